This design comes from an exercise in tuning for small area on the open sky130 flow, not from production work.
At most, simulation tests tie the RTL to the original design; equivalence was not proved.
Runs are listed by start time; runs that overlapped did not see each other's results, and the first one shown may already differ from the original design.
Not every run is shown, and edits may drop behaviour that the tests do not exercise.
No functional check of the RTL was part of run 2.
The clock port is modelled as an ideal driver; clocking choices that lean on that would not hold on a real chip.
Power is estimated from default activity; no workload was simulated.

$ cat design/flow/run.sh
#!/bin/bash
# synth_recipe.tcl (not shown) runs the flow's synth.tcl, then flattens the netlist and writes it again
# the make line also repeats each setting of config.mk as NAME=value (left out here)
make -C /OpenROAD-flow-scripts/flow DESIGN_CONFIG=/design/flow/config.mk WORK_HOME=/design/flow/orfs CLKGATE_MAP_FILE= SYNTH_SCRIPT=/design/flow/synth_recipe.tcl finish
$ cat design/flow/config.mk
export PLATFORM = sky130hd
export DESIGN_NAME = teatime_tpb
export DESIGN_NICKNAME = teatime_tpb
export VERILOG_FILES = /design/flow/design.v
export SDC_FILE = /design/flow/constraint.sdc
export NUM_CORES = 4
export LEC_CHECK = 0
export ABC_AREA = 1
export CAP_MARGIN = 20
export CORE_MARGIN = 2
export CORE_UTILIZATION = 70
export SLEW_MARGIN = 20
$ cat design/flow/constraint.sdc
create_clock -name core_clock -period 10.0 [get_ports {clk}]
set_input_delay 2.0000 -clock core_clock [delete_from_list [all_inputs] [get_ports {clk}]]
set_output_delay 2.0000 -clock core_clock [all_outputs]
set_load 0.01 [all_outputs]
$ cat design/flow/design.v
module teatime_tpb #(
    parameter QDIV       = 5,
    parameter TICK_DIV   = 8,
    parameter LONG_ADD   = 32,
    parameter LONG_SET   = 64,
    parameter ACTIVE_ADD = 1'b0,
    parameter ACTIVE_SET = 1'b0
) (
    input  wire        clk,
    input  wire        rst,
    input  wire        tb_en,
    input  wire        pd,
    output reg         sda_o,
    output reg         scl_o,
    input  wire        sda_in,
    input  wire        scl_in,
    input  wire [1:0]  btn_in,
    input  wire        host_valid,
    input  wire [31:0] host_word,
    output reg  [15:0] host_rdata,
    output wire [15:0] mem_addr,
    output wire        mem_re,
    output wire        mem_we,
    output wire [7:0]  mem_wdata,
    input  wire [7:0]  mem_rdata,
    output wire        irq_tick,
    output wire        irq_second,
    output wire        pending
);
    localparam [2:0] S_IDLE = 3'd0, S_ADDRESSING = 3'd1, S_WRITING = 3'd2,
                     S_READING = 3'd3, S_STOPPING = 3'd4;
    localparam [1:0] O_SUCCESS = 2'd0, O_IN_PROGRESS = 2'd1,
                     O_ARB_LOST = 2'd2, O_ADDR_NACK = 2'd3;
    localparam [3:0] EV_NONE = 4'd0, EV_ADDR_ACK = 4'd1, EV_ADDR_NACK = 4'd2,
                     EV_DATA_ACK = 4'd3, EV_DATA_NACK = 4'd4, EV_DATA_RCVD = 4'd5,
                     EV_ARB_LOST = 4'd6, EV_BUS_ERROR = 4'd7, EV_STOP_DONE = 4'd8;
    localparam [2:0] A_NONE = 3'd0, A_START_ADDR = 3'd1, A_SEND = 3'd2,
                     A_RECV = 3'd3, A_ACK_RECV = 3'd4, A_NACK_STOP = 3'd5,
                     A_STOP = 3'd6;
    localparam [3:0] P_IDLE = 4'd0, P_ST0 = 4'd1, P_ST1 = 4'd2, P_ST2 = 4'd3,
                     P_Q1 = 4'd4, P_Q2 = 4'd5, P_Q3 = 4'd6, P_Q4 = 4'd7,
                     P_HOLD = 4'd8, P_SP0 = 4'd9, P_SP1 = 4'd10, P_SP2 = 4'd11,
                     P_SP3 = 4'd12;
    localparam [2:0] U_ADDR = 3'd0, U_TX = 3'd1, U_RX = 3'd2, U_ACK = 3'd3,
                     U_NACK = 3'd4;
    localparam [3:0] R_CMD = 4'd0, R_STATUS = 4'd1, R_TREQ = 4'd2, R_TPTR = 4'd3,
                     R_TLEN = 4'd4, R_TIDX = 4'd5, R_TCOUNT = 4'd6, R_TSTAT = 4'd7,
                     R_TCNT = 4'd8, R_BEV = 4'd9, R_BCNT_ADD = 4'd10,
                     R_BCNT_SET = 4'd11, R_BTN = 4'd12;
    localparam [3:0] C_SUBMIT = 4'd1, C_T_START = 4'd2, C_T_STOP = 4'd3,
                     C_ACK_TICK = 4'd4, C_ACK_SEC = 4'd5;
    localparam QW  = (QDIV > 1) ? $clog2(QDIV) : 1;
    localparam TW  = (TICK_DIV > 1) ? $clog2(TICK_DIV) : 1;
    localparam BAW = $clog2(LONG_ADD);    
    localparam BSW = $clog2(LONG_SET);
    reg [2:0]  state;
    reg [1:0]  oc;
    reg [7:0]  addr_byte;
    reg [15:0] maddr;
    reg [7:0]  rem;
    reg [7:0]  idx;
    reg        sub_acc;
    reg [7:0]  treq;
    reg [15:0] tptr;
    reg [7:0]  tlen;
    reg        ev_pending;
    reg [3:0]  ev_code;
    reg [2:0]  act;
    reg [3:0]  ph;
    reg [QW-1:0] qcnt;
    reg [2:0]  unit;
    reg [3:0]  bitcnt;
    reg [7:0]  shreg;
    reg        sda_q, scl_q;
    reg        busy_det;
    reg [7:0]  count;
    reg        running;
    reg [TW-1:0] tdiv;
    reg        tick_pending;
    reg        sec_pending;
    reg [7:0]  tcount;
    reg [BAW-1:0] active_add;
    reg [BSW-1:0] active_set;
    reg        lf_add, lf_set;
    reg [2:0]  bev_add, bev_set;
    reg [2:0]  n_state;
    reg [1:0]  n_oc;
    reg [7:0]  n_addr_byte;
    reg [15:0] n_maddr;
    reg [7:0]  n_rem;
    reg [7:0]  n_idx;
    reg        n_sub_acc;
    reg [7:0]  n_treq;
    reg [15:0] n_tptr;
    reg [7:0]  n_tlen;
    reg        n_ev_pending;
    reg [3:0]  n_ev_code;
    reg [2:0]  n_act;
    reg [3:0]  n_ph;
    reg [QW-1:0] n_qcnt;
    reg [2:0]  n_unit;
    reg [3:0]  n_bitcnt;
    reg [7:0]  n_shreg;
    reg        n_sda_o, n_scl_o;
    reg        n_sda_q, n_scl_q;
    reg        n_busy_det;
    reg [7:0]  n_count;
    reg        n_running;
    reg [TW-1:0] n_tdiv;
    reg        n_tick_pending;
    reg        n_sec_pending;
    reg [7:0]  n_tcount;
    reg [BAW-1:0] n_active_add;
    reg [BSW-1:0] n_active_set;
    reg        n_lf_add, n_lf_set;
    reg [2:0]  n_bev_add, n_bev_set;
    reg        start_det, stop_det;
    reg        txu;
    reg        pressed_add, pressed_set;
    reg        handler_rd, handler_wr;
    reg        bus_idle_now;
    reg        n_pend;
    reg [3:0]  acc_idx;
    reg [15:0] acc_data;
    wire pend = (state != S_IDLE);
    always @* begin
        n_state = state;         n_oc = oc;               n_addr_byte = addr_byte;
        n_maddr = maddr;         n_rem = rem;             n_idx = idx;
        n_sub_acc = sub_acc;
        n_treq = treq;           n_tptr = tptr;           n_tlen = tlen;
        n_ev_pending = ev_pending; n_ev_code = ev_code;   n_act = act;
        n_ph = ph;               n_qcnt = qcnt;           n_unit = unit;
        n_bitcnt = bitcnt;       n_shreg = shreg;
        n_sda_o = sda_o;         n_scl_o = scl_o;
        n_sda_q = sda_q;         n_scl_q = scl_q;         n_busy_det = busy_det;
        n_count = count;         n_running = running;     n_tdiv = tdiv;
        n_tick_pending = tick_pending; n_sec_pending = sec_pending;
        n_tcount = tcount;
        n_active_add = active_add; n_active_set = active_set;
        n_lf_add = lf_add;       n_lf_set = lf_set;
        n_bev_add = bev_add;     n_bev_set = bev_set;
        start_det  = 1'b0;
        stop_det   = 1'b0;
        handler_rd = 1'b0;
        handler_wr = 1'b0;
        host_rdata = 16'h0000;
        pressed_add = (btn_in[0] == ACTIVE_ADD);
        pressed_set = (btn_in[1] == ACTIVE_SET);
        acc_idx  = host_word[19:16];
        acc_data = host_word[15:0];
        txu = (unit == U_ADDR || unit == U_TX);
        if (tb_en) begin
            if (tdiv == TICK_DIV - 1) begin
                n_tdiv = 0;
                n_tick_pending = 1'b1;
                n_bev_add = 3'd0;
                if (pressed_add) begin
                    if (active_add == 0 && !lf_add)
                        n_bev_add = 3'd1;
                    n_active_add = active_add + 1'b1;
                    if (active_add == LONG_ADD - 1) begin
                        n_active_add = 0;
                        if (!lf_add) begin
                            n_bev_add = 3'd3;
                            n_lf_add  = 1'b1;
                        end
                    end
                end else if (active_add != 0 || lf_add) begin
                    n_bev_add    = lf_add ? 3'd6 : 3'd2;
                    n_active_add = 0;
                    n_lf_add     = 1'b0;
                end
                n_bev_set = 3'd0;
                if (pressed_set) begin
                    if (active_set == 0 && !lf_set)
                        n_bev_set = 3'd1;
                    n_active_set = active_set + 1'b1;
                    if (active_set == LONG_SET - 1) begin
                        n_active_set = 0;
                        if (!lf_set) begin
                            n_bev_set = 3'd3;
                            n_lf_set  = 1'b1;
                        end
                    end
                end else if (active_set != 0 || lf_set) begin
                    n_bev_set    = lf_set ? 3'd6 : 3'd2;
                    n_active_set = 0;
                    n_lf_set     = 1'b0;
                end
            end else begin
                n_tdiv = tdiv + 1'b1;
            end
            if (running) begin
                n_count = count + 8'd1;
                if (count == 8'hFF)
                    n_sec_pending = 1'b1;
            end
        end
        if (!pd) begin
            start_det = scl_q & scl_in & sda_q & ~sda_in;
            stop_det  = scl_q & scl_in & ~sda_q & sda_in;
            if (start_det) n_busy_det = 1'b1;
            if (stop_det)  n_busy_det = 1'b0;
            n_sda_q = sda_in;
            n_scl_q = scl_in;
            if (ph == P_IDLE) begin
                if (act != A_NONE) begin
                    n_act = A_NONE;
                    if (act == A_START_ADDR) begin
                        n_ph   = P_ST0;
                        n_qcnt = 0;
                    end
                end
            end else if (ph == P_HOLD) begin
                if (act != A_NONE) begin
                    n_act  = A_NONE;
                    n_qcnt = 0;
                    case (act)
                        A_SEND: begin
                            n_unit   = U_TX;
                            n_bitcnt = 4'd0;
                            n_ph     = P_Q1;
                        end
                        A_RECV: begin
                            n_unit   = U_RX;
                            n_bitcnt = 4'd0;
                            n_ph     = P_Q1;
                        end
                        A_ACK_RECV: begin
                            n_unit = U_ACK;
                            n_ph   = P_Q1;
                        end
                        A_NACK_STOP: begin
                            n_unit = U_NACK;
                            n_ph   = P_Q1;
                        end
                        A_STOP: begin
                            n_sda_o = 1'b0;
                            n_ph    = P_SP1;
                        end
                        default: ;
                    endcase
                end
            end else if ((ph == P_Q3 || ph == P_Q4) && (start_det || stop_det)) begin
                n_sda_o = 1'b1;  n_scl_o = 1'b1;
                n_ph = P_IDLE;   n_qcnt = 0;
                n_ev_code = EV_BUS_ERROR;  n_ev_pending = 1'b1;
            end else if ((ph == P_Q3 || ph == P_SP2) && !scl_in) begin
                n_qcnt = 0;
            end else if (qcnt != QDIV - 1) begin
                n_qcnt = qcnt + 1'b1;
            end else begin
                n_qcnt = 0;
                case (ph)
                    P_ST0: begin
                        if (!sda_in || !scl_in) begin
                            n_sda_o = 1'b1;  n_scl_o = 1'b1;
                            n_ph = P_IDLE;
                            n_ev_code = EV_ARB_LOST;  n_ev_pending = 1'b1;
                        end else begin
                            n_sda_o = 1'b0;
                            n_ph    = P_ST1;
                        end
                    end
                    P_ST1: begin
                        n_scl_o = 1'b0;
                        n_ph    = P_ST2;
                    end
                    P_ST2: begin
                        n_shreg  = addr_byte;
                        n_unit   = U_ADDR;
                        n_bitcnt = 4'd0;
                        n_ph     = P_Q1;
                    end
                    P_Q1: begin
                        if (txu)
                            n_sda_o = bitcnt[3] | shreg[7];
                        else if (unit == U_ACK)
                            n_sda_o = 1'b0;
                        else
                            n_sda_o = 1'b1;
                        n_ph = P_Q2;
                    end
                    P_Q2: begin
                        n_scl_o = 1'b1;
                        n_ph    = P_Q3;
                    end
                    P_Q3: begin
                        if ((txu && !bitcnt[3] && sda_o && !sda_in) ||
                            (unit == U_NACK && !sda_in)) begin
                            n_sda_o = 1'b1;  n_scl_o = 1'b1;
                            n_ph = P_IDLE;
                            n_ev_code = EV_ARB_LOST;  n_ev_pending = 1'b1;
                        end else begin
                            n_shreg = {shreg[6:0], sda_in};
                            n_ph = P_Q4;
                        end
                    end
                    P_Q4: begin
                        n_scl_o = 1'b0;
                        if (txu) begin
                            if (!bitcnt[3]) begin
                                n_bitcnt = bitcnt + 4'd1;
                                n_ph     = P_Q1;
                            end else begin
                                if (unit == U_ADDR)
                                    n_ev_code = shreg[0] ? EV_ADDR_NACK : EV_ADDR_ACK;
                                else
                                    n_ev_code = shreg[0] ? EV_DATA_NACK : EV_DATA_ACK;
                                n_ev_pending = 1'b1;
                                n_ph = P_HOLD;
                            end
                        end else if (unit == U_RX) begin
                            if (bitcnt[2:0] != 3'd7) begin
                                n_bitcnt = bitcnt + 4'd1;
                                n_ph     = P_Q1;
                            end else begin
                                n_ev_code    = EV_DATA_RCVD;
                                n_ev_pending = 1'b1;
                                n_ph         = P_HOLD;
                            end
                        end else if (unit == U_ACK) begin
                            n_unit   = U_RX;
                            n_bitcnt = 4'd0;
                            n_ph     = P_Q1;
                        end else begin
                            n_ph = P_SP0;
                        end
                    end
                    P_SP0: begin
                        n_sda_o = 1'b0;
                        n_ph    = P_SP1;
                    end
                    P_SP1: begin
                        n_scl_o = 1'b1;
                        n_ph    = P_SP2;
                    end
                    P_SP2: begin
                        n_sda_o = 1'b1;
                        n_ph    = P_SP3;
                    end
                    P_SP3: begin
                        if (sda_in) begin
                            n_ph = P_IDLE;
                            n_ev_code = EV_STOP_DONE;  n_ev_pending = 1'b1;
                        end else begin
                            n_qcnt = QDIV - 1;
                        end
                    end
                    default: ;
                endcase
            end
        end
        if (!pd && ev_pending) begin
            n_ev_pending = 1'b0;
            if (!pend) begin
            end else if (ev_code == EV_ARB_LOST || ev_code == EV_BUS_ERROR) begin
                n_oc    = O_ARB_LOST;
                n_state = S_IDLE;
            end else if ((ev_code == EV_ADDR_NACK || ev_code == EV_DATA_NACK) &&
                         (state == S_ADDRESSING || state == S_WRITING)) begin
                n_oc    = O_ADDR_NACK;
                n_act   = A_STOP;
                n_state = S_STOPPING;
            end else if (ev_code == EV_STOP_DONE && state == S_STOPPING) begin
                n_state = S_IDLE;
            end else if (!addr_byte[0] && ((ev_code == EV_ADDR_ACK && state == S_ADDRESSING) ||
                                           (ev_code == EV_DATA_ACK && state == S_WRITING))) begin
                if (rem != 8'd0) begin
                    handler_rd = 1'b1;
                    n_shreg    = mem_rdata;
                    n_idx      = idx + 8'd1;
                    n_rem      = rem - 8'd1;
                    n_maddr    = maddr + 16'd1;
                    n_act      = A_SEND;
                    n_state    = S_WRITING;
                end else begin
                    n_oc    = O_SUCCESS;
                    n_act   = A_STOP;
                    n_state = S_STOPPING;
                end
            end else if (addr_byte[0] && ev_code == EV_ADDR_ACK && state == S_ADDRESSING) begin
                n_act   = A_RECV;
                n_state = S_READING;
            end else if (addr_byte[0] && ev_code == EV_DATA_RCVD && state == S_READING) begin
                if (rem != 8'd0) begin
                    handler_wr = 1'b1;
                    n_idx      = idx + 8'd1;
                    n_rem      = rem - 8'd1;
                    n_maddr    = maddr + 16'd1;
                end
                if (rem[7:1] != 7'd0) begin
                    n_act = A_ACK_RECV;
                end else begin
                    n_oc    = O_SUCCESS;
                    n_act   = A_NACK_STOP;
                    n_state = S_STOPPING;
                end
            end
        end
        n_pend = (n_state != S_IDLE);
        bus_idle_now = (n_ph == P_IDLE) && !n_busy_det && sda_in && scl_in;
        case (acc_idx)
            R_STATUS:   host_rdata = {2'b00, n_ev_code, n_ev_pending, n_pend,
                                      n_state, (n_pend ? O_IN_PROGRESS : n_oc),
                                      n_sub_acc, bus_idle_now, n_pend};
            R_TREQ:     host_rdata = {8'h00, n_treq};
            R_TPTR:     host_rdata = n_tptr;
            R_TLEN:     host_rdata = {8'h00, n_tlen};
            R_TIDX:     host_rdata = {8'h00, n_idx};
            R_TCOUNT:   host_rdata = {8'h00, n_tcount};
            R_TSTAT:    host_rdata = {11'd0, n_tick_pending, n_sec_pending & n_running,
                                      n_tick_pending, n_sec_pending, n_running};
            R_TCNT:     host_rdata = {8'h00, n_count};
            R_BEV:      host_rdata = {9'd0, n_bev_set, 1'b0, n_bev_add};
            R_BCNT_ADD: host_rdata = {7'd0, n_lf_add, {(8-BAW){1'b0}}, n_active_add};
            R_BCNT_SET: host_rdata = {7'd0, n_lf_set, {(8-BSW){1'b0}}, n_active_set};
            R_BTN:      host_rdata = {14'd0, pressed_set, pressed_add};
            default:    host_rdata = 16'h0000;
        endcase
        if (host_valid && host_word[31]) begin
            case (acc_idx)
                R_CMD: begin
                    case (acc_data[3:0])
                        C_SUBMIT: begin
                            if (n_pend || !bus_idle_now) begin
                                n_sub_acc = 1'b0;
                            end else begin
                                n_addr_byte = {n_treq[6:0], n_treq[7]};
                                n_maddr     = n_tptr;
                                n_rem       = n_tlen;
                                n_idx       = 8'd0;
                                n_state     = S_ADDRESSING;
                                n_act       = A_START_ADDR;
                                n_sub_acc   = 1'b1;
                            end
                        end
                        C_T_START: begin
                            n_count   = n_tcount;
                            n_running = 1'b1;
                        end
                        C_T_STOP: begin
                            n_running = 1'b0;
                            n_tcount  = n_count;
                        end
                        C_ACK_TICK: n_tick_pending = 1'b0;
                        C_ACK_SEC:  n_sec_pending  = 1'b0;
                        default: ;
                    endcase
                end
                R_TREQ:   n_treq   = acc_data[7:0];
                R_TPTR:   n_tptr   = acc_data;
                R_TLEN:   n_tlen   = acc_data[7:0];
                R_TCOUNT: n_tcount = acc_data[7:0];
                default: ;
            endcase
        end
    end
    always @(posedge clk) begin
        if (rst) begin
            state <= S_IDLE;     oc <= O_SUCCESS;
            idx <= 8'h00;        sub_acc <= 1'b0;
            treq <= 8'h00;       tptr <= 16'h0000;   tlen <= 8'h00;
            ev_pending <= 1'b0;  ev_code <= EV_NONE; act <= A_NONE;
            ph <= P_IDLE;
            sda_o <= 1'b1;       scl_o <= 1'b1;
            sda_q <= 1'b1;       scl_q <= 1'b1;      busy_det <= 1'b0;
            count <= 8'h00;      running <= 1'b0;    tdiv <= 0;
            tick_pending <= 1'b0; sec_pending <= 1'b0; tcount <= 8'h00;
            active_add <= 0;     active_set <= 0;
            lf_add <= 1'b0;      lf_set <= 1'b0;
            bev_add <= 3'd0;     bev_set <= 3'd0;
        end else begin
            state <= n_state;    oc <= n_oc;
            idx <= n_idx;        sub_acc <= n_sub_acc;
            treq <= n_treq;      tptr <= n_tptr;     tlen <= n_tlen;
            ev_pending <= n_ev_pending; ev_code <= n_ev_code; act <= n_act;
            ph <= n_ph;
            sda_o <= n_sda_o;    scl_o <= n_scl_o;
            sda_q <= n_sda_q;    scl_q <= n_scl_q;   busy_det <= n_busy_det;
            count <= n_count;    running <= n_running; tdiv <= n_tdiv;
            tick_pending <= n_tick_pending; sec_pending <= n_sec_pending;
            tcount <= n_tcount;
            active_add <= n_active_add; active_set <= n_active_set;
            lf_add <= n_lf_add;  lf_set <= n_lf_set;
            bev_add <= n_bev_add; bev_set <= n_bev_set;
        end
    end
    always @(posedge clk) begin
        addr_byte <= n_addr_byte; maddr <= n_maddr; rem <= n_rem;
        qcnt <= n_qcnt;           unit <= n_unit;   bitcnt <= n_bitcnt;
        shreg <= n_shreg;
    end
    assign mem_addr   = maddr;
    assign mem_re     = handler_rd;
    assign mem_we     = handler_wr;
    assign mem_wdata  = shreg;
    assign irq_tick   = tick_pending;
    assign irq_second = sec_pending & running;
    assign pending    = pend;
endmodule
==> impl_results.md, run 1 <==
- Status: finished clean
- WL final: 27000 um
- First-pass GRT wire length: 43000 um
- Die Y: 118 um
- Hpwl dp: 19200 um
- Most frequent cells in the layout: nand2_1 (256), inv_1 (202), nor2_1 (167)
- Mapped Area: 9040 um^2
- Synth Instances: 1341
- Worst-margin pin slew: 0.786 ns
- Full die area: 13800 um^2
- H-tree levels: 4
- Starting Density: 0.717
- Min cycle time layout: 7.69 ns
- Most frequent CP cell: nor2_1
- Final Hold Viols: 0
- Core area: 12600 um^2
- GP Congestion: 1.04
- Top Usage Layer GRT: met2
- Met1 usage: 0.470
- Remaining antenna violation count: 0
- # setup viols final: 0
- Clock insertion delay at the later pin of the skew report: 0.44 ns
- Final period util: 0.769
- Dpl cell area: 9940 um^2
- Unrepaired setup endpoints after global routing: no
- Synth Warn #: 1
- Port-buffer cells: 84
- Vias in the first global route: 8978
- Arrival time worst endpoint: 5.69 ns
- CP endpoint kind: output port
- Clock Tree Buf Depth: 2
- Critical path type: in -> out
- Met3 Use GR: 0.0804
- CTS tree: done
- Gr ovfl total: 0
- Setup TNS Final: 0 ns
- Initial antenna violation count: 1
- Most common cell after layout, fill and taps aside: nand2_1
- Worst Hold Class: reg -> reg
- Hold-fix buffers, CTS: 0
- Routed via count: 9700
- Static leakage: 4.37 nW
- NumNets Final: 1478
- Wire per inst: 16.9 um
- Via density: 6.07
- GRT Overall Usage: 0.381
- Skew final: 0.00999 ns
- Final Instance Count excl. Fillers: 1597
- Syn Nets: 1407
- Ranking of synthesized cells by area: dfxtp_1 (30%), nand2_1 (11%), inv_1 (8.4%)
- FF+latch count, synth: 154
- Overall power: 1.37 mW
- Postcts setup bufs: 0
- Startpoint Class: input pin
- DRT Pass-1 Iters: 8
- CTS Buf Count: 17
- Sink Count: 154
- CTS root buffer: clkbuf_16
- Top_reg_cell synth: dfxtp_1
- P&R area growth vs syn: 16.6%
- Leading area contributor after synthesis: dfxtp_1
- Setup slack, reg-to-reg: 6.23 ns
- Met2 Usage GRT: 0.622
- Number of synthesized flops with an enable pin: 18
- Worst slew margin: 0.475
- Post-synth cell types: 57
- Diodes inserted: 0
- Critical path's top delay family: simple AND/OR/NAND/NOR gates
- Crit path largest cell delay: 0.68 ns
- Post-synth top area share: 0.301
- Post-synthesis average cell area: 6.74 um^2
- Share of cells above drive strength 1: 0.0561
- Design Area, Final: 10500 um^2
- Sequential area share after synthesis: 0.361
- CP bufs+invs: 4
- Slew Limit Fails: 0
- Max Freq: 130 MHz
- DRT iter0 DRCs: 1283
- Max_cap viols: 0
- CP cell instances: clkdlybuf4s50_1 > nor2_2 > inv_1 > nor2_1 > nand2_1 > nor2_1 > inv_1 > nor2_1 > xor2_1 > nand2_1 > o2111ai_1 > clkdlybuf4s50_1
- Row count: 41
- CP max-delay cell: clkdlybuf4s50_1
- Crit-path max FO: 14
- Die X: 118 um
- Peak VDD IR: 0.111 mV
- # IOs: 96
- Pwr/cell area: 130 nW/um^2
- Pin count of the biggest net entering global routing: 55
- Async set-reset flop share out of synthesis: 0
- Post-cts resize count: 0
- Fill cells: 864
- DRC Markers: 0
- Data required, critical path: 8.00 ns
- Clock Pin Slew Worst Setup and Hold Paths: 0.06 ns
- Dpl cells: 1565
==> final cells by class <==
type	count	area, um^2	area share
multi-input cells	937	4800	0.455
flip-flops and latches	154	3260	0.310
repair buffers	87	858	0.0814
inverters	215	810	0.0768
clock buffers	20	468	0.0444
well taps	172	215	0.0204
clock inverters	12	129	0.0122
==> worst paths after layout <==
check,cells past startpoint,end,startpoint
max,12,host_rdata[2],pd
min,0,addr_byte[2],treq[1]
max reg2reg,13,addr_byte[7],unit[2]
min reg2reg,0,addr_byte[2],treq[1]
==> layer usage <==
metal | up-vias | part of all wire
met2 | 640 | 0.46
li1 | 4600 | -
met3 | 147 | 0.10
met5 | - | 0.00059
met4 | 2 | 0.056
met1 | 4311 | 0.38
==> stage by stage <==
step / setup WS [ns] / hold WS (ns) / utilization
finish: 2.31 / 0.461 / 0.835
global route: 2.12 / 0.460 / 0.835
CTS: 2.45 / 0.455 / 0.835
detailed placement: 2.52 / 0.427 / 0.788
global placement: 2.57 / 0.415 / 0.788
floorplan: 4.55 / 0.408 / -
==> power by group <==
part | switching (mW) | leakage (nW) | internal (mW)
Clock | 0.277 | 0.287 | 0.371
Sequential | 0.00528 | 1.28 | 0.630
Combinational | 0.0567 | 2.80 | 0.0308
Total | 0.339 | 4.37 | 1.03
==> cells in the mapped netlist (2+ instances only) <==
library cell,count
nor2_2,6
buf_1,2
dfxtp_1,136
buf_6,4
nor4_1,3
o21bai_1,4
nand3_2,3
o211ai_1,7
buf_2,6
a211oi_1,5
mux2i_1,2
nor3_1,32
xnor2_1,3
nor2_1,167
clkbuf_1,21
nor3b_1,4
ha_1,17
and3_1,2
nand3_1,81
nand2_1,256
o22ai_1,24
o21ai_1,8
or2_2,2
clkinv_1,6
a32o_1,2
o21ai_2,5
buf_4,2
a22oi_1,3
a21oi_2,3
edfxtp_1,18
o21ai_0,98
a221oi_1,9
nand4_1,29
a22o_1,2
nand2_2,7
a21o_1,2
nor2_4,4
inv_2,6
o2111ai_1,5
inv_1,202
xor2_1,24
a21oi_1,93
a31oi_1,12
==> flip-flops by register name (all words and copies together), names as in the netlist, 4 cells and up <==
name and count:
active_add 5, tlen 8, active_set 6, rem 8, shreg 8, ph 4, maddr 16, treq 8
tcount 8, idx 8, ev_code 4, bitcnt 4, addr_byte 8, count 8, tptr 16
==> cell families after synthesis <==
family	share of synthesized area
and+or+nand+nor	0.288
AOI/OAI and AO/OA	0.189
buffers and inverters	0.109
DFF	0.361
xor gates and xnor gates	0.0261
adders and majority gates	0.0235
muxes	0.00346
==> run 2: changes to the inputs <==
--- a/design/flow/design.v
+++ b/design/flow/design.v
@@ -41,8 +41,6 @@
                      P_Q1 = 4'd4, P_Q2 = 4'd5, P_Q3 = 4'd6, P_Q4 = 4'd7,
                      P_HOLD = 4'd8, P_SP0 = 4'd9, P_SP1 = 4'd10, P_SP2 = 4'd11,
                      P_SP3 = 4'd12;
-    localparam [2:0] U_ADDR = 3'd0, U_TX = 3'd1, U_RX = 3'd2, U_ACK = 3'd3,
-                     U_NACK = 3'd4;
     localparam [3:0] R_CMD = 4'd0, R_STATUS = 4'd1, R_TREQ = 4'd2, R_TPTR = 4'd3,
                      R_TLEN = 4'd4, R_TIDX = 4'd5, R_TCOUNT = 4'd6, R_TSTAT = 4'd7,
                      R_TCNT = 4'd8, R_BEV = 4'd9, R_BCNT_ADD = 4'd10,
@@ -68,7 +66,6 @@
     reg [2:0]  act;
     reg [3:0]  ph;
     reg [QW-1:0] qcnt;
-    reg [2:0]  unit;
     reg [3:0]  bitcnt;
     reg [7:0]  shreg;
     reg        sda_q, scl_q;
@@ -98,7 +95,6 @@
     reg [2:0]  n_act;
     reg [3:0]  n_ph;
     reg [QW-1:0] n_qcnt;
-    reg [2:0]  n_unit;
     reg [3:0]  n_bitcnt;
     reg [7:0]  n_shreg;
     reg        n_sda_o, n_scl_o;
@@ -115,7 +111,7 @@
     reg        n_lf_add, n_lf_set;
     reg [2:0]  n_bev_add, n_bev_set;
     reg        start_det, stop_det;
-    reg        txu;
+    reg        txu, u_rx, u_ack;
     reg        pressed_add, pressed_set;
     reg        handler_rd, handler_wr;
     reg        bus_idle_now;
@@ -129,7 +125,7 @@
         n_sub_acc = sub_acc;
         n_treq = treq;           n_tptr = tptr;           n_tlen = tlen;
         n_ev_pending = ev_pending; n_ev_code = ev_code;   n_act = act;
-        n_ph = ph;               n_qcnt = qcnt;           n_unit = unit;
+        n_ph = ph;               n_qcnt = qcnt;
         n_bitcnt = bitcnt;       n_shreg = shreg;
         n_sda_o = sda_o;         n_scl_o = scl_o;
         n_sda_q = sda_q;         n_scl_q = scl_q;         n_busy_det = busy_det;
@@ -148,7 +144,9 @@
         pressed_set = (btn_in[1] == ACTIVE_SET);
         acc_idx  = host_word[19:16];
         acc_data = host_word[15:0];
-        txu = (unit == U_ADDR || unit == U_TX);
+        txu  = (state == S_ADDRESSING || state == S_WRITING);
+        u_rx = (state == S_READING) && !bitcnt[3];
+        u_ack = (state == S_READING) && bitcnt[3];
         if (tb_en) begin
             if (tdiv == TICK_DIV - 1) begin
                 n_tdiv = 0;
@@ -217,21 +215,18 @@
                     n_qcnt = 0;
                     case (act)
                         A_SEND: begin
-                            n_unit   = U_TX;
                             n_bitcnt = 4'd0;
                             n_ph     = P_Q1;
                         end
                         A_RECV: begin
-                            n_unit   = U_RX;
                             n_bitcnt = 4'd0;
                             n_ph     = P_Q1;
                         end
                         A_ACK_RECV: begin
-                            n_unit = U_ACK;
-                            n_ph   = P_Q1;
+                            n_bitcnt = 4'd8;
+                            n_ph     = P_Q1;
                         end
                         A_NACK_STOP: begin
-                            n_unit = U_NACK;
                             n_ph   = P_Q1;
                         end
                         A_STOP: begin
@@ -268,14 +263,13 @@
                     end
                     P_ST2: begin
                         n_shreg  = addr_byte;
-                        n_unit   = U_ADDR;
                         n_bitcnt = 4'd0;
                         n_ph     = P_Q1;
                     end
                     P_Q1: begin
                         if (txu)
                             n_sda_o = bitcnt[3] | shreg[7];
-                        else if (unit == U_ACK)
+                        else if (u_ack)
                             n_sda_o = 1'b0;
                         else
                             n_sda_o = 1'b1;
@@ -287,7 +281,7 @@
                     end
                     P_Q3: begin
                         if ((txu && !bitcnt[3] && sda_o && !sda_in) ||
-                            (unit == U_NACK && !sda_in)) begin
+                            (state == S_STOPPING && !sda_in)) begin
                             n_sda_o = 1'b1;  n_scl_o = 1'b1;
                             n_ph = P_IDLE;
                             n_ev_code = EV_ARB_LOST;  n_ev_pending = 1'b1;
@@ -303,14 +297,14 @@
                                 n_bitcnt = bitcnt + 4'd1;
                                 n_ph     = P_Q1;
                             end else begin
-                                if (unit == U_ADDR)
+                                if (state == S_ADDRESSING)
                                     n_ev_code = shreg[0] ? EV_ADDR_NACK : EV_ADDR_ACK;
                                 else
                                     n_ev_code = shreg[0] ? EV_DATA_NACK : EV_DATA_ACK;
                                 n_ev_pending = 1'b1;
                                 n_ph = P_HOLD;
                             end
-                        end else if (unit == U_RX) begin
+                        end else if (u_rx) begin
                             if (bitcnt[2:0] != 3'd7) begin
                                 n_bitcnt = bitcnt + 4'd1;
                                 n_ph     = P_Q1;
@@ -319,8 +313,7 @@
                                 n_ev_pending = 1'b1;
                                 n_ph         = P_HOLD;
                             end
-                        end else if (unit == U_ACK) begin
-                            n_unit   = U_RX;
+                        end else if (u_ack) begin
                             n_bitcnt = 4'd0;
                             n_ph     = P_Q1;
                         end else begin
@@ -488,7 +481,7 @@
     end
     always @(posedge clk) begin
         addr_byte <= n_addr_byte; maddr <= n_maddr; rem <= n_rem;
-        qcnt <= n_qcnt;           unit <= n_unit;   bitcnt <= n_bitcnt;
+        qcnt <= n_qcnt;           bitcnt <= n_bitcnt;
         shreg <= n_shreg;
     end
     assign mem_addr   = maddr;
==> design/flow/flow/run.sh (new file) <==
#!/bin/bash
# Standard layout, with two changes to how cells are picked:
#  - the port buffers are buf_1 cells
#  - clock tree synthesis inserts no dummy loads
cp standard.sh standard_sh.txt
export BUFFER_PORTS_ARGS="-buffer_cell sky130_fd_sc_hd__buf_1"
export CTS_ARGS="-sink_clustering_enable -repair_clock_nets -dont_use_dummy_load"
bash standard.sh > standard.log 2>&1
==> design/flow/standard.sh (new file) <==
#!/bin/bash
# synth_recipe.tcl (not shown) runs the flow's synth.tcl, then flattens the netlist and writes it again
# the make line also repeats each setting of config.mk as NAME=value (left out here)
make -C /OpenROAD-flow-scripts/flow DESIGN_CONFIG=/design/flow/config.mk WORK_HOME=/design/flow/orfs CLKGATE_MAP_FILE= SYNTH_SCRIPT=/design/flow/synth_recipe.tcl "${@:-finish}"
--- a/design/flow/config.mk
+++ b/design/flow/config.mk
@@ -5,7 +5,6 @@
 export SDC_FILE = /design/flow/constraint.sdc
 export NUM_CORES = 4
 export LEC_CHECK = 0
-export ABC_AREA = 1
 export CAP_MARGIN = 20
 export CORE_MARGIN = 2
 export CORE_UTILIZATION = 70
removed: design/flow/run.sh
==> run 2 against run 1 <==
  * Still clean on timing, DRC and antenna
  * Die area is 1.5% lower
  * Non-clock buffer count is 4 higher
  * Total power is 14% lower
  * Sequential power is 3% lower
  * Register-to-register slack worse by 0.58 ns
==> impl_results.md, run 2 <==
- Pin count of the biggest net entering global routing: 96 (+75%)
- Startpoint Class: input pin
- Max Freq: 152 MHz (+17%)
- P&R area growth vs syn: 8.14%
- Critical path type: in -> out
- CTS root buffer: clkbuf_16
- Post-cts resize count: 0 (unchanged)
- Met2 Usage GRT: 0.611 (-0.0109)
- Initial antenna violation count: 0 (-1)
- Met3 Use GR: 0.0798 (-0.000612)
- FF+latch count, synth: 151 (-1.9%)
- Diodes inserted: 0 (unchanged)
- CP bufs+invs: 3 (-1)
- Final Hold Viols: 0 (unchanged)
- Setup ws final: 3.41 ns (+1.11 ns)
- Setup TNS Final: 0 ns (unchanged)
- Ranking of synthesized cells by area: dfxtp_1 (31%), nor2_1 (5.6%), edfxtp_1 (5.1%)
- Final core occ: 0.769 (-0.0663)
- Top post-synthesis cells by count: dfxtp_1 (136), nor2_1 (132), nand2_1 (107)
- H-tree levels: 4 (unchanged)
- Pwr/cell area: 123 nW/um^2 (-5.8%)
- Sequential area share after synthesis: 0.356 (-0.00439)
- Vias in the first global route: 7974 (-11%)
- Synth Instances: 1090 (-19%)
- Overall power: 1.18 mW (-14%)
- Pint: 921 uW (-11%)
- Count leader, synth: dfxtp_1
- Syn Nets: 1156 (-18%)
- Die X: 117 um (-0.76%)
- Crit path largest cell delay: 0.49 ns (-0.19 ns)
- Slew Limit Fails: 0 (unchanged)
- Placement-stage worst setup slack: 3.42 ns (+0.894 ns)
- CP cell instances: buf_1 > inv_1 > maj3_1 > a21oi_1 > or3b_2 > a221oi_4 > nand3_1 > o221ai_1 > buf_1
- Static leakage: 3.52 nW (-19%)
- Number of synthesized flops with an enable pin: 15 (-3)
- Most common cell after layout, fill and taps aside: dfxtp_1
- Switching power: 259 uW (-24%)
- Design Area, Final: 9630 um^2 (-8.7%)
- Largest regs: maddr (16), tptr (16)
- CTS tree: done
- Synth Warn #: 1 (unchanged)
- CP max-delay cell: or3b_2
- Post-synthesis average cell area: 8.17 um^2 (+21%)
- DRT Pass-1 Iters: 8 (unchanged)
- Leading area contributor after synthesis: dfxtp_1
- Data required, critical path: 8.00 ns (about the same)
- CTS Buf Count: 17 (unchanged)
- Via density: 6.62 (+8.9%)
- Share of power burned in registers: 0.522 (+0.058)
- Postcts setup bufs: 0 (unchanged)
- Most frequent CP cell: buf_1
- Crit-path max FO: 12 (-2)
- Worst slew margin: 0.250 (-0.225)
- Gr ovfl total: 0 (unchanged)
- Top Usage Layer GRT: met2
- Hpwl dp: 18000 um (-6.1%)
- DRC Markers: 0 (unchanged)
- Clock Pin Slew Worst Setup and Hold Paths: 0.05 ns (about the same)
- CP endpoint kind: output port
- Critical path's top delay family: buffers and inverters
- First-pass GRT wire length: 39600 um (-7.9%)
- Switching Fraction: 0.219 (-0.0278)
- Die Y: 117 um (-0.76%)
- WL final: 25300 um (-6.1%)
- Max_cap viols: 0 (unchanged)
- GP Congestion: 0.979 (-6.3%)
- Skew final: 0.0195 ns (+0.00954 ns)
- Row count: 41 (unchanged)
- Async set-reset flop share out of synthesis: 0 (unchanged)
- Core area: 12500 um^2 (-0.81%)
- Met1 usage: 0.461 (-0.00936)
- Fill cells: 969 (+12%)
- Clock insertion delay at the later pin of the skew report: 0.43 ns (about the same)
- # setup viols final: 0 (unchanged)
- Logic pwr share: 0.041 (-0.023)
- DRT iter0 DRCs: 1069 (-17%)
- Final period util: 0.659 (-0.111)
- NumNets Final: 1197 (-19%)
- Mapped Area: 8900 um^2 (-1.6%)
- Status: finished clean
- Remaining antenna violation count: 0 (unchanged)
- Min cycle time layout: 6.59 ns (-1.11 ns)
- Clock Tree Buf Depth: 2 (unchanged)
- Port-buffer cells: 84 (unchanged)
- Clock power share: 0.436 (-0.037)
- Unrepaired setup endpoints after global routing: no
- Full die area: 13600 um^2 (-1.5%)
- Starting Density: 0.711 (-0.00542)
- # IOs: 96 (unchanged)
- Multi-input logic area: 5340 um^2 (+11%)
- Hold-fix buffers, CTS: 0 (unchanged)
- GRT Overall Usage: 0.372 (-0.00862)
- Routed via count: 8607 (-11%)
- Arrival time worst endpoint: 4.59 ns (-1.10 ns)
- Peak VDD IR: 0.0946 mV (-15%)
- Share of cells above drive strength 1: 0.0611 (+0.00498)
- Worst-margin pin slew: 1.12 ns (+0.335 ns)
- Top_reg_cell synth: dfxtp_1
- Worst Hold Class: reg -> reg
- Area taken by flip-flops and latches: 3170 um^2 (-2.8%)
- Dpl cell area: 9200 um^2 (-7.4%)
- Wire per inst: 19.5 um (+15%)
- Post-synth cell types: 77 (+35%)
- Most frequent cells in the layout: dfxtp_1 (136), nor2_1 (132), nand2_1 (107)
- Sink Count: 151 (-1.9%)
- Post-synth top area share: 0.306 (+0.00478)
run 2: cell types whose count changed after synthesis, moves of 17 or more:
cell      change
and3_1       +17
inv_1       -174
nand2_1     -149
mux2i_1      +31
and2_1       +21
clkbuf_1     +34
a21oi_1      -17
nor2_1       -35
xnor2_1      +17
o22ai_1      -19
o21ai_0      -51
nand3_1      -46
run 2: metal layers:
| metal | share of wire | wire (um) |
|---|---|---|
| met5 | 0 | 0 |
| met4 | 0.048 | 1220 |
| met3 | 0.077 | 1950 |
| met2 | 0.47 | 12000 |
| met1 | 0.40 | 10200 |
run 2: path summary, 6_finish.rpt:
| kind | start | endpoint | slack, ns | cells past startpoint |
|---|---|---|---|---|
| min | sub_acc | sub_acc | 0.47 | 2 |
| max | scl_in | host_rdata[1] | 3.41 | 9 |
| min reg2reg | sub_acc | sub_acc | 0.47 | 2 |
| max reg2reg | state[0] | addr_byte[1] | 5.65 | 7 |
run 2: per-stage QoR:
stage,hold WS (ns),cells
6_report,0.474,1301
5_1_grt,0.480,1301
2_1_floorplan,0.428,1090
3_5_place_dp,0.460,1284
3_3_place_gp,0.450,1284
4_1_cts,0.469,1301
run 2: area by class of cell:
class | instances | area share
multi-input cells | 841 | 0.554
flip-flops and latches | 151 | 0.330
clock buffers | 17 | 0.0442
repair buffers | 91 | 0.0383
well taps | 172 | 0.0224
inverters | 29 | 0.0113
run 2: cells by family (layout without fill, tap and decap cells):
logic type               count (synthesis)  count (layout)  synth area share
AND/OR/NAND/NOR                        456             456             0.256
AO/OA/AOI/OAI                          269             269             0.202
flip-flops                             151             151             0.356
buffers and inverters                   98             137            0.0448
multiplexers                            60              60            0.0780
XOR/XNOR                                38              38            0.0374
adder cells (fa/ha/maj)                 18              18            0.0250
run 2: tightest hold or removal path: stages (launching register included):
cell and delay [ns]:
dfxtp_1 0.30, nand2b_1 0.06, a21oi_1 0.06
run 2: power groups by stage:
stage	Clock (mW)	Sequential [mW]	Combinational, mW
detailed placement	0	0.628	0.0471
global route	0.538	0.616	0.0526
global placement	0	0.628	0.0464
finish	0.515	0.616	0.0487
floorplan	0	0.628	0.0302
CTS	0.512	0.616	0.0474
==> run 3: changes to the inputs <==
--- a/design/flow/design.v
+++ b/design/flow/design.v
@@ -63,6 +63,7 @@
     reg [7:0]  tlen;
     reg        ev_pending;
     reg [3:0]  ev_code;
+    reg        actv;
     reg [2:0]  act;
     reg [3:0]  ph;
     reg [QW-1:0] qcnt;
@@ -92,7 +93,7 @@
     reg [7:0]  n_tlen;
     reg        n_ev_pending;
     reg [3:0]  n_ev_code;
-    reg [2:0]  n_act;
+    reg        n_actv;
     reg [3:0]  n_ph;
     reg [QW-1:0] n_qcnt;
     reg [3:0]  n_bitcnt;
@@ -124,7 +125,7 @@
         n_maddr = maddr;         n_rem = rem;             n_idx = idx;
         n_sub_acc = sub_acc;
         n_treq = treq;           n_tptr = tptr;           n_tlen = tlen;
-        n_ev_pending = ev_pending; n_ev_code = ev_code;   n_act = act;
+        n_ev_pending = ev_pending; n_ev_code = ev_code;   n_actv = actv;
         n_ph = ph;               n_qcnt = qcnt;
         n_bitcnt = bitcnt;       n_shreg = shreg;
         n_sda_o = sda_o;         n_scl_o = scl_o;
@@ -147,6 +148,16 @@
         txu  = (state == S_ADDRESSING || state == S_WRITING);
         u_rx = (state == S_READING) && !bitcnt[3];
         u_ack = (state == S_READING) && bitcnt[3];
+        act = A_NONE;
+        if (actv) begin
+            case (state)
+                S_ADDRESSING: act = A_START_ADDR;
+                S_WRITING:    act = A_SEND;
+                S_READING:    act = bitcnt[3] ? A_RECV : A_ACK_RECV;
+                S_STOPPING:   act = bitcnt[3] ? A_STOP : A_NACK_STOP;
+                default:      act = A_NONE;
+            endcase
+        end
         if (tb_en) begin
             if (tdiv == TICK_DIV - 1) begin
                 n_tdiv = 0;
@@ -202,16 +213,16 @@
             n_sda_q = sda_in;
             n_scl_q = scl_in;
             if (ph == P_IDLE) begin
-                if (act != A_NONE) begin
-                    n_act = A_NONE;
+                if (actv) begin
+                    n_actv = 1'b0;
                     if (act == A_START_ADDR) begin
                         n_ph   = P_ST0;
                         n_qcnt = 0;
                     end
                 end
             end else if (ph == P_HOLD) begin
-                if (act != A_NONE) begin
-                    n_act  = A_NONE;
+                if (actv) begin
+                    n_actv = 1'b0;
                     n_qcnt = 0;
                     case (act)
                         A_SEND: begin
@@ -346,50 +357,49 @@
         end
         if (!pd && ev_pending) begin
             n_ev_pending = 1'b0;
-            if (!pend) begin
-            end else if (ev_code == EV_ARB_LOST || ev_code == EV_BUS_ERROR) begin
-                n_oc    = O_ARB_LOST;
-                n_state = S_IDLE;
-            end else if ((ev_code == EV_ADDR_NACK || ev_code == EV_DATA_NACK) &&
-                         (state == S_ADDRESSING || state == S_WRITING)) begin
-                n_oc    = O_ADDR_NACK;
-                n_act   = A_STOP;
-                n_state = S_STOPPING;
-            end else if (ev_code == EV_STOP_DONE && state == S_STOPPING) begin
-                n_state = S_IDLE;
-            end else if (!addr_byte[0] && ((ev_code == EV_ADDR_ACK && state == S_ADDRESSING) ||
-                                           (ev_code == EV_DATA_ACK && state == S_WRITING))) begin
-                if (rem != 8'd0) begin
-                    handler_rd = 1'b1;
-                    n_shreg    = mem_rdata;
-                    n_idx      = idx + 8'd1;
-                    n_rem      = rem - 8'd1;
-                    n_maddr    = maddr + 16'd1;
-                    n_act      = A_SEND;
-                    n_state    = S_WRITING;
-                end else begin
-                    n_oc    = O_SUCCESS;
-                    n_act   = A_STOP;
-                    n_state = S_STOPPING;
+            case (ev_code)
+                EV_ARB_LOST, EV_BUS_ERROR: begin
+                    n_oc    = O_ARB_LOST;
+                    n_state = S_IDLE;
                 end
-            end else if (addr_byte[0] && ev_code == EV_ADDR_ACK && state == S_ADDRESSING) begin
-                n_act   = A_RECV;
-                n_state = S_READING;
-            end else if (addr_byte[0] && ev_code == EV_DATA_RCVD && state == S_READING) begin
-                if (rem != 8'd0) begin
-                    handler_wr = 1'b1;
-                    n_idx      = idx + 8'd1;
-                    n_rem      = rem - 8'd1;
-                    n_maddr    = maddr + 16'd1;
+                EV_STOP_DONE: begin
+                    n_state = S_IDLE;
                 end
-                if (rem[7:1] != 7'd0) begin
-                    n_act = A_ACK_RECV;
-                end else begin
-                    n_oc    = O_SUCCESS;
-                    n_act   = A_NACK_STOP;
+                EV_ADDR_NACK, EV_DATA_NACK: begin
+                    n_oc    = O_ADDR_NACK;
+                    n_actv  = 1'b1;
                     n_state = S_STOPPING;
                 end
-            end
+                EV_DATA_RCVD: begin
+                    if (rem != 8'd0) begin
+                        handler_wr = 1'b1;
+                        n_idx      = idx + 8'd1;
+                        n_rem      = rem - 8'd1;
+                        n_maddr    = maddr + 16'd1;
+                    end
+                    n_actv = 1'b1;
+                    if (rem[7:1] == 7'd0) begin
+                        n_oc    = O_SUCCESS;
+                        n_state = S_STOPPING;
+                    end
+                end
+                default: begin    
+                    n_actv = 1'b1;
+                    if (addr_byte[0]) begin
+                        n_state = S_READING;
+                    end else if (rem != 8'd0) begin
+                        handler_rd = 1'b1;
+                        n_shreg    = mem_rdata;
+                        n_idx      = idx + 8'd1;
+                        n_rem      = rem - 8'd1;
+                        n_maddr    = maddr + 16'd1;
+                        n_state    = S_WRITING;
+                    end else begin
+                        n_oc    = O_SUCCESS;
+                        n_state = S_STOPPING;
+                    end
+                end
+            endcase
         end
         n_pend = (n_state != S_IDLE);
         bus_idle_now = (n_ph == P_IDLE) && !n_busy_det && sda_in && scl_in;
@@ -424,7 +434,7 @@
                                 n_rem       = n_tlen;
                                 n_idx       = 8'd0;
                                 n_state     = S_ADDRESSING;
-                                n_act       = A_START_ADDR;
+                                n_actv       = 1'b1;
                                 n_sub_acc   = 1'b1;
                             end
                         end
@@ -454,7 +464,7 @@
             state <= S_IDLE;     oc <= O_SUCCESS;
             idx <= 8'h00;        sub_acc <= 1'b0;
             treq <= 8'h00;       tptr <= 16'h0000;   tlen <= 8'h00;
-            ev_pending <= 1'b0;  ev_code <= EV_NONE; act <= A_NONE;
+            ev_pending <= 1'b0;  ev_code <= EV_NONE; actv <= 1'b0;
             ph <= P_IDLE;
             sda_o <= 1'b1;       scl_o <= 1'b1;
             sda_q <= 1'b1;       scl_q <= 1'b1;      busy_det <= 1'b0;
@@ -467,7 +477,7 @@
             state <= n_state;    oc <= n_oc;
             idx <= n_idx;        sub_acc <= n_sub_acc;
             treq <= n_treq;      tptr <= n_tptr;     tlen <= n_tlen;
-            ev_pending <= n_ev_pending; ev_code <= n_ev_code; act <= n_act;
+            ev_pending <= n_ev_pending; ev_code <= n_ev_code; actv <= n_actv;
             ph <= n_ph;
             sda_o <= n_sda_o;    scl_o <= n_scl_o;
             sda_q <= n_sda_q;    scl_q <= n_scl_q;   busy_det <= n_busy_det;
==> design/flow/flow/run.sh (replaced) <==
#!/bin/bash
# Standard ORFS layout (standard.sh's make call and the standard flow's synthesis script),
# with these changes:
#  - synthesis maps the combinational logic with flow/area.abc
#    (flow/abc_override.tcl is sourced ahead of synth_recipe.tcl)
#  - the port buffers are buf_1 cells
#  - clock tree synthesis uses small clock buffers and no dummy loads
set -euo pipefail
here=$(pwd)
cat flow/abc_override.tcl synth_recipe.tcl > my_synth.tcl
sed -e "s#SYNTH_SCRIPT=[^ ]*#SYNTH_SCRIPT=$here/my_synth.tcl#" standard.sh > my_standard.sh
export MY_ABC_SCRIPT=$here/flow/area.abc
export BUFFER_PORTS_ARGS="-buffer_cell sky130_fd_sc_hd__buf_1"
export CTS_ARGS="-sink_clustering_enable -repair_clock_nets -dont_use_dummy_load -buf_list {sky130_fd_sc_hd__clkbuf_4 sky130_fd_sc_hd__clkbuf_8} -root_buf sky130_fd_sc_hd__clkbuf_8"
bash my_standard.sh > standard.log 2>&1
==> design/flow/flow/abc_override.tcl (new file) <==
# Map the combinational logic with flow/area.abc (an area-oriented ABC script)
# instead of ORFS's abc script; every other argument is kept.
proc abc {args} {
  set out {}
  set skip 0
  foreach a $args {
    if {$skip} { set skip 0; continue }
    if {$a eq "-script"} { set skip 1; continue }
    lappend out $a
  }
  yosys abc -script $::env(MY_ABC_SCRIPT) {*}$out
}
==> design/flow/flow/area.abc (new file) <==
strash; &get -n; &deepsyn -T 300; &dch -f; &nf -R 1000 -p; &put
==> run 3 against run 2 <==
  * Clock-buffer cell count unchanged
  * Critical path depth up 2
  * Global-route usage up 2.4 points
  * Sequential share of layout area up 7.2 points
  * Via count down 17%
  * Synthesized cell count down 25%
  * Worst hold slack better by 0.015 ns
  * Worst setup slack worse by 0.29 ns
  * Register-to-register slack worse by 0.17 ns
  * Die area down 20%
  * Routed wire length down 17%
==> impl_results.md, run 3 <==
- Status: finished clean
- Sink Count: 149 (-1.3%)
- Slew Limit Fails: 0 (unchanged)
- DRC Markers: 0 (unchanged)
- Final Hold Viols: 0 (unchanged)
- Post-synth top area share: 0.382 (+0.0761)
- GRT Overall Usage: 0.397 (+0.0243)
- Multi-input logic area: 3810 um^2 (-29%)
- Full die area: 10900 um^2 (-20%)
- Max Freq: 145 MHz (-4.2%)
- Skew final: 0.0303 ns (+0.0108 ns)
- DRT iter0 DRCs: 890 (-17%)
- Starting Density: 0.719 (+0.00742)
- P&R area growth vs syn: 11.0%
- WL final: 21000 um (-17%)
- CTS tree: done
- Min cycle time layout: 6.87 ns (+0.287 ns)
- FF+latch count, synth: 149 (-1.3%)
- Met3 wire len: 1780 um (-9.0%)
- Setup TNS Final: 0 ns (unchanged)
- Unrepaired setup endpoints after global routing: no
- Via density: 6.78 (+2.4%)
- H-tree levels: 4 (unchanged)
- Startpoint Class: input pin
- Post-synth cell types: 54 (-30%)
- Adder-cell area share of the yosys netlist: 0.0321 (+0.00705)
- Leading area contributor after synthesis: dfxtp_1
- CP Depth: 11 (+2)
- CP endpoint kind: output port
- Hold-fix buffers, CTS: 0 (unchanged)
- Port-buffer cells: 84 (unchanged)
- DRT Pass-1 Iters: 6 (-2)
- Routed via count: 7136 (-17%)
- Final period util: 0.687 (+0.0287)
- CP max-delay cell: nor3_1
- Synth Warn #: 1 (unchanged)
- Critical Path End: host_rdata[1]
- Crit path from: scl_in
- Largest regs: maddr (16), tptr (16)
- Wire per inst: 20.0 um (+2.6%)
- Postcts setup bufs: 0 (unchanged)
- CTS root buffer: clkbuf_8
- First-pass GRT wire length: 34500 um (-13%)
- Dpl cells: 1036 (-19%)
- Clock insertion delay at the later pin of the skew report: 0.46 ns (+0.03 ns)
- Post-cts resize count: 0 (unchanged)
- Synth Instances: 815 (-25%)
- CP cell instances: buf_1 > nor2_1 > nor3_1 > nand2_1 > a311oi_1 > a21oi_1 > nand2_1 > mux2i_1 > nand4_1 > o221ai_1 > buf_1
- Compound-Gate Fraction of Synth Area: 0.214 (+0.0118)
- Worst R2R End: idx[4]
- Setup slack, reg-to-reg: 5.48 ns (-0.17 ns)
- Crit path largest cell delay: 0.45 ns (-0.04 ns)
- Share of cells above drive strength 1: 0.0283 (-0.0329)
- Crit-path max FO: 6 (-6)
- Mux cell area share after synthesis: 0.0103 (-0.0677)
- Critical path's top delay family: simple AND/OR/NAND/NOR gates
- Worst Hold Class: reg -> reg
- Final Instance Count excl. Fillers: 1053 (-19%)
- Mapped Area: 7020 um^2 (-21%)
- Static leakage: 2.83 nW (-20%)
- CTS Buf Count: 17 (unchanged)
- GP Congestion: 1.00 (+2.3%)
- Row count: 36 (-12%)
- # setup viols final: 0 (unchanged)
- Pwr/cell area: 127 nW/um^2 (+3.9%)
- Arrival time worst endpoint: 4.87 ns (+0.28 ns)
- Top sig layer: met4
- Ranking of synthesized cells by area: dfxtp_1 (38%), edfxtp_1 (6.4%), nor2_1 (6.0%)
- Peak VDD IR: 0.111 mV (+17%)
- Number of synthesized flops with an enable pin: 15 (unchanged)
- Combinational family with the most area after synthesis: simple AND/OR/NAND/NOR gates
- Die Y: 104 um (-11%)
- Pin count of the biggest net entering global routing: 40 (-58%)
- Fill cells: 664 (-31%)
- Area taken by flip-flops and latches: 3130 um^2 (-1.3%)
- Vias in the first global route: 7124 (-11%)
- Clock Pin Slew Worst Setup and Hold Paths: 0.06 ns (about the same)
- WL met1: 7650 um (-25%)
- CP bufs+invs: 2 (-1)
- Clock Tree Buf Depth: 2 (unchanged)
- Die X: 104 um (-11%)
- R2R cell count: 14 (+7)
- Critical path type: in -> out
- Top_reg_cell synth: dfxtp_1
- Max_cap viols: 0 (unchanged)
- Initial antenna violation count: 0 (unchanged)
- Worst slew margin: 0.354 (+0.104)
- Routed met2 length: 10300 um (-14%)
- Sequential area share after synthesis: 0.446 (+0.0896)
- # IOs: 96 (unchanged)
- Hpwl dp: 15500 um (-14%)
- Diodes inserted: 0 (unchanged)
- Async set-reset flop share out of synthesis: 0 (unchanged)
- Simple-Gate Fraction of Synth Area: 0.243 (-0.0129)
- Core area: 9770 um^2 (-22%)
- R2r startpoint: ph[2]
- NumNets Final: 989 (-17%)
- Syn Nets: 882 (-24%)
- Gr ovfl total: 0 (unchanged)
- Most frequent cells in the layout: dfxtp_1 (134), nor2_1 (112), nand2_1 (87)
- Top post-synthesis cells by count: dfxtp_1 (134), nor2_1 (113), nand2_1 (87)
- Data required, critical path: 8.00 ns (about the same)
- Most common cell after layout, fill and taps aside: dfxtp_1
- Worst-margin pin slew: 0.969 ns (-0.151 ns)
- Xor/xnor share of the synthesized area: 0.0399 (+0.00251)
- Count leader, synth: dfxtp_1
- Remaining antenna violation count: 0 (unchanged)
- Post-synthesis average cell area: 8.62 um^2 (+5.5%)
run 3: changes by cell type after synthesis, sizes merged, moves of 19 or more:
cell / before / now
a21oi: 76 / 45
a22o: 4 / 36
clkbuf: 55 / 0
clkinv: 1 / 27
inv: 28 / 0
mux2: 27 / 2
mux2i: 33 / 5
nand2: 107 / 87
nor2: 132 / 113
run 3: cell families (layout without fill, tap and decap cells):
kind of cell	count (synthesis)	count (layout)
AOI/OAI and AO/OA	223	223
xor gates and xnor gates	32	32
adders and majority gates	18	18
buffers and inverters	27	132
DFF	149	149
muxes	7	7
and+or+nand+nor	359	359
run 3: final cells by class:
class / count / share of cell area
inverters: 27 / 0.0130
clock buffers: 17 / 0.0300
repair buffers: 88 / 0.0445
flip-flops and latches: 149 / 0.402
well taps: 133 / 0.0213
multi-input cells: 639 / 0.489
run 3: worst min-delay path: stages, from the launching register on:
cell     delay, ns
dfxtp_1       0.32
nand2_1       0.05
o21ai_0       0.06
run 3: power breakdown:
group	switching [mW]	total, mW	internal, mW
Combinational	0.0315	0.0438	0.0123
Sequential	0.00392	0.610	0.606
Clock	0.189	0.338	0.149
run 3: per-layer routing:
layer | up-vias | track usage
met3 | 133 | 0.0858
met5 | - | 0
met2 | 486 | 0.674
li1 | 3231 | -
met1 | 3286 | 0.453
met4 | 0 | 0.253
run 3: per-stage QoR:
step	worst slack (ns)	total power, mW	utilization	hold WS (ns)	instance area [um^2]
floorplan	3.75	0.641	-	0.431	7020
global placement	3.21	0.662	0.772	0.447	7550
detailed placement	3.22	0.664	0.772	0.463	7550
CTS	3.20	0.987	0.796	0.475	7780
global route	2.81	1.02	0.797	0.499	7790
finish	3.13	0.992	0.797	0.489	7790
run 3: worst min path at each step:
stage / start / to / slack, ns / depth (start not counted)
after CTS: treq[7] / addr_byte[0] / 0.47 / 0
after global placement: sub_acc / sub_acc / 0.45 / 2
after global routing: treq[7] / addr_byte[0] / 0.50 / 0
after floorplan: sub_acc / sub_acc / 0.43 / 2
after detailed placement: treq[4] / addr_byte[5] / 0.46 / 0
final: tptr[14] / maddr[14] / 0.49 / 2
==> run 4: changes to the inputs <==
--- a/design/flow/config.mk
+++ b/design/flow/config.mk
@@ -7,5 +7,5 @@
 export LEC_CHECK = 0
 export CAP_MARGIN = 20
 export CORE_MARGIN = 2
-export CORE_UTILIZATION = 70
+export CORE_UTILIZATION = 85
 export SLEW_MARGIN = 20
==> run 4 against run 3 <==
  * The flow now stops in global placement
  * Area after synthesis did not move
  * Synthesized cell count stayed put
==> impl_results.md, run 4 <==
- Status: stopped before the end
- Stopping stage: global placement
- Stop Error: [ERROR GPL-0301] Utilization 103.230 % exceeds 100%.
- Post-synthesis average cell area: 8.62 um^2 (unchanged)
- Mapped Area: 7020 um^2 (unchanged)
- Sequential area share after synthesis: 0.446 (unchanged)
- FF+latch count, synth: 149 (unchanged)
- Port-buffer cells: 84 (unchanged)
- Post-synth top area share: 0.382 (unchanged)
- Number of synthesized flops with an enable pin: 15 (unchanged)
- Synth Instances: 815 (unchanged)
- # IOs: 96 (unchanged)
- Top post-synthesis cells by count: dfxtp_1 (134), nor2_1 (113), nand2_1 (87)
- Async set-reset flop share out of synthesis: 0 (unchanged)
- Syn Nets: 882 (unchanged)
- Die Y: 94.9 um (-8.9%)
- Row count: 33 (-8.3%)
- Count leader, synth: dfxtp_1
- Starting Density: 0.868 (+0.149)
- Ranking of synthesized cells by area: dfxtp_1 (38%), edfxtp_1 (6.4%), nor2_1 (6.0%)
- Leading area contributor after synthesis: dfxtp_1
- Die X: 94.9 um (-8.9%)
- Top_reg_cell synth: dfxtp_1
- Post-synth cell types: 54 (unchanged)
- Synth Warn #: 1 (unchanged)
-- run 4: cell counts after synthesis --
Identical to the previous run, type by type.
-- run 4: cells by family after synthesis --
logic type	after synthesis	share of synthesized area
simple gates	359	0.243
compound gates	223	0.214
flops	149	0.446
xor+xnor	32	0.0399
buf+inv	27	0.0144
fa+ha+maj	18	0.0321
mux	7	0.0103
==> run 5: changes to the inputs <==
--- a/design/flow/design.v
+++ b/design/flow/design.v
@@ -64,7 +64,6 @@
     reg        ev_pending;
     reg [3:0]  ev_code;
     reg        actv;
-    reg [2:0]  act;
     reg [3:0]  ph;
     reg [QW-1:0] qcnt;
     reg [3:0]  bitcnt;
@@ -148,16 +147,6 @@
         txu  = (state == S_ADDRESSING || state == S_WRITING);
         u_rx = (state == S_READING) && !bitcnt[3];
         u_ack = (state == S_READING) && bitcnt[3];
-        act = A_NONE;
-        if (actv) begin
-            case (state)
-                S_ADDRESSING: act = A_START_ADDR;
-                S_WRITING:    act = A_SEND;
-                S_READING:    act = bitcnt[3] ? A_RECV : A_ACK_RECV;
-                S_STOPPING:   act = bitcnt[3] ? A_STOP : A_NACK_STOP;
-                default:      act = A_NONE;
-            endcase
-        end
         if (tb_en) begin
             if (tdiv == TICK_DIV - 1) begin
                 n_tdiv = 0;
@@ -215,41 +204,24 @@
             if (ph == P_IDLE) begin
                 if (actv) begin
                     n_actv = 1'b0;
-                    if (act == A_START_ADDR) begin
-                        n_ph   = P_ST0;
-                        n_qcnt = 0;
-                    end
+                    n_ph   = P_ST0;
+                    n_qcnt = 0;
                 end
             end else if (ph == P_HOLD) begin
                 if (actv) begin
                     n_actv = 1'b0;
                     n_qcnt = 0;
-                    case (act)
-                        A_SEND: begin
-                            n_bitcnt = 4'd0;
-                            n_ph     = P_Q1;
-                        end
-                        A_RECV: begin
-                            n_bitcnt = 4'd0;
-                            n_ph     = P_Q1;
-                        end
-                        A_ACK_RECV: begin
-                            n_bitcnt = 4'd8;
-                            n_ph     = P_Q1;
-                        end
-                        A_NACK_STOP: begin
-                            n_ph   = P_Q1;
-                        end
-                        A_STOP: begin
-                            n_sda_o = 1'b0;
-                            n_ph    = P_SP1;
-                        end
-                        default: ;
-                    endcase
+                    if (state == S_STOPPING && bitcnt[3]) begin
+                        n_sda_o = 1'b0;
+                        n_ph    = P_SP1;
+                    end else begin
+                        n_bitcnt = {~bitcnt[3], 3'b000};
+                        n_ph     = P_Q1;
+                    end
                 end
             end else if ((ph == P_Q3 || ph == P_Q4) && (start_det || stop_det)) begin
                 n_sda_o = 1'b1;  n_scl_o = 1'b1;
-                n_ph = P_IDLE;   n_qcnt = 0;
+                n_ph = P_IDLE;
                 n_ev_code = EV_BUS_ERROR;  n_ev_pending = 1'b1;
             end else if ((ph == P_Q3 || ph == P_SP2) && !scl_in) begin
                 n_qcnt = 0;
--- a/design/flow/config.mk
+++ b/design/flow/config.mk
@@ -7,5 +7,5 @@
 export LEC_CHECK = 0
 export CAP_MARGIN = 20
 export CORE_MARGIN = 2
-export CORE_UTILIZATION = 85
+export CORE_UTILIZATION = 78
 export SLEW_MARGIN = 20
==> run 5 against run 4 <==
  * The run now finishes clean
  * Synthesized cell count fell by 2.9%
  * Area after synthesis fell by 0.98%
==> impl_results.md, run 5 <==
- Status: finished clean
- CTS tree: done
- # IOs: 96 (unchanged)
- Hold Path Sink: shreg[5]
- First-pass GRT wire length: 33300 um
- Worst R2R End: rem[0]
- Vias in the first global route: 6912
- Core area: 8680 um^2
- Sequential area share after synthesis: 0.450 (+0.00441)
- Worst Hold Class: reg -> reg
- Gr ovfl total: 0
- Worst-margin pin slew: 1.07 ns
- GRT Overall Usage: 0.428
- Synth Instances: 791 (-2.9%)
- Port-buffer cells: 84 (unchanged)
- CP bufs+invs: 2
- NumNets Final: 966
- Final Hold Viols: 0
- Dpl cells: 988
- Ranking of synthesized cells by area: dfxtp_1 (39%), edfxtp_1 (6.5%), nor2_1 (5.7%)
- Hpwl dp: 14500 um
- Critical path's top delay family: compound AO/OA/AOI/OAI gates
- GP Congestion: 1.01
- Sink Count: 149
- Row count: 34 (+3.0%)
- Share of cells above drive strength 1: 0.0256
- Static leakage: 2.87 nW
- Setup ws final: 2.62 ns
- Most frequent cells in the layout: dfxtp_1 (134), nor2_1 (104), nand2_1 (92)
- Max Freq: 135 MHz
- Remaining antenna violation count: 0
- Final period util: 0.738
- Critical path type: in -> out
- Hold Crit Depth: 2
- Number of synthesized flops with an enable pin: 15 (unchanged)
- DRT iter0 DRCs: 929
- Full die area: 9690 um^2
- H-tree levels: 4
- Final core occ: 0.885
- CP max-delay cell: a21boi_0
- Most frequent CP cell: buf_1
- WL final: 20700 um
- P&R area growth vs syn: 10.4%
- Final hold slack: 0.461 ns
- Initial antenna violation count: 0
- R2r startpoint: ph[0]
- Post-synth top area share: 0.386 (+0.00378)
- Clock insertion delay at the later pin of the skew report: 0.45 ns
- Most common cell after layout, fill and taps aside: dfxtp_1
- Min cycle time layout: 7.38 ns
- Post-cts resize count: 0
- Top_reg_cell synth: dfxtp_1
- Startpoint Class: input pin
- Synth Warn #: 1 (unchanged)
- Diodes inserted: 0
- CP endpoint kind: output port
- Mapped Area: 6960 um^2 (-0.98%)
- CP cell instances: buf_1 > nor2b_1 > nand2_1 > nor3b_1 > o21a_1 > o22ai_1 > a21boi_0 > o2111ai_1 > nor3_1 > a211oi_1 > o21ai_0 > buf_1
- Unrepaired setup endpoints after global routing: no
- Fill cells: 447
- Async set-reset flop share out of synthesis: 0 (unchanged)
- Via density: 7.24
- Peak VDD IR: 0.0925 mV
- Placement-stage worst setup slack: 2.87 ns
- Worst slew margin: 0.282
- Routed via count: 7275
- Post-synth cell types: 52 (-3.7%)
- DRT Pass-1 Iters: 7
- CTS root buffer: clkbuf_8
- Max_cap viols: 0
- Die Y: 98.4 um (+3.7%)
- Final Instance Count excl. Fillers: 1005
- Overall power: 1.01 mW
- Arrival time worst endpoint: 5.38 ns
- Setup slack, reg-to-reg: 5.01 ns
- Dpl cell area: 7440 um^2
- Postcts setup bufs: 0
- Leading area contributor after synthesis: dfxtp_1
- Pin count of the biggest net entering global routing: 39
- Die X: 98.4 um (+3.7%)
- Data required, critical path: 8.00 ns
- Top post-synthesis cells by count: dfxtp_1 (134), nor2_1 (105), nand2_1 (92)
- Count leader, synth: dfxtp_1
- Setup TNS Final: 0 ns
- Crit path from: pd
- Clock Tree Buf Depth: 2
- # setup viols final: 0
- Clock Pin Slew Worst Setup and Hold Paths: 0.07 ns
- Hold-fix buffers, CTS: 0
- Skew final: 0.0352 ns
- FF+latch count, synth: 149 (unchanged)
- Crit path largest cell delay: 0.87 ns
- Design Area, Final: 7680 um^2
- Post-synthesis average cell area: 8.79 um^2 (+2.0%)
- Min-delay src: shreg[5]
- Starting Density: 0.801 (-0.0665)
- Pwr/cell area: 132 nW/um^2
- Crit-path max FO: 11
- Wire per inst: 20.6 um
- CTS Buf Count: 17
- R2R cell count: 11
- DRC Markers: 0
- Largest regs: maddr (16), tptr (16)
- Slew Limit Fails: 0
- Syn Nets: 858 (-2.7%)
==> run 5: metal layers <==
layer  GRT usage  part of all wire
met3      0.0723              0.12
met2       0.686              0.45
met4       0.262             0.072
met5           0                 0
met1       0.542              0.36
==> run 5: worst min-delay path, delay by kind of cell (launching register included) <==
family / cells / cell delay, ns
DFF: 1 / 0.32
and+or+nand+nor: 2 / 0.09
==> run 5: final cells by class <==
| type | count | area (um^2) | area share |
|---|---|---|---|
| multi-input combinational | 621 | 3750 | 0.488 |
| sequential | 149 | 3130 | 0.408 |
| timing repair buffer | 89 | 353 | 0.0459 |
| inverter | 21 | 78.8 | 0.0103 |
| tap | 108 | 135 | 0.0176 |
| clock buffer | 17 | 234 | 0.0305 |
==> run 5: worst max-delay path by stage <==
stage,cells after the start,endpoint,slack [ns]
detailed placement,12,host_rdata[1],2.87
floorplan,12,host_rdata[8],3.53
CTS,12,host_rdata[1],2.81
global placement,12,host_rdata[1],3.09
global route,12,host_rdata[1],2.47
finish,12,host_rdata[1],2.62
==> run 5: report_power, final <==
part	internal (mW)	leakage (nW)	switching [mW]
combinational	0.0155	1.55	0.0358
sequential	0.609	1.20	0.00622
clock	0.150	0.122	0.194
total	0.774	2.87	0.236
==> run 5: kinds of logic after synthesis <==
family | count (synthesis) | synth area share
XOR/XNOR | 32 | 0.0403
flip-flops | 149 | 0.450
buffers and inverters | 21 | 0.0113
adder cells (fa/ha/maj) | 18 | 0.0324
multiplexers | 7 | 0.0106
AND/OR/NAND/NOR | 348 | 0.238
AO/OA/AOI/OAI | 216 | 0.217
==> run 6: changes to the inputs <==
==> design/flow/flow/run.sh (replaced) <==
#!/bin/bash
# Standard ORFS layout (standard.sh's make call and the standard flow's synthesis script),
# with these changes:
#  - synthesis maps the combinational logic with flow/area.abc
#    (flow/abc_override.tcl is sourced ahead of synth_recipe.tcl)
#  - the port buffers are buf_1 cells
#  - the clock reaches the flip-flops through six clkbuf_16 leaf buffers
#    (flow/leaf_buffers.tcl, run just before clock tree synthesis), and clock
#    tree synthesis builds only the tree from the clock port to them
set -euo pipefail
here=$(pwd)
cat flow/abc_override.tcl synth_recipe.tcl > my_synth.tcl
sed -e "s#SYNTH_SCRIPT=[^ ]*#SYNTH_SCRIPT=$here/my_synth.tcl#" standard.sh > my_standard.sh
export MY_ABC_SCRIPT=$here/flow/area.abc
export BUFFER_PORTS_ARGS="-buffer_cell sky130_fd_sc_hd__buf_1"
export PRE_CTS_TCL=$here/flow/leaf_buffers.tcl
export CTS_ARGS="-clk_nets clk -dont_use_dummy_load -buf_list {sky130_fd_sc_hd__clkbuf_8 sky130_fd_sc_hd__clkbuf_16} -root_buf sky130_fd_sc_hd__clkbuf_16"
bash my_standard.sh > standard.log 2>&1
==> design/flow/flow/leaf_buffers.tcl (new file) <==
# Clock leaf buffers, run before clock tree synthesis: split the flip-flops on
# the clock net into nx strips by x, each strip into ny groups by y, and drive
# each group from its own buffer placed at the group's centre. Clock tree
# synthesis then builds the tree from the clock port to these buffers only.
proc tpb_leaf_buffers {nx ny cell} {
  set block [ord::get_db_block]
  set db [ord::get_db]
  set master [$db findMaster $cell]
  set clknet [$block findNet clk]
  set sinks {}
  foreach it [$clknet getITerms] {
    set inst [$it getInst]
    set loc [$inst getLocation]
    lappend sinks [list $it [lindex $loc 0] [lindex $loc 1]]
  }
  set n [llength $sinks]
  set byx [lsort -integer -index 1 $sinks]
  set groups {}
  for {set a 0} {$a < $nx} {incr a} {
    set strip [lrange $byx [expr {$a*$n/$nx}] [expr {($a+1)*$n/$nx - 1}]]
    set byy [lsort -integer -index 2 $strip]
    set m [llength $byy]
    for {set b 0} {$b < $ny} {incr b} {
      lappend groups [lrange $byy [expr {$b*$m/$ny}] [expr {($b+1)*$m/$ny - 1}]]
    }
  }
  set i 0
  foreach g $groups {
    set sx 0; set sy 0
    foreach s $g { incr sx [lindex $s 1]; incr sy [lindex $s 2] }
    set cx [expr {$sx / [llength $g]}]
    set cy [expr {$sy / [llength $g]}]
    set inst [odb::dbInst_create $block $master "clkleaf_$i"]
    set net [odb::dbNet_create $block "clkleaf_net_$i"]
    $net setSigType CLOCK
    foreach s $g {
      set it [lindex $s 0]
      $it disconnect
      $it connect $net
    }
    [$inst findITerm X] connect $net
    [$inst findITerm A] connect $clknet
    $inst setLocation $cx $cy
    $inst setPlacementStatus PLACED
    incr i
  }
  puts "tpb_leaf_buffers: $n sinks in [llength $groups] groups"
}

tpb_leaf_buffers 2 3 sky130_fd_sc_hd__clkbuf_16
detailed_placement
==> run 6 against run 5 <==
  * Maximum frequency is 3.0% higher
  * Worst hold slack better by 0.0065 ns
  * Register-to-register slack better by 0.17 ns
  * Global-route usage is 1.0 points lower
  * Synthesized cell count stayed put
  * Utilization is 0.10 points lower
==> impl_results.md, run 6 <==
- Status: finished clean
- Startpoint Class: input pin
- Remaining antenna violation count: 0 (unchanged)
- Via density: 7.16 (-1.1%)
- Dpl cell area: 7440 um^2 (unchanged)
- FF+latch count, synth: 149 (unchanged)
- Final hold slack: 0.468 ns (+0.00649 ns)
- CP bufs+invs: 2 (unchanged)
- Wire per inst: 20.4 um (-0.95%)
- Crit path largest cell delay: 0.64 ns (-0.23 ns)
- Count leader, synth: dfxtp_1
- # IOs: 96 (unchanged)
- Setup slack, reg-to-reg: 5.18 ns (+0.17 ns)
- CTS Buf Count: 3 (-14)
- Most frequent CP cell: buf_1
- Static leakage: 2.86 nW (-0.35%)
- Clock Pin Slew Worst Setup and Hold Paths: 0.09 ns (+0.02 ns)
- Most common cell after layout, fill and taps aside: dfxtp_1
- Top post-synthesis cells by count: dfxtp_1 (134), nor2_1 (105), nand2_1 (92)
- R2R cell count: 17 (+6)
- Hpwl dp: 14500 um (unchanged)
- WL final: 20300 um (-1.7%)
- Pwr/cell area: 132 nW/um^2 (+0.25%)
- Largest regs: maddr (16), tptr (16)
- Hold-fix buffers, CTS: 0 (unchanged)
- Data required, critical path: 8.00 ns (about the same)
- R2r startpoint: ev_code[3]
- Post-synthesis average cell area: 8.79 um^2 (unchanged)
- Min-delay src: shreg[2]
- Syn Nets: 858 (unchanged)
- Hold Path Sink: shreg[2]
- Gr ovfl total: 0 (unchanged)
- Port-buffer cells: 84 (unchanged)
- Post-synth cell types: 52 (unchanged)
- DRT Pass-1 Iters: 8 (+1)
- CP cell instances: buf_1 > nor2b_1 > nand2_1 > nor3b_1 > o21a_1 > o22ai_1 > a21boi_1 > o2111ai_1 > nor3_1 > a211oi_1 > o21ai_0 > buf_1
- Arrival time worst endpoint: 5.17 ns (-0.21 ns)
- Die Y: 98.4 um (unchanged)
- Core area: 8680 um^2 (unchanged)
- Sequential area share after synthesis: 0.450 (unchanged)
- Peak VDD IR: 0.124 mV (+34%)
- Clock insertion delay at the later pin of the skew report: 0.44 ns (about the same)
- GP Congestion: 1.01 (unchanged)
- Placement-stage worst setup slack: 2.87 ns (unchanged)
- Mapped Area: 6960 um^2 (unchanged)
- Diodes inserted: 0 (unchanged)
- # setup viols final: 0 (unchanged)
- GRT Overall Usage: 0.417 (-0.0102)
- Setup ws final: 2.83 ns (+0.213 ns)
- Critical path type: in -> out
- Design Area, Final: 7670 um^2 (-0.11%)
- Leading area contributor after synthesis: dfxtp_1
- Critical path's top delay family: compound AO/OA/AOI/OAI gates
- CTS tree: done
- Final period util: 0.717 (-0.0213)
- Final Instance Count excl. Fillers: 997 (-0.80%)
- Slew Limit Fails: 0 (unchanged)
- CP endpoint kind: output port
- Dpl cells: 988 (unchanged)
- Die X: 98.4 um (unchanged)
- Overall power: 1.01 mW (+0.13%)
- Pin count of the biggest net entering global routing: 39 (unchanged)
- Post-cts resize count: 0 (unchanged)
- Initial antenna violation count: 0 (unchanged)
- Share of cells above drive strength 1: 0.0169 (-0.00877)
- Ranking of synthesized cells by area: dfxtp_1 (39%), edfxtp_1 (6.5%), nor2_1 (5.7%)
- P&R area growth vs syn: 10.3%
- Worst R2R End: rem[0]
- DRT iter0 DRCs: 817 (-12%)
- Min cycle time layout: 7.17 ns (-0.213 ns)
- Full die area: 9690 um^2 (unchanged)
- Worst Hold Class: reg -> reg
- Worst slew margin: 0.300 (+0.0179)
- Async set-reset flop share out of synthesis: 0 (unchanged)
- Crit-path max FO: 11 (unchanged)
- Vias in the first global route: 6725 (-2.7%)
- Worst-margin pin slew: 1.04 ns (-0.0318 ns)
- Hold Crit Depth: 2 (unchanged)
- Top_reg_cell synth: dfxtp_1
- Max Freq: 139 MHz (+3.0%)
- Synth Warn #: 1 (unchanged)
- Row count: 34 (unchanged)
- Skew final: 0.0119 ns (-0.0233 ns)
- Number of synthesized flops with an enable pin: 15 (unchanged)
- Routed via count: 7135 (-1.9%)
- Final core occ: 0.884 (-0.00101)
- Setup TNS Final: 0 ns (unchanged)
- Final Hold Viols: 0 (unchanged)
- Post-synth top area share: 0.386 (unchanged)
- Unrepaired setup endpoints after global routing: no
- NumNets Final: 958 (-0.83%)
- Synth Instances: 791 (unchanged)
- First-pass GRT wire length: 33100 um (-0.50%)
- Postcts setup bufs: 0 (unchanged)
- Starting Density: 0.801 (unchanged)
- CP max-delay cell: a21boi_1
- Max_cap viols: 0 (unchanged)
- Most frequent cells in the layout: dfxtp_1 (134), nor2_1 (104), nand2_1 (92)
- DRC Markers: 0 (unchanged)
==> run 6: cell type report, clock buffers not listed <==
class	count	area, um^2
multi-input cells	621	3750
flip-flops and latches	149	3130
fillers	439	1010
repair buffers	89	353
plain buffers	6	150
well taps	108	135
inverters	21	78.8
==> run 6: cells by family after synthesis <==
family	share of synthesized area
mux	0.0106
xor+xnor	0.0403
buf+inv	0.0113
flops	0.450
fa+ha+maj	0.0324
compound gates	0.217
simple gates	0.238
==> run 6: power by group <==
group / total, mW / internal, mW / switching, mW
Clock: 0.346 / 0.162 / 0.184
Sequential: 0.615 / 0.609 / 0.00598
Combinational: 0.0513 / 0.0155 / 0.0358
Total: 1.01 / 0.786 / 0.226
==> run 6: worst max-delay path by stage <==
stage | end | from | slack (ns) | cells after the start
after floorplan | host_rdata[8] | pd | 3.53 | 12
after global placement | host_rdata[1] | pd | 3.09 | 12
after detailed placement | host_rdata[1] | pd | 2.87 | 12
after CTS | host_rdata[1] | pd | 2.79 | 12
after global routing | host_rdata[1] | pd | 2.67 | 12
final | host_rdata[1] | pd | 2.83 | 12
==> run 6: worst register-to-register path, delay by kind of cell, from the launching register on <==
kind | cells | cell delay, ns
AOI/OAI and AO/OA | 6 | 1.33
and+or+nand+nor | 9 | 2.61
DFF | 1 | 0.44
buffers and inverters | 2 | 0.34
==> run 6: layer usage <==
| metal | vias to the layer above | routed length, um | part of all wire | GRT usage |
|---|---|---|---|---|
| met4 | 0 | 1240 | 0.061 | 0.213 |
| li1 | 3159 | - | - | - |
| met3 | 137 | 2470 | 0.12 | 0.0638 |
| met5 | - | 0 | 0 | 0 |
| met2 | 638 | 9380 | 0.46 | 0.683 |
| met1 | 3201 | 7250 | 0.36 | 0.541 |
==> run 7: changes to the inputs <==
==> design/flow/flow/run.sh (replaced) <==
#!/bin/bash
# Standard ORFS layout (standard.sh's make call and the standard flow's synthesis script),
# with these changes:
#  - synthesis maps the combinational logic with flow/area.abc
#    (flow/abc_override.tcl is sourced ahead of synth_recipe.tcl)
#  - the port buffers are buf_1 cells
#  - clock tree synthesis uses small clock buffers and no dummy loads
set -euo pipefail
here=$(pwd)
cat flow/abc_override.tcl synth_recipe.tcl > my_synth.tcl
sed -e "s#SYNTH_SCRIPT=[^ ]*#SYNTH_SCRIPT=$here/my_synth.tcl#" standard.sh > my_standard.sh
export MY_ABC_SCRIPT=$here/flow/area.abc
export BUFFER_PORTS_ARGS="-buffer_cell sky130_fd_sc_hd__buf_1"
export CTS_ARGS="-sink_clustering_enable -repair_clock_nets -dont_use_dummy_load -buf_list {sky130_fd_sc_hd__clkbuf_4 sky130_fd_sc_hd__clkbuf_8} -root_buf sky130_fd_sc_hd__clkbuf_8"
bash my_standard.sh > standard.log 2>&1
--- a/design/flow/config.mk
+++ b/design/flow/config.mk
@@ -8,4 +8,5 @@
 export CAP_MARGIN = 20
 export CORE_MARGIN = 2
 export CORE_UTILIZATION = 78
+export GPL_TIMING_DRIVEN = 0
 export SLEW_MARGIN = 20
removed: design/flow/flow/leaf_buffers.tcl
==> run 7 against run 6 <==
  * Still clean
  * Routed wire length shrank 1.8%
  * Utilization shrank 0.12 points
  * Design area shrank 0.13%
  * Worst hold slack lost 0.0019 ns
  * Critical path depth grew 2
  * First-iteration DRC count grew 18%
  * Worst setup slack lost 0.26 ns
  * Total power shrank 0.41%
  * Combinational power shrank 2%
  * Via count grew 0.93%
  * Area after synthesis is the same
  * Critical endpoint is now host_rdata[8]
  * Largest cell class unchanged
==> impl_results.md, run 7 <==
- Switching Fraction: 0.232 (+0.00876)
- Adder-cell area share of the yosys netlist: 0.0324 (unchanged)
- Post-synth top area share: 0.386 (unchanged)
- Ranking of synthesized cells by area: dfxtp_1 (39%), edfxtp_1 (6.5%), nor2_1 (5.7%)
- Worst Hold Class: reg -> reg
- Clock power share: 0.339 (-0.003)
- GRT Overall Usage: 0.412 (-0.00520)
- Leading area contributor after synthesis: dfxtp_1
- Mapped Area: 6960 um^2 (unchanged)
- CTS Buf Count: 17 (+14)
- CP endpoint kind: output port
- R2r startpoint: ev_code[3]
- Port-buffer cells: 84 (unchanged)
- Postcts setup bufs: 0 (unchanged)
- Pint: 774 uW (-1.5%)
- Clock Pin Slew Worst Setup and Hold Paths: 0.07 ns (-0.02 ns)
- Post-synth cell types: 52 (unchanged)
- Post-synthesis average cell area: 8.79 um^2 (unchanged)
- Logic pwr share: 0.050 (about the same)
- Sink Count: 149
- Startpoint Class: input pin
- Routed via count: 7201 (+0.93%)
- Starting Density: 0.801 (unchanged)
- Unrepaired setup endpoints after global routing: no
- Setup ws final: 2.57 ns (-0.260 ns)
- Clock Tree Buf Depth: 2
- Remaining antenna violation count: 0 (unchanged)
- Top_reg_cell synth: dfxtp_1
- Static leakage: 2.85 nW (-0.27%)
- Number of synthesized flops with an enable pin: 15 (unchanged)
- Simple-Gate Fraction of Synth Area: 0.238 (unchanged)
- Row count: 34 (unchanged)
- Synth Warn #: 1 (unchanged)
- FF+latch count, synth: 149 (unchanged)
- Setup TNS Final: 0 ns (unchanged)
- # IOs: 96 (unchanged)
- GP Congestion: 1.02 (+0.82%)
- Die Y: 98.4 um (unchanged)
- WL final: 20000 um (-1.8%)
- Via density: 7.19 (+0.52%)
- Final core occ: 0.883 (-0.00115)
- Hold Crit Depth: 2 (unchanged)
- Final period util: 0.743 (+0.0260)
- H-tree levels: 4
- Worst R2R End: rem[0]
- Async set-reset flop share out of synthesis: 0 (unchanged)
- Gr ovfl total: 0 (unchanged)
- Initial antenna violation count: 0 (unchanged)
- Setup slack, reg-to-reg: 4.61 ns (-0.57 ns)
- Worst-margin pin slew: 1.03 ns (-0.00842 ns)
- Core area: 8680 um^2 (unchanged)
- # setup viols final: 0 (unchanged)
- Hold-fix buffers, CTS: 0 (unchanged)
- Final Hold Viols: 0 (unchanged)
- NumNets Final: 962 (+0.42%)
- Full die area: 9690 um^2 (unchanged)
- Largest regs: maddr (16), tptr (16)
- Combinational family with the most area after synthesis: simple AND/OR/NAND/NOR gates
- Hpwl dp: 14300 um (-1.6%)
- Peak VDD IR: 0.0985 mV (-21%)
- P&R area growth vs syn: 10.1%
- Syn Nets: 858 (unchanged)
- Top post-synthesis cells by count: dfxtp_1 (134), nor2_1 (105), nand2_1 (92)
- Sequential area share after synthesis: 0.450 (unchanged)
- DRT iter0 DRCs: 966 (+18%)
- Arrival time worst endpoint: 5.43 ns (+0.26 ns)
- First-pass GRT wire length: 32200 um (-2.7%)
- Synth Instances: 791 (unchanged)
- Min-delay src: shreg[6]
- Most common cell after layout, fill and taps aside: dfxtp_1
- CTS tree: done
- Diodes inserted: 0 (unchanged)
- DRC Markers: 0 (unchanged)
- Crit-path max FO: 17 (+6)
- Compound-Gate Fraction of Synth Area: 0.217 (unchanged)
- Most frequent cells in the layout: dfxtp_1 (134), nor2_1 (104), nand2_1 (92)
- Data required, critical path: 8.00 ns (about the same)
- CTS root buffer: clkbuf_8
- Pin count of the biggest net entering global routing: 39 (unchanged)
- Worst slew margin: 0.306 (+0.00566)
- Placement-stage worst setup slack: 2.70 ns (-0.178 ns)
- Max_cap viols: 0 (unchanged)
- Count leader, synth: dfxtp_1
- Pwr/cell area: 132 nW/um^2 (-0.28%)
- Clock insertion delay at the later pin of the skew report: 0.45 ns (about the same)
- Vias in the first global route: 6828 (+1.5%)
- Skew final: 0.0414 ns (+0.0296 ns)
- Xor/xnor share of the synthesized area: 0.0403 (unchanged)
- Hold Path Sink: shreg[6]
- Die X: 98.4 um (unchanged)
- Mux cell area share after synthesis: 0.0106 (unchanged)
- DRT Pass-1 Iters: 10 (+2)
- Max Freq: 135 MHz (-3.5%)
- Post-cts resize count: 0 (unchanged)
- Share of power burned in registers: 0.611 (+0.004)
- Slew Limit Fails: 0 (unchanged)
- Critical path type: in -> out
- Share of cells above drive strength 1: 0.0258 (+0.00888)
- R2R cell count: 17 (unchanged)
- Status: finished clean
- Switching power: 234 uW (+3.5%)
- Wire per inst: 20.0 um (-2.2%)
- Min cycle time layout: 7.43 ns (+0.260 ns)
## run 7: cell counts after synthesis
Identical to the previous run, type by type.
## run 7: power groups by stage
| stage | sequential, mW | combinational, mW | clock (mW) |
|---|---|---|---|
| floorplan | 0.627 | 0.0237 | 0 |
| global placement | 0.628 | 0.0453 | 0 |
| detailed placement | 0.628 | 0.0470 | 0 |
| CTS | 0.615 | 0.0477 | 0.337 |
| global route | 0.616 | 0.0538 | 0.357 |
| finish | 0.615 | 0.0504 | 0.342 |
## run 7: cell families after synthesis
family,Yosys count
flops,149
fa+ha+maj,18
xor+xnor,32
simple gates,348
compound gates,216
mux,7
buf+inv,21
## run 7: cell type report
type / instances / area, um^2
inverters: 21 / 78.8
fillers: 468 / 1020
flip-flops and latches: 149 / 3130
repair buffers: 85 / 324
well taps: 108 / 135
multi-input cells: 621 / 3760
clock buffers: 17 / 234
## run 7: stage by stage
step / instances / power (mW) / hold WS, ns / area (um^2)
after CTS: 1001 / 0.999 / 0.460 / 7650
final: 1001 / 1.01 / 0.466 / 7660
after detailed placement: 984 / 0.675 / 0.449 / 7420
after global placement: 983 / 0.673 / 0.439 / 7410
after global routing: 1001 / 1.03 / 0.483 / 7660
after floorplan: 791 / 0.651 / 0.430 / 6960
## run 7: worst max-delay path, stage by stage
cell and delay [ns]:
buf_1 0.25, nand2b_1 0.25, nor2_1 0.15, nand2_1 0.11, a21oi_2 0.68, nand2_1 0.22
clkinv_1 0.27, or3_1 0.24, nand2b_1 0.15, a21boi_0 0.35, and3_1 0.28, nand2b_1 0.19
o211ai_1 0.13, buf_1 0.15
## run 7: metal layers
metal	share of wire	vias to the layer above	GRT usage
li1	-	3149	-
met3	0.12	153	0.0823
met4	0.055	0	0.213
met5	0	-	0
met1	0.36	3284	0.516
met2	0.46	615	0.680
## run 7: how the worst max path moves through the flow
stage | startpoint | to | slack (ns) | cells after the start
after floorplan | pd | host_rdata[8] | 3.53 | 12
after global placement | pd | host_rdata[8] | 2.37 | 14
after detailed placement | pd | host_rdata[8] | 2.70 | 14
after CTS | pd | host_rdata[8] | 2.68 | 14
after global routing | pd | host_rdata[8] | 2.32 | 14
final | pd | host_rdata[8] | 2.57 | 14
==> run 8: changes to the inputs <==
==> design/flow/flow/run.sh (replaced) <==
#!/bin/bash
# Standard ORFS layout (standard.sh's make call and the standard flow's synthesis script),
# with these changes:
#  - synthesis maps the combinational logic with flow/area.abc
#    (flow/abc_override.tcl is sourced ahead of synth_recipe.tcl)
#  - the port buffers are buf_1 cells
#  - the clock reaches the flip-flops through six clkbuf_16 leaf buffers
#    (flow/leaf_buffers.tcl, run just before clock tree synthesis), and clock
#    tree synthesis builds only the tree from the clock port to them
set -euo pipefail
here=$(pwd)
cat flow/abc_override.tcl synth_recipe.tcl > my_synth.tcl
sed -e "s#SYNTH_SCRIPT=[^ ]*#SYNTH_SCRIPT=$here/my_synth.tcl#" standard.sh > my_standard.sh
export MY_ABC_SCRIPT=$here/flow/area.abc
export BUFFER_PORTS_ARGS="-buffer_cell sky130_fd_sc_hd__buf_1"
export PRE_CTS_TCL=$here/flow/leaf_buffers.tcl
export CTS_ARGS="-clk_nets clk -dont_use_dummy_load -buf_list {sky130_fd_sc_hd__clkbuf_8} -root_buf sky130_fd_sc_hd__clkbuf_8"
bash my_standard.sh > standard.log 2>&1
==> design/flow/flow/leaf_buffers.tcl (new file) <==
# Clock leaf buffers, run before clock tree synthesis: split the flip-flops on
# the clock net into nx strips by x, each strip into ny groups by y, and drive
# each group from its own buffer placed at the group's centre. Clock tree
# synthesis then builds the tree from the clock port to these buffers only.
proc tpb_leaf_buffers {nx ny cell} {
  set block [ord::get_db_block]
  set db [ord::get_db]
  set master [$db findMaster $cell]
  set clknet [$block findNet clk]
  set sinks {}
  foreach it [$clknet getITerms] {
    set inst [$it getInst]
    set loc [$inst getLocation]
    lappend sinks [list $it [lindex $loc 0] [lindex $loc 1]]
  }
  set n [llength $sinks]
  set byx [lsort -integer -index 1 $sinks]
  set groups {}
  for {set a 0} {$a < $nx} {incr a} {
    set strip [lrange $byx [expr {$a*$n/$nx}] [expr {($a+1)*$n/$nx - 1}]]
    set byy [lsort -integer -index 2 $strip]
    set m [llength $byy]
    for {set b 0} {$b < $ny} {incr b} {
      lappend groups [lrange $byy [expr {$b*$m/$ny}] [expr {($b+1)*$m/$ny - 1}]]
    }
  }
  set i 0
  foreach g $groups {
    set sx 0; set sy 0
    foreach s $g { incr sx [lindex $s 1]; incr sy [lindex $s 2] }
    set cx [expr {$sx / [llength $g]}]
    set cy [expr {$sy / [llength $g]}]
    set inst [odb::dbInst_create $block $master "clkleaf_$i"]
    set net [odb::dbNet_create $block "clkleaf_net_$i"]
    $net setSigType CLOCK
    foreach s $g {
      set it [lindex $s 0]
      $it disconnect
      $it connect $net
    }
    [$inst findITerm X] connect $net
    [$inst findITerm A] connect $clknet
    $inst setLocation $cx $cy
    $inst setPlacementStatus PLACED
    incr i
  }
  puts "tpb_leaf_buffers: $n sinks in [llength $groups] groups"
}

tpb_leaf_buffers 2 3 sky130_fd_sc_hd__clkbuf_16
detailed_placement
==> run 8 against run 7 <==
  * Worst setup slack got worse by 0.0033 ns
  * Highest routed layer unchanged
  * Utilization decreased by 0.55 points
  * First-iteration DRC count decreased by 16%
  * Maximum frequency about the same
  * Routed wire length decreased by 1.6%
  * Still clean on timing, DRC and antenna
  * Global-route usage decreased by 1.3 points
  * Sequential cell count unchanged
  * Sequential share of layout area increased by 0.26 points
==> impl_results.md, run 8 <==
- First-pass GRT wire length: 31800 um (-1.3%)
- Row count: 34 (unchanged)
- Die X: 98.4 um (unchanged)
- Overall power: 980 uW (-2.8%)
- Diodes inserted: 0 (unchanged)
- Top post-synthesis cells by count: dfxtp_1 (134), nor2_1 (105), nand2_1 (92)
- Final core occ: 0.877 (-0.00548)
- P&R area growth vs syn: 9.46%
- Placement-stage worst setup slack: 2.70 ns (unchanged)
- Setup ws final: 2.57 ns (-0.00330 ns)
- Post-synthesis average cell area: 8.79 um^2 (unchanged)
- Clock insertion delay at the later pin of the skew report: 0.46 ns (about the same)
- CP endpoint kind: output port
- Simple-Gate Fraction of Synth Area: 0.238 (unchanged)
- Hold Path Sink: shreg[4]
- Starting Density: 0.801 (unchanged)
- Setup slack, reg-to-reg: 4.69 ns (+0.08 ns)
- Hpwl dp: 14300 um (unchanged)
- Post-cts resize count: 0 (unchanged)
- Syn Nets: 858 (unchanged)
- Peak VDD IR: 0.119 mV (+21%)
- Most frequent cells in the layout: dfxtp_1 (134), nor2_1 (104), nand2_1 (92)
- Critical path type: in -> out
- # setup viols final: 0 (unchanged)
- R2r startpoint: ev_code[3]
- Post-synth cell types: 52 (unchanged)
- Static leakage: 2.83 nW (-0.98%)
- Final hold slack: 0.465 ns (-0.00128 ns)
- Startpoint Class: input pin
- Min cycle time layout: 7.43 ns (+0.00330 ns)
- Leading area contributor after synthesis: dfxtp_1
- Largest regs: maddr (16), tptr (16)
- GRT Overall Usage: 0.399 (-0.0135)
- Gr ovfl total: 0 (unchanged)
- Post-synth top area share: 0.386 (unchanged)
- DRC Markers: 0 (unchanged)
- DRT Pass-1 Iters: 8 (-2)
- Vias in the first global route: 6718 (-1.6%)
- Dpl cell area: 7420 um^2 (unchanged)
- Worst slew margin: 0.243 (-0.0628)
- Worst Hold Class: reg -> reg
- Data required, critical path: 8.00 ns (about the same)
- Top_reg_cell synth: dfxtp_1
- GP Congestion: 1.02 (unchanged)
- Skew final: 0.0137 ns (-0.0278 ns)
- Setup TNS Final: 0 ns (unchanged)
- Design Area, Final: 7610 um^2 (-0.62%)
- Ranking of synthesized cells by area: dfxtp_1 (39%), edfxtp_1 (6.5%), nor2_1 (5.7%)
- Min-delay src: shreg[4]
- Core area: 8680 um^2 (unchanged)
- Async set-reset flop share out of synthesis: 0 (unchanged)
- Hold-fix buffers, CTS: 0 (unchanged)
- Die Y: 98.4 um (unchanged)
- Hold Crit Depth: 2 (unchanged)
- Pwr/cell area: 129 nW/um^2 (-2.2%)
- Crit-path max FO: 17 (unchanged)
- Final Instance Count excl. Fillers: 993 (-0.80%)
- Unrepaired setup endpoints after global routing: no
- Postcts setup bufs: 0 (unchanged)
- Clock Pin Slew Worst Setup and Hold Paths: 0.09 ns (+0.02 ns)
- DRT iter0 DRCs: 811 (-16%)
- Initial antenna violation count: 0 (unchanged)
- Remaining antenna violation count: 0 (unchanged)
- Slew Limit Fails: 0 (unchanged)
- NumNets Final: 954 (-0.83%)
- Sequential area share after synthesis: 0.450 (unchanged)
- Mux cell area share after synthesis: 0.0106 (unchanged)
- Number of synthesized flops with an enable pin: 15 (unchanged)
- Synth Instances: 791 (unchanged)
- Arrival time worst endpoint: 5.43 ns (about the same)
- # IOs: 96 (unchanged)
- Synth Warn #: 1 (unchanged)
- CTS tree: done
- Mapped Area: 6960 um^2 (unchanged)
- WL final: 19600 um (-1.6%)
- Pin count of the biggest net entering global routing: 39 (unchanged)
- Max_cap viols: 0 (unchanged)
- Full die area: 9690 um^2 (unchanged)
- Status: finished clean
- Via density: 7.10 (-1.4%)
- Routed via count: 7047 (-2.1%)
- Max Freq: 135 MHz (about the same)
- Worst-margin pin slew: 1.13 ns (+0.0935 ns)
- Compound-Gate Fraction of Synth Area: 0.217 (unchanged)
- Share of cells above drive strength 1: 0.0158 (-0.00994)
- Adder-cell area share of the yosys netlist: 0.0324 (unchanged)
- Wire per inst: 19.8 um (-0.84%)
- CTS Buf Count: 3 (-14)
- Xor/xnor share of the synthesized area: 0.0403 (unchanged)
- Count leader, synth: dfxtp_1
- Most common cell after layout, fill and taps aside: dfxtp_1
- Worst R2R End: rem[0]
- Final period util: 0.743 (about the same)
- Combinational family with the most area after synthesis: simple AND/OR/NAND/NOR gates
- Final Hold Viols: 0 (unchanged)
- FF+latch count, synth: 149 (unchanged)
- Port-buffer cells: 84 (unchanged)
- R2R cell count: 17 (unchanged)
- Dpl cells: 984 (unchanged)
[run 8: cell count changes in the layout (fill, tap and decap cells not counted), sizes merged]
cell,change
clkbuf,-8
[run 8: layout make-up, clock buffers not listed]
class / count / area (um^2)
Fill cell: 461 / 1060
Timing Repair Buffer: 85 / 324
Sequential cell: 149 / 3130
Buffer: 6 / 150
Multi-Input combinational cell: 621 / 3750
Tap cell: 108 / 135
Inverter: 21 / 78.8
[run 8: how the worst max path moves through the flow]
stage / from / endpoint / slack (ns) / cells after the start
after global placement: pd / host_rdata[8] / 2.37 / 14
after floorplan: pd / host_rdata[8] / 3.53 / 12
after detailed placement: pd / host_rdata[8] / 2.70 / 14
final: pd / host_rdata[8] / 2.57 / 14
after CTS: pd / host_rdata[8] / 2.68 / 14
after global routing: pd / host_rdata[8] / 2.33 / 14
[run 8: metal layers]
metal	vias to the layer above	track usage	share of wire
met4	0	0.207	0.059
met5	-	0	0
met2	589	0.656	0.46
li1	3128	-	-
met1	3197	0.512	0.37
met3	133	0.0617	0.12
[run 8: critical path, cell delays in order]
cell	delay [ns]
buf_1	0.24
nand2b_1	0.25
nor2_1	0.15
nand2_1	0.11
a21oi_2	0.67
nand2_1	0.22
clkinv_1	0.27
or3_1	0.23
nand2b_1	0.15
a21boi_0	0.36
and3_1	0.28
nand2b_1	0.21
o211ai_1	0.15
buf_1	0.15
[run 8: power by group]
part           internal [mW]  leakage [nW]  total, mW  switching, mW
registers              0.609          1.20      0.615        0.00606
logic                 0.0151          1.53     0.0498         0.0348
clock network          0.136        0.0955      0.315          0.179
total                  0.759          2.83      0.980          0.220
[run 8: cells by family (layout without fill, tap and decap cells)]
kind of cell             count (synthesis)  in the layout
multiplexers                             7              7
adder cells (fa/ha/maj)                 18             18
XOR/XNOR                                32             32
AND/OR/NAND/NOR                        348            348
buffers and inverters                   21            115
flip-flops                             149            149
AO/OA/AOI/OAI                          216            216

## afterwards: timing with drivers on the ports
The flow's constraints put no driver on any port. The routed layouts listed below were extracted and timed again, unchanged, in two steps.
Step 1 assumes that a clkbuf_16 drives the clock port and a buf_2 every other input.
Step 2 adds t to the input delays and takes it off the output delays; t is the mean of the earliest and latest rising clock arrival at the registers after step 1. Input paths then give back, and output paths get back, about the clock's delay inside the block.
Slacks: ideal / step 1 / step 2; pairs: ideal / step 1.
run | t (ns) | setup WS [ns] | latest minus earliest clock arrival (ns) | worst slew at a driven data input, ns | pins driven straight from the clock port
run 1 | 0.477 | 2.306 / 2.277 / 2.277 | 0.011 / 0.011 | 0.04 | 1
run 2 | 0.464 | 3.413 / 3.390 / 3.390 | 0.019 / 0.020 | 0.04 | 1
run 3 | 0.478 | 3.126 / 3.097 / 3.097 | 0.031 / 0.030 | 0.04 | 1
run 5 | 0.471 | 2.616 / 2.590 / 2.590 | 0.045 / 0.045 | 0.04 | 1
run 6 | 0.479 | 2.829 / 2.803 / 2.803 | 0.012 / 0.013 | 0.03 | 1
run 7 | 0.467 | 2.569 / 2.548 / 2.548 | 0.042 / 0.042 | 0.03 | 1
run 8 | 0.488 | 2.566 / 2.545 / 2.545 | 0.014 / 0.014 | 0.03 | 1
After both steps setup and hold are still met in every run listed.
